This is an optimization exercise on Yosys and OpenROAD, whose aim is small area, not a production implementation. Where RTL was checked, it was by simulation tests only, not by an equivalence proof against the original. The runs stand in the order in which they began. Some may have run side by side, so a run need not build on the results above it, and the first need not be the original design. Not every run is shown, and edits may drop behaviour that the tests do not exercise. For runs 2 to 8, only the layout was checked, not whether the RTL still works.

<file path="flow/config.mk">
export PLATFORM = sky130hd
export DESIGN_NAME = bb_sync
export DESIGN_NICKNAME = bb_sync
export VERILOG_FILES = /design/flow/design.v
export SDC_FILE = /design/flow/constraint.sdc
export NUM_CORES = 4
export LEC_CHECK = 0
export CAP_MARGIN = 20
export CORE_MARGIN = 2
export CORE_UTILIZATION = 40
export SLEW_MARGIN = 20
</file>
<file path="flow/constraint.sdc">
create_clock -name core_clock -period 8.0 [get_ports {clk}]
set_input_delay 1.6000 -clock core_clock [delete_from_list [all_inputs] [get_ports {clk}]]
set_output_delay 1.6000 -clock core_clock [all_outputs]
set_load 0.01 [all_outputs]
</file>
<file path="flow/design.v">
module bb_sync (
    input  wire        clk,
    input  wire        rst,           
    input  wire        cmd_valid,
    output wire        cmd_ready,
    input  wire [31:0] cmd_data,
    output wire        kbc_rd,
    output wire        kbc_port,      
    input  wire        kbc_ack,
    input  wire [7:0]  kbc_rdata,
    output wire        rec_valid,
    input  wire        rec_ready,
    output wire [31:0] rec_data
);
    localparam [3:0] POLL_BUDGET = 4'd10;
    localparam ST_OBF     = 0;
    localparam ST_AUX     = 5;
    localparam ST_TIMEOUT = 6;
    localparam ST_PARITY  = 7;
    localparam [7:0] EXT_PREFIX = 8'hE0;
    localparam SUM_W = 16;         
    localparam [1:0] CH_KBD   = 2'd0;
    localparam [1:0] CH_MOUSE = 2'd1;
    localparam [1:0] CH_CTRL  = 2'd2;
    localparam [7:0] E_POLL_TIMEOUT = 8'h01;
    localparam [7:0] E_PARITY       = 8'h02;
    localparam [7:0] E_CTRL_TIMEOUT = 8'h03;
    localparam [7:0] E_WRONG_ORIGIN = 8'h04;
    localparam [7:0] E_SYNC         = 8'h05;
    localparam [7:0] E_ILLEGAL_OP   = 8'h06;
    localparam [2:0] G_IDLE     = 3'd0;
    localparam [2:0] G_STROKE_1 = 3'd1;
    localparam [2:0] G_APEX     = 3'd2;
    localparam [2:0] G_STROKE_2 = 3'd3;
    localparam [2:0] G_COMPLETE = 3'd4;
    localparam [3:0] S_IDLE   = 4'd0;
    localparam [3:0] S_DECODE = 4'd1;
    localparam [3:0] S_POLL   = 4'd2;
    localparam [3:0] S_DATA   = 4'd3;
    localparam [3:0] S_KREASM = 4'd4;
    localparam [3:0] S_MREASM = 4'd5;
    localparam [3:0] S_GSTEP  = 4'd6;
    localparam [3:0] S_EMIT   = 4'd7;
    localparam [3:0] S_FINISH = 4'd8;
    reg  [1:0]  sub_r;             
    reg         kbd_pending;
    reg  [7:0]  kbd_prefix;
    reg  [1:0]  mouse_slot;
    reg  [7:0]  mouse_b0, mouse_b1, mouse_b2;
    reg         mouse_xs, mouse_ys;
    reg  [8:0]  mouse_dx, mouse_dy;
    reg  [2:0]  gest_state;
    reg  [SUM_W-1:0] x_sum, y_sum;
    reg  [7:0]  gest_xlen, gest_tol;
    reg  [3:0]  state;
    reg  [3:0]  emit_next;         
    reg  [31:0] op;                
    reg  [1:0]  ch;                
    reg         mouse_queued;      
    reg  [3:0]  poll_cnt;
    reg  [7:0]  status_r;          
    reg  [7:0]  byte_r;            
    reg  [31:0] rec_r;
    reg  [2:0]  g_btn;             
    reg  [8:0]  g_dx, g_dy;
    assign cmd_ready = (state == S_IDLE);
    assign kbc_rd    = (state == S_POLL) || (state == S_DATA);
    assign kbc_port  = (state == S_DATA);
    assign rec_valid = (state == S_EMIT);
    assign rec_data  = rec_r;
    wire [7:0]  opc = op[31:24];
    wire op_nop        = (opc == 8'h00) && (op[23:0]  == 24'd0);
    wire op_sub        = (opc == 8'h01) && (op[23:1]  == 23'd0);
    wire op_unsub      = (opc == 8'h02) && (op[23:1]  == 23'd0);
    wire op_irq        = (opc == 8'h03) && (op[23:8]  == 16'd0);
    wire op_kbd_int    = (opc == 8'h10) && (op[23:0]  == 24'd0);
    wire op_kbd_reasm  = (opc == 8'h11) && (op[23:8]  == 16'd0);
    wire op_mouse_int  = (opc == 8'h20) && (op[23:0]  == 24'd0);
    wire op_mouse_reasm= (opc == 8'h21) && (op[23:8]  == 16'd0);
    wire op_gest_step  = (opc == 8'h30) && (op[5:3]   == 3'd0);
    wire op_gest_reset = (opc == 8'h31) && (op[23:0]  == 24'd0);
    wire op_gest_cfg   = (opc == 8'h32) && (op[23:16] == 8'd0);
    function [31:0] key_rec(input len2, input [7:0] by0, input [7:0] by1, input [7:0] last);
        key_rec = {8'h81, 6'd0, len2, ~last[7], by1, by0};
    endfunction
    function [31:0] discard_rec(input [1:0] c, input [7:0] code);
        discard_rec = {8'h84, 14'd0, c, code};
    endfunction
    wire        g_lb = g_btn[0];
    wire        g_rb = g_btn[1];
    wire        g_mb = g_btn[2];
    wire        left_only  =  g_lb && !g_rb && !g_mb;
    wire        right_only = !g_lb &&  g_rb && !g_mb;
    wire        released   = !g_lb && !g_rb && !g_mb;
    wire signed [10:0] dx_s   = {{2{g_dx[8]}}, g_dx};
    wire signed [10:0] dy_s   = {{2{g_dy[8]}}, g_dy};
    wire signed [10:0] tol_s  = {3'd0, gest_tol};
    wire signed [10:0] ntol_s = -tol_s;
    wire signed [10:0] adx_s  = dx_s[10] ? -dx_s : dx_s;
    wire signed [10:0] ady_s  = dy_s[10] ? -dy_s : dy_s;
    wire [SUM_W-1:0] x_add = x_sum + {{(SUM_W-9){g_dx[8]}}, g_dx};
    wire [SUM_W-1:0] y_add = y_sum + {{(SUM_W-9){g_dy[8]}}, g_dy};
    wire [SUM_W-1:0] x_clamp_pos = x_add[SUM_W-1] ? {SUM_W{1'b0}} : x_add;    
    wire [SUM_W-1:0] y_clamp_pos = y_add[SUM_W-1] ? {SUM_W{1'b0}} : y_add;    
    wire [SUM_W-1:0] y_clamp_neg = y_add[SUM_W-1] ? y_add : {SUM_W{1'b0}};    
    wire signed [SUM_W:0] xs_w   = {x_sum[SUM_W-1], x_sum};
    wire signed [SUM_W:0] ys_w   = {y_sum[SUM_W-1], y_sum};
    wire signed [SUM_W:0] nys_w  = -ys_w;
    wire signed [SUM_W:0] xlen_w = {{(SUM_W-7){1'b0}}, gest_xlen};
    wire x_long   = (xs_w >= xlen_w);
    wire y_steep  = (ys_w > xs_w);
    wire ny_steep = (nys_w > xs_w);
    reg  [2:0]  g_next_state;
    reg  [SUM_W-1:0] g_next_x, g_next_y;
    reg         g_done;
    always @(*) begin
        g_next_state = gest_state;
        g_next_x     = x_sum;
        g_next_y     = y_sum;
        g_done       = 1'b0;
        case (gest_state)
            G_IDLE: begin
                if (left_only) begin
                    g_next_state = G_STROKE_1; g_next_x = {SUM_W{1'b0}}; g_next_y = {SUM_W{1'b0}};
                end
            end
            G_STROKE_1: begin
                if (left_only) begin
                    if (dx_s < ntol_s || dy_s < ntol_s) begin
                        g_next_state = G_IDLE; g_next_x = {SUM_W{1'b0}}; g_next_y = {SUM_W{1'b0}};
                    end else begin
                        g_next_x = x_clamp_pos;
                        g_next_y = y_clamp_pos;
                    end
                end else if (released) begin
                    if (x_long && y_steep) g_next_state = G_APEX;
                    else                   g_next_state = G_IDLE;
                    g_next_x = {SUM_W{1'b0}}; g_next_y = {SUM_W{1'b0}};
                end else begin
                    g_next_state = G_IDLE; g_next_x = {SUM_W{1'b0}}; g_next_y = {SUM_W{1'b0}};
                end
            end
            G_APEX: begin
                if (g_lb || g_mb || adx_s > tol_s || ady_s > tol_s) begin
                    g_next_state = G_IDLE; g_next_x = {SUM_W{1'b0}}; g_next_y = {SUM_W{1'b0}};
                end else if (g_rb) begin
                    g_next_state = G_STROKE_2; g_next_x = {SUM_W{1'b0}}; g_next_y = {SUM_W{1'b0}};
                end
            end
            G_STROKE_2: begin
                if (right_only) begin
                    if (dx_s < ntol_s || dy_s > tol_s) begin
                        g_next_state = G_IDLE; g_next_x = {SUM_W{1'b0}}; g_next_y = {SUM_W{1'b0}};
                    end else begin
                        g_next_x = x_clamp_pos;
                        g_next_y = y_clamp_neg;
                    end
                end else if (released) begin
                    if (x_long && ny_steep) begin
                        g_next_state = G_COMPLETE;
                        g_done       = 1'b1;
                    end else begin
                        g_next_state = G_IDLE;
                    end
                    g_next_x = {SUM_W{1'b0}}; g_next_y = {SUM_W{1'b0}};
                end else begin
                    g_next_state = G_IDLE; g_next_x = {SUM_W{1'b0}}; g_next_y = {SUM_W{1'b0}};
                end
            end
            default: ;  
        endcase
    end
    wire [8:0] slot1_dx = {mouse_xs, byte_r};
    wire [8:0] slot2_dy = {mouse_ys, byte_r};
    always @(posedge clk) begin
        if (rst) begin
            sub_r        <= 2'b00;
            kbd_pending  <= 1'b0;
            kbd_prefix   <= 8'h00;
            mouse_slot   <= 2'd0;
            mouse_b0     <= 8'h00;
            mouse_b1     <= 8'h00;
            mouse_b2     <= 8'h00;
            mouse_xs     <= 1'b0;
            mouse_ys     <= 1'b0;
            mouse_dx     <= 9'd0;
            mouse_dy     <= 9'd0;
            gest_state   <= G_IDLE;
            x_sum        <= {SUM_W{1'b0}};
            y_sum        <= {SUM_W{1'b0}};
            gest_xlen    <= 8'h00;
            gest_tol     <= 8'h00;
            state        <= S_IDLE;
            emit_next    <= S_IDLE;
            op           <= 32'd0;
            ch           <= CH_KBD;
            mouse_queued <= 1'b0;
            poll_cnt     <= 4'd0;
            status_r     <= 8'h00;
            byte_r       <= 8'h00;
            rec_r        <= 32'd0;
            g_btn        <= 3'd0;
            g_dx         <= 9'd0;
            g_dy         <= 9'd0;
        end else begin
            case (state)
                S_IDLE: begin
                    if (cmd_valid) begin
                        op    <= cmd_data;
                        state <= S_DECODE;
                    end
                end
                S_DECODE: begin
                    mouse_queued <= 1'b0;
                    poll_cnt     <= 4'd0;
                    if (op_nop) begin
                        state <= S_IDLE;
                    end else if (op_sub) begin
                        if (op[0]) sub_r[1] <= 1'b1; else sub_r[0] <= 1'b1;
                        state <= S_IDLE;
                    end else if (op_unsub) begin
                        if (op[0]) sub_r[1] <= 1'b0; else sub_r[0] <= 1'b0;
                        state <= S_IDLE;
                    end else if (op_irq) begin
                        mouse_queued <= op[1] && sub_r[1];
                        if (op[0] && sub_r[0]) begin
                            ch    <= CH_KBD;
                            state <= S_POLL;
                        end else begin
                            state <= S_FINISH;
                        end
                    end else if (op_kbd_int) begin
                        ch    <= CH_KBD;
                        state <= S_POLL;
                    end else if (op_kbd_reasm) begin
                        byte_r <= op[7:0];
                        state  <= S_KREASM;
                    end else if (op_mouse_int) begin
                        ch    <= CH_MOUSE;
                        state <= S_POLL;
                    end else if (op_mouse_reasm) begin
                        byte_r <= op[7:0];
                        state  <= S_MREASM;
                    end else if (op_gest_step) begin
                        g_btn <= op[2:0];
                        g_dx  <= op[14:6];
                        g_dy  <= op[23:15];
                        state <= S_GSTEP;
                    end else if (op_gest_reset) begin
                        gest_state <= G_IDLE;
                        x_sum      <= {SUM_W{1'b0}};
                        y_sum      <= {SUM_W{1'b0}};
                        state      <= S_IDLE;
                    end else if (op_gest_cfg) begin
                        gest_xlen <= op[7:0];
                        gest_tol  <= op[15:8];
                        state     <= S_IDLE;
                    end else begin
                        rec_r     <= discard_rec(CH_CTRL, E_ILLEGAL_OP);
                        emit_next <= S_IDLE;
                        state     <= S_EMIT;
                    end
                end
                S_POLL: begin
                    if (kbc_ack) begin
                        if (kbc_rdata[ST_OBF]) begin
                            status_r <= kbc_rdata;
                            state    <= S_DATA;
                        end else if (poll_cnt == POLL_BUDGET - 4'd1) begin
                            rec_r     <= discard_rec(ch, E_POLL_TIMEOUT);
                            emit_next <= S_FINISH;
                            state     <= S_EMIT;
                        end else begin
                            poll_cnt <= poll_cnt + 4'd1;
                        end
                    end
                end
                S_DATA: begin
                    if (kbc_ack) begin
                        byte_r <= kbc_rdata;
                        if (status_r[ST_PARITY]) begin
                            rec_r     <= discard_rec(ch, E_PARITY);
                            emit_next <= S_FINISH;
                            state     <= S_EMIT;
                        end else if (status_r[ST_TIMEOUT]) begin
                            rec_r     <= discard_rec(ch, E_CTRL_TIMEOUT);
                            emit_next <= S_FINISH;
                            state     <= S_EMIT;
                        end else if (status_r[ST_AUX] != (ch == CH_MOUSE)) begin
                            rec_r     <= discard_rec(ch, E_WRONG_ORIGIN);
                            emit_next <= S_FINISH;
                            state     <= S_EMIT;
                        end else if (ch == CH_MOUSE) begin
                            state <= S_MREASM;
                        end else begin
                            state <= S_KREASM;
                        end
                    end
                end
                S_KREASM: begin
                    if (byte_r == EXT_PREFIX) begin
                        kbd_prefix  <= byte_r;
                        kbd_pending <= 1'b1;
                        state       <= S_FINISH;
                    end else if (kbd_pending) begin
                        kbd_pending <= 1'b0;
                        rec_r       <= key_rec(1'b1, kbd_prefix, byte_r, byte_r);
                        emit_next   <= S_FINISH;
                        state       <= S_EMIT;
                    end else begin
                        rec_r     <= key_rec(1'b0, byte_r, 8'h00, byte_r);
                        emit_next <= S_FINISH;
                        state     <= S_EMIT;
                    end
                end
                S_MREASM: begin
                    case (mouse_slot)
                        2'd0: begin
                            if (!byte_r[3]) begin
                                rec_r     <= discard_rec(CH_MOUSE, E_SYNC);
                                emit_next <= S_FINISH;
                                state     <= S_EMIT;
                            end else begin
                                mouse_b0   <= byte_r;
                                mouse_xs   <= byte_r[4];
                                mouse_ys   <= byte_r[5];
                                mouse_slot <= 2'd1;
                                state      <= S_FINISH;
                            end
                        end
                        2'd1: begin
                            mouse_b1   <= byte_r;
                            mouse_dx   <= slot1_dx;
                            mouse_slot <= 2'd2;
                            state      <= S_FINISH;
                        end
                        default: begin
                            mouse_b2   <= byte_r;
                            mouse_dy   <= slot2_dy;
                            mouse_slot <= 2'd0;
                            rec_r      <= {8'h82, byte_r, mouse_b1, mouse_b0};
                            g_btn      <= mouse_b0[2:0];
                            g_dx       <= mouse_dx;
                            g_dy       <= slot2_dy;
                            emit_next  <= S_GSTEP;
                            state      <= S_EMIT;
                        end
                    endcase
                end
                S_GSTEP: begin
                    gest_state <= g_next_state;
                    x_sum      <= g_next_x;
                    y_sum      <= g_next_y;
                    if (g_done) begin
                        rec_r     <= 32'h8300_0000;
                        emit_next <= S_FINISH;
                        state     <= S_EMIT;
                    end else begin
                        state <= S_FINISH;
                    end
                end
                S_EMIT: begin
                    if (rec_ready) state <= emit_next;
                end
                S_FINISH: begin
                    if (mouse_queued) begin
                        mouse_queued <= 1'b0;
                        ch           <= CH_MOUSE;
                        poll_cnt     <= 4'd0;
                        state        <= S_POLL;
                    end else begin
                        state <= S_IDLE;
                    end
                end
                default: state <= S_IDLE;
            endcase
        end
    end
endmodule
</file>
<file path="flow/run.sh">
#!/bin/bash
# synth_recipe.tcl (not shown) runs the flow's synth.tcl, then flattens the netlist and writes it again
# the make line also repeats each setting of config.mk as NAME=value (left out here)
make -C /OpenROAD-flow-scripts/flow DESIGN_CONFIG=/design/flow/config.mk WORK_HOME=/design/flow/orfs CLKGATE_MAP_FILE= SYNTH_SCRIPT=/design/flow/synth_recipe.tcl finish
</file>
==> impl_metrics.env, run 1 <==
export IMPL_ys_seq_elements=184
export IMPL_r2r_end="rec_r[15]"
export IMPL_final_nets=1629
export IMPL_grt_pass1_vias=9973
export IMPL_dr_pass1_iters=5
export IMPL_die_w_um=177.4
export IMPL_crit_path_start_kind="flip-flop"
export IMPL_die_h_um=177.4
export IMPL_r2r_start="y_sum[2]"
export IMPL_fin_skew_ns=0.01977
export IMPL_worst_r2r_path_depth=13
export IMPL_clock_fmax_mhz=226.9
export IMPL_ys_top_cells_by_area="dfxtp_1 (31%), ha_1 (12%), mux2i_1 (6.9%), nor2_1 (4.7%), a21oi_1 (4.6%)"
export IMPL_dieArea_sq_um=31460
export IMPL_grt_max_degree=93
export IMPL_multiInputGateArea_sq_um=7705
export IMPL_vias=10500
export IMPL_cts_buffers_inserted=17
export IMPL_synth_ff_type="dfxtp_1"
export IMPL_cts_hold_buf=0
export IMPL_r2r_slack_ns=3.59
export IMPL_fillCellCount=2948
export IMPL_cp_endpoint="rec_r[15]"
export IMPL_status="no timing/DRC/antenna violations"
export IMPL_wirelength_um=33740
export IMPL_cp_max_fo=24
export IMPL_finalSetupViolations=0
export IMPL_grt_usage_pct=21.83
export IMPL_cp_data_required_time_ns=8.35
export IMPL_place_congestion=0.9054
export IMPL_yosys_warnings=1
export IMPL_remaining_drc_errors=0
export IMPL_clk_latency_ns=0.44
export IMPL_holdCritPathClass="flip-flop to flip-flop"
export IMPL_finalCriticalPeriod_ns=4.407
export IMPL_root_buffer="clkbuf_16"
export IMPL_via_per_inst=5.620
export IMPL_clock_path_buffers=2
export IMPL_routedWlPerCell_um=18.06
export IMPL_htree_num_levels=4
export IMPL_postRouteAntennaNets=0
export IMPL_min_path_cells=1
export IMPL_rows=63
export IMPL_rsz0062_at_grt="false"
export IMPL_hold_violations=0
export IMPL_fin_tns_setup_ns=0
export IMPL_core_sq_um=29640
export IMPL_syn_area_per_cell_sq_um=8.391
export IMPL_synth_area_sq_um=12020
export IMPL_maxSlewHeadroom_pct=24.59
export IMPL_cp_startpoint="y_sum[2]"
export IMPL_drt_iter0_drc=749
export IMPL_fin_crit_sh_pct=55.09
export IMPL_port_buffers=76
export IMPL_seq_area_frac_synth_pct=30.63
export IMPL_netlist_instances=1433
export IMPL_area_growth_pct=13.05
export IMPL_cp_data_arrival_time_ns=4.75
export IMPL_clk_pin_slew_ns=0.09
export IMPL_drive_gt1_share_pct=5.548
export IMPL_crit_type="flip-flop to flip-flop"
export IMPL_synth_enable_flop_cells=0
export IMPL_synth_area_leader_cell="dfxtp_1"
export IMPL_tritoncts="done"
export IMPL_diodes=0
export IMPL_ys_async_sr_fraction_pct=0
export IMPL_io_pins=81
export IMPL_dpl_hpwl_um=25360
export IMPL_antenna_found_initial=0
export IMPL_worst_pin_slew_ns=1.131
export IMPL_cts_resized=0
export IMPL_slew_violations=0
export IMPL_cts_setup_buffers=0
export IMPL_grt_pass1_wl_um=54310
export IMPL_cp_end_kind="flip-flop"
export IMPL_synth_top_cell_area_share_pct=30.63
export IMPL_overflow=0
export IMPL_drv_cap=0
export IMPL_initial_utilization_pct=40.57
export IMPL_cts_sinks=184
export IMPL_regArea_sq_um=3684
export IMPL_synth_distinct_cells=82
final cells by class:
class / instances / share of cell area, %
clock buffers: 18 / 3.157
repair buffers: 89 / 6.296
flip-flops and latches: 184 / 27.10
clock inverters: 14 / 1.519
multi-input cells: 1113 / 56.68
well taps: 390 / 3.590
inverters: 60 / 1.657
routing by layer:
layer / share of wire [%] / vias to the layer above / GRT usage [%]
met5: 0 / - / 0
met4: 2.6 / 0 / 6.967
met3: 3.8 / 52 / 3.513
met2: 46 / 242 / 35.88
met1: 47 / 4951 / 29.21
li1: - / 5253 / -
logic make-up (layout without fill, tap and decap cells):
kind of cell | after synthesis | after routing | synth area share [%]
simple gates | 480 | 480 | 19.17
other cells | 1 | 4 | 0.03119
xor+xnor | 60 | 60 | 4.370
fa+ha+maj | 119 | 119 | 12.51
flops | 184 | 184 | 30.63
compound gates | 366 | 366 | 20.66
mux | 84 | 84 | 7.003
buf+inv | 139 | 181 | 5.630
synth_stat cells, types with 6 or more instances:
| cell type | number |
|---|---|
| o21bai_1 | 6 |
| o21ai_0 | 44 |
| a31oi_1 | 6 |
| o211ai_1 | 8 |
| ha_1 | 117 |
| nand2_1 | 137 |
| nor3_1 | 40 |
| inv_1 | 60 |
| nor4_1 | 15 |
| o21a_1 | 13 |
| a21oi_1 | 111 |
| a211oi_1 | 47 |
| a22oi_1 | 10 |
| nor2_1 | 151 |
| nand3b_1 | 15 |
| a21o_1 | 26 |
| dfxtp_1 | 184 |
| or4_1 | 10 |
| nand3_1 | 20 |
| a22o_1 | 24 |
| buf_6 | 8 |
| clkbuf_1 | 52 |
| mux2i_1 | 83 |
| nor2b_1 | 12 |
| nand4_1 | 15 |
| buf_4 | 6 |
| nand2b_1 | 21 |
| xor2_1 | 17 |
| and2_1 | 8 |
| o31ai_1 | 8 |
| xnor2_1 | 43 |
worst max-delay path, cell delays in order (launching register included):
cell       delay (ns)
dfxtp_1          0.40
or4_1            0.58
nor4b_1          0.61
nand2_1          0.14
xnor2_1          0.16
ha_1             0.29
nand4_1          0.12
nor2_1           0.12
a211o_1          0.12
a2111oi_0        0.06
o21a_1           0.29
o21ai_2          0.91
a21oi_1          0.20
a211oi_1         0.31
worst min-delay path by stage:
stage | end | slack [ns] | startpoint
after CTS | kbd_prefix[2] | 0.47 | kbd_prefix[2]
after global placement | kbd_prefix[2] | 0.45 | kbd_prefix[2]
final | kbd_prefix[2] | 0.47 | kbd_prefix[2]
after floorplan | mouse_b0[3] | 0.43 | mouse_b0[3]
after detailed placement | kbd_prefix[2] | 0.45 | kbd_prefix[2]
after global routing | mouse_b0[3] | 0.48 | mouse_b0[3]
flip-flops by register name, summed over array words and instances (netlist names), 3 cells and up:
| register | flops |
|---|---|
| op | 32 |
| rec_r | 28 |
| y_sum | 16 |
| x_sum | 15 |
| g_dx | 9 |
| g_dy | 9 |
| mouse_dx | 9 |
| byte_r | 8 |
| gest_tol | 8 |
| gest_xlen | 8 |
| kbd_prefix | 8 |
| mouse_b0 | 8 |
| poll_cnt | 4 |
| state | 4 |
| g_btn | 3 |
| gest_state | 3 |
| status_r | 3 |
layout by cell type (no fill, tap or decap), types with 15 or more instances in the layout:
master / instances
dfxtp_1: 184
nor2_1: 149
nand2_1: 137
ha_1: 117
a21oi_1: 111
mux2i_1: 83
clkdlybuf4s50_1: 75
inv_1: 60
a211oi_1: 47
o21ai_0: 44
xnor2_1: 43
nor3_1: 37
a21o_1: 26
a22o_1: 24
nand2b_1: 21
nand3_1: 20
xor2_1: 17
clkbuf_16: 17
nand3b_1: 15
nor4_1: 15
nand4_1: 15
per-stage QoR:
step / area [sq um] / cells / setup slack [ns] / utilization [%] / hold slack, ns
after floorplan: 12040 / 1436 / 4.394 / - / 0.4259
after global routing: 13590 / 1868 / 3.316 / 45.86 / 0.4792
final: 13590 / 1868 / 3.593 / 45.86 / 0.4659
after CTS: 13590 / 1868 / 3.640 / 45.84 / 0.4749
after global placement: 12950 / 1836 / 3.336 / 43.70 / 0.4456
after detailed placement: 12950 / 1836 / 3.266 / 43.70 / 0.4510
Power of run 1 is not shown: the default activity estimate is doubtful for this run.
==> run 2, diff against run 1 <==
==> flow/design.v (replaced) <==
module bb_sync (
    input  wire        clk,
    input  wire        rst,           
    input  wire        cmd_valid,
    output wire        cmd_ready,
    input  wire [31:0] cmd_data,
    output wire        kbc_rd,
    output wire        kbc_port,      
    input  wire        kbc_ack,
    input  wire [7:0]  kbc_rdata,
    output wire        rec_valid,
    input  wire        rec_ready,
    output wire [31:0] rec_data
);
    localparam [1:0] S_IDLE = 2'b00;
    localparam [1:0] S_EMIT = 2'b01;
    localparam [1:0] S_POLL = 2'b10;
    localparam [1:0] S_DATA = 2'b11;
    localparam [1:0] R_DISC = 2'b00;
    localparam [1:0] R_KEY  = 2'b01;
    localparam [1:0] R_PKT  = 2'b10;
    localparam [1:0] R_GD   = 2'b11;
    localparam [2:0] G_IDLE     = 3'd0;
    localparam [2:0] G_STROKE_1 = 3'd1;
    localparam [2:0] G_APEX     = 3'd2;
    localparam [2:0] G_STROKE_2 = 3'd3;
    localparam [2:0] G_COMPLETE = 3'd4;
    reg  [1:0]  state;
    reg  [1:0]  sub_r;             
    reg         kbd_pending;       
    reg  [1:0]  mouse_slot;
    reg  [7:0]  mouse_b0;          
    reg  [7:0]  mouse_b1;
    reg  [2:0]  gest_state;
    reg  [14:0] x_sum;             
    reg  [15:0] y_sum;             
    reg  [7:0]  gest_xlen, gest_tol;
    reg         ch;                
    reg         mouse_queued;      
    reg  [3:0]  poll_cnt;
    reg  [2:0]  aux;               
    reg  [1:0]  rtype;
    reg  [7:0]  byte_r;            
    assign cmd_ready = (state == S_IDLE);
    assign kbc_rd    = state[1];
    assign kbc_port  = state[0];
    assign rec_valid = (state == S_EMIT);
    wire key_len2 = aux[0];
    wire [31:0] rec_key  = {8'h81, 6'd0, key_len2, ~byte_r[7],
                            key_len2 ? byte_r : 8'h00, key_len2 ? 8'hE0 : byte_r};
    wire [31:0] rec_pkt  = {8'h82, byte_r, mouse_b1, mouse_b0[7:4], 1'b1, mouse_b0[2:0]};
    wire [31:0] rec_disc = {8'h84, 14'd0, aux == 3'd6, ch, 5'd0, aux};
    assign rec_data = (rtype == R_KEY) ? rec_key :
                      (rtype == R_PKT) ? rec_pkt :
                      (rtype == R_GD)  ? 32'h8300_0000 : rec_disc;
    wire [7:0] opc = cmd_data[31:24];
    wire z23_16 = (cmd_data[23:16] == 8'd0);
    wire z15_8  = (cmd_data[15:8]  == 8'd0);
    wire z7_1   = (cmd_data[7:1]   == 7'd0);
    wire z23_8  = z23_16 && z15_8;
    wire z23_1  = z23_8 && z7_1;
    wire z23_0  = z23_1 && !cmd_data[0];
    wire op_nop        = (opc == 8'h00) && z23_0;
    wire op_sub        = (opc == 8'h01) && z23_1;
    wire op_unsub      = (opc == 8'h02) && z23_1;
    wire op_irq        = (opc == 8'h03) && z23_8;
    wire op_kbd_int    = (opc == 8'h10) && z23_0;
    wire op_kbd_reasm  = (opc == 8'h11) && z23_8;
    wire op_mouse_int  = (opc == 8'h20) && z23_0;
    wire op_mouse_reasm= (opc == 8'h21) && z23_8;
    wire op_gest_step  = (opc == 8'h30) && (cmd_data[5:3] == 3'd0);
    wire op_gest_reset = (opc == 8'h31) && z23_0;
    wire op_gest_cfg   = (opc == 8'h32) && z23_16;
    wire take = cmd_valid && (state == S_IDLE);
    wire [7:0] byte_in = state[1] ? kbc_rdata : cmd_data[7:0];
    wire       from_cmd = !state[1] && cmd_data[28];    
    wire [2:0] g_btn = from_cmd ? cmd_data[2:0]  : mouse_b0[2:0];
    wire [8:0] g_dx  = from_cmd ? cmd_data[14:6] : {mouse_b0[4], mouse_b1};
    wire [8:0] g_dy  = from_cmd ? cmd_data[23:15] : {mouse_b0[5], byte_in};
    wire g_lb = g_btn[0], g_rb = g_btn[1], g_mb = g_btn[2];
    wire left_only  =  g_lb && !g_rb && !g_mb;
    wire right_only = !g_lb &&  g_rb && !g_mb;
    wire released   = !g_lb && !g_rb && !g_mb;
    wire signed [9:0] dx_s  = {g_dx[8], g_dx};
    wire signed [9:0] dy_s  = {g_dy[8], g_dy};
    wire signed [9:0] tol_s = {2'b00, gest_tol};
    wire dx_lo = (dx_s + tol_s) < 0;     
    wire dx_hi = (tol_s - dx_s) < 0;     
    wire dy_lo = (dy_s + tol_s) < 0;     
    wire dy_hi = (tol_s - dy_s) < 0;     
    wire in_s2 = (gest_state == G_STROKE_2);
    wire [15:0] x_add = {1'b0, x_sum} + {{7{g_dx[8]}}, g_dx};
    wire [15:0] y_add = y_sum + {{7{g_dy[8]}}, g_dy};
    wire [14:0] x_cl  = x_add[15] ? 15'd0 : x_add[14:0];                  
    wire [15:0] y_cl  = (y_add[15] ^ in_s2) ? 16'd0 : y_add;   
    wire [16:0] xy    = {2'b00, x_sum} + (in_s2 ? {y_sum[15], y_sum} : ~{y_sum[15], y_sum}) + {16'd0, !in_s2};
    wire steep  = xy[16];
    wire x_long = (x_sum >= {7'd0, gest_xlen});
    reg  [2:0]  g_next;
    reg         g_keep;            
    reg         g_done;
    always @(*) begin
        g_next = gest_state;
        g_keep = 1'b0;
        g_done = 1'b0;
        case (gest_state)
            G_IDLE:
                if (left_only) g_next = G_STROKE_1;
            G_STROKE_1:
                if (left_only) begin
                    if (dx_lo || dy_lo) g_next = G_IDLE;
                    else                g_keep = 1'b1;
                end else if (released && x_long && steep)
                    g_next = G_APEX;
                else
                    g_next = G_IDLE;
            G_APEX:
                if (g_lb || g_mb || dx_lo || dx_hi || dy_lo || dy_hi) g_next = G_IDLE;
                else if (g_rb)                                       g_next = G_STROKE_2;
            G_STROKE_2:
                if (right_only) begin
                    if (dx_lo || dy_hi) g_next = G_IDLE;
                    else                g_keep = 1'b1;
                end else if (released && x_long && steep) begin
                    g_next = G_COMPLETE;
                    g_done = 1'b1;
                end else
                    g_next = G_IDLE;
            default: ;
        endcase
    end
    wire [2:0] verdict = kbc_rdata[7] ? 3'd2 :
                         kbc_rdata[6] ? 3'd3 :
                         (kbc_rdata[5] != ch) ? 3'd4 : 3'd0;
    wire [1:0] fin_state = mouse_queued ? S_POLL : S_IDLE;
    wire legal = op_nop || op_sub || op_unsub || op_irq || op_kbd_int || op_kbd_reasm ||
                 op_mouse_int || op_mouse_reasm || op_gest_step || op_gest_reset || op_gest_cfg;
    reg do_kreasm, do_mreasm, do_gstep;
    always @(*) begin
        do_kreasm = 1'b0;
        do_mreasm = 1'b0;
        do_gstep  = 1'b0;
        if (take) begin
            do_kreasm = op_kbd_reasm;
            do_mreasm = op_mouse_reasm;
            do_gstep  = op_gest_step;
        end else if (state == S_DATA && kbc_ack && aux == 3'd0) begin
            do_kreasm = !ch;
            do_mreasm = ch;
        end
        if (do_mreasm && mouse_slot == 2'd2) do_gstep = 1'b1;
    end
    wire reasm_emit = (do_kreasm && byte_in != 8'hE0) ||
                      (do_mreasm && (mouse_slot == 2'd2 || (mouse_slot == 2'd0 && !byte_in[3]))) ||
                      (do_gstep && !do_mreasm && g_done);
    wire data_done = (state == S_DATA) && kbc_ack;
    wire emit_done = (state == S_EMIT) && rec_ready && !(rtype == R_PKT && aux[0]);
    wire finish    = (data_done && aux == 3'd0 && !reasm_emit) || emit_done;
    always @(posedge clk) begin
        if (take) begin
            mouse_queued <= op_irq && cmd_data[1] && sub_r[1] && cmd_data[0] && sub_r[0];
            ch           <= op_mouse_int || op_mouse_reasm ||
                            (op_irq && !(cmd_data[0] && sub_r[0]));
        end else if (finish && mouse_queued) begin
            mouse_queued <= 1'b0;
            ch           <= 1'b1;
        end
        if (state == S_POLL) begin
            if (kbc_ack) poll_cnt <= poll_cnt + 4'd1;
        end else
            poll_cnt <= 4'd0;
        if (do_gstep) begin
            x_sum <= g_keep ? x_cl : 15'd0;
            y_sum <= g_keep ? y_cl : 16'd0;
        end
        if (do_kreasm && byte_in != 8'hE0) begin
            byte_r <= byte_in;
            rtype  <= R_KEY;
            aux    <= {2'b00, kbd_pending};
        end
        if (do_mreasm) begin
            case (mouse_slot)
                2'd0: if (!byte_in[3]) begin
                          rtype <= R_DISC;
                          aux   <= 3'd5;
                      end else
                          mouse_b0 <= byte_in;
                2'd1: mouse_b1 <= byte_in;
                default: begin
                    byte_r <= byte_in;
                    rtype  <= R_PKT;
                    aux    <= {2'b00, g_done};
                end
            endcase
        end else if (do_gstep && g_done)
            rtype <= R_GD;
        case (state)
            S_POLL:
                if (kbc_ack) begin
                    if (kbc_rdata[0])
                        aux <= verdict;
                    else if (poll_cnt == 4'd9) begin
                        rtype <= R_DISC;
                        aux   <= 3'd1;
                    end
                end
            S_DATA:
                if (kbc_ack && aux != 3'd0)
                    rtype <= R_DISC;
            S_EMIT:
                if (rec_ready && rtype == R_PKT && aux[0])
                    rtype <= R_GD;
            default:
                if (take && !legal) begin
                    rtype <= R_DISC;
                    aux   <= 3'd6;
                end
        endcase
        if (rst) begin
            state       <= S_IDLE;
            sub_r       <= 2'b00;
            kbd_pending <= 1'b0;
            mouse_slot  <= 2'd0;
            gest_state  <= G_IDLE;
            gest_xlen   <= 8'h00;
            gest_tol    <= 8'h00;
        end else begin
            if (do_kreasm)
                kbd_pending <= (byte_in == 8'hE0);
            if (do_mreasm) begin
                case (mouse_slot)
                    2'd0:    if (byte_in[3]) mouse_slot <= 2'd1;
                    2'd1:    mouse_slot <= 2'd2;
                    default: mouse_slot <= 2'd0;
                endcase
            end
            if (do_gstep)
                gest_state <= g_next;
            if (take) begin
                if (op_sub)   sub_r[cmd_data[0]] <= 1'b1;
                if (op_unsub) sub_r[cmd_data[0]] <= 1'b0;
                if (op_gest_reset) gest_state <= G_IDLE;
                if (op_gest_cfg) begin
                    gest_xlen <= cmd_data[7:0];
                    gest_tol  <= cmd_data[15:8];
                end
                if (op_kbd_int || op_mouse_int ||
                    (op_irq && ((cmd_data[0] && sub_r[0]) || (cmd_data[1] && sub_r[1]))))
                    state <= S_POLL;
                else if (reasm_emit || !legal)
                    state <= S_EMIT;
            end
            if (state == S_POLL && kbc_ack) begin
                if (kbc_rdata[0])          state <= S_DATA;
                else if (poll_cnt == 4'd9) state <= S_EMIT;
            end
            if (data_done && (aux != 3'd0 || reasm_emit))
                state <= S_EMIT;
            if (finish)
                state <= fin_state;
        end
    end
endmodule
==> impl_metrics.env, run 2 <==
export IMPL_clock_fmax_mhz=178.1
export IMPL_routedWlPerCell_um=18.14
export IMPL_dr_pass1_iters=5
export IMPL_diodes=0
export IMPL_clock_path_buffers=2
export IMPL_synth_top_cell_area_share_pct=19.14
export IMPL_initial_utilization_pct=40.53
export IMPL_drt_iter0_drc=433
export IMPL_synth_simple_area_share_pct=22.73
export IMPL_htree_num_levels=3
export IMPL_min_to="gest_xlen[7]"
export IMPL_die_w_um=141.2
export IMPL_tritoncts="done"
export IMPL_overflow=0
export IMPL_netlist_instances=863
export IMPL_cp_max_fo=31
export IMPL_maxSlewHeadroom_pct=28.11
export IMPL_cts_setup_buffers=0
export IMPL_grt_pass1_vias=6257
export IMPL_dieArea_sq_um=19940
export IMPL_largest_reg_flops=16
export IMPL_synth_ff_type="edfxtp_1"
export IMPL_final_cell_mix="nand2_1 (83), ha_1 (83), clkdlybuf4s50_1 (75)"
export IMPL_top_usage_layer="met2"
export IMPL_remaining_drc_errors=0
export IMPL_synth_compound_area_share_pct=17.84
export IMPL_grt_max_degree=34
export IMPL_cts_sinks=91
export IMPL_holdCritStartpoint="gest_xlen[7]"
export IMPL_crit_type="input port to flip-flop"
export IMPL_cts_hold_buf=0
export IMPL_postRouteAntennaNets=0
export IMPL_synthAdderAreaFrac_pct=14.32
export IMPL_grtUsageMet3_pct=4.518
export IMPL_clk_latency_ns=0.36
export IMPL_fillCellCount=1815
export IMPL_yosys_top_cells_count="ha_1 (83), nand2_1 (83), nor2_1 (72)"
export IMPL_r2r_end="x_sum[10]"
export IMPL_via_per_inst=5.623
export IMPL_ys_seq_elements=91
export IMPL_root_buffer="clkbuf_16"
export IMPL_cp_end_kind="flip-flop"
export IMPL_min_path_cells=2
export IMPL_synth_distinct_cells=86
export IMPL_crit_path_start_kind="input port"
export IMPL_cts_buffers_inserted=9
export IMPL_holdCritPathClass="flip-flop to flip-flop"
export IMPL_synthMuxAreaShare_pct=4.835
export IMPL_drv_cap=0
export IMPL_regMostFlops="y_sum"
export IMPL_yosys_warnings=1
export IMPL_dpl_hpwl_um=16780
export IMPL_synth_comb_area_leader="simple AND/OR/NAND/NOR gates"
export IMPL_cp_data_arrival_time_ns=5.73
export IMPL_ys_top_cells_by_area="edfxtp_1 (19%), ha_1 (14%), dfxtp_1 (11%), a21oi_1 (4.2%), nand2_1 (4.1%)"
export IMPL_worst_pin_slew_ns=1.075
export IMPL_status="no timing/DRC/antenna violations"
export IMPL_rows=50
export IMPL_drive_gt1_share_pct=6.674
export IMPL_pre_cts_slack_ns=2.040
export IMPL_fin_skew_ns=0.01008
export IMPL_synth_area_sq_um=7531
export IMPL_vias=6539
export IMPL_seq_area_frac_synth_pct=30.57
export IMPL_syn_area_per_cell_sq_um=8.727
export IMPL_r2r_slack_ns=3.93
export IMPL_grt_use_met1_pct=31.06
export IMPL_cts_resized=0
export IMPL_synth_xor_area_share_pct=4.718
export IMPL_antenna_found_initial=0
export IMPL_area_growth_pct=16.30
export IMPL_synth_area_leader_cell="edfxtp_1"
export IMPL_place_congestion=0.8869
export IMPL_io_pins=81
export IMPL_fin_crit_sh_pct=70.18
export IMPL_grt_usage_pct=21.46
export IMPL_gr_usage_met2_pct=33.39
export IMPL_core_sq_um=18580
export IMPL_fin_ws_ns=2.385
export IMPL_port_buffers=75
export IMPL_fin_tns_setup_ns=0
export IMPL_regArea_sq_um=2302
export IMPL_die_h_um=141.2
export IMPL_final_nets=1054
export IMPL_worst_r2r_path_depth=11
export IMPL_finalSetupViolations=0
export IMPL_grt_pass1_wl_um=33470
export IMPL_ys_async_sr_fraction_pct=0
export IMPL_slew_violations=0
export IMPL_hold_violations=0
export IMPL_synth_enable_flop_cells=48
export IMPL_r2r_start="state[1]"
export IMPL_rsz0062_at_grt="false"
export IMPL_wirelength_um=21100
export IMPL_cp_data_required_time_ns=8.11
export IMPL_clk_pin_slew_ns=0.07
export IMPL_finalCriticalPeriod_ns=5.615
export IMPL_largestRegisters="y_sum: 16 flops, x_sum: 15 flops"
export IMPL_hold_slack_ns=0.4541
export IMPL_multiInputGateArea_sq_um=4880
## run 2: cell types whose count changed after synthesis, moves of 34 or more
| cell | change |
|---|---|
| edfxtp_1 | +48 |
| a21oi_1 | -48 |
| nand2_1 | -54 |
| a211oi_1 | -34 |
| mux2i_1 | -65 |
| dfxtp_1 | -141 |
| clkbuf_1 | -36 |
| ha_1 | -34 |
| nor2_1 | -79 |
## run 2: cells by family after synthesis
logic type | Yosys count
mux | 34
other cells | 2
compound gates | 199
xor+xnor | 39
flops | 91
fa+ha+maj | 85
buf+inv | 89
simple gates | 324
## run 2: how the worst max path moves through the flow
stage / startpoint / end / slack (ns) / cells after the start
global route: cmd_data[28] / y_sum[11] / 2.11 / 12
CTS: cmd_data[28] / x_sum[10] / 2.42 / 12
finish: cmd_data[28] / x_sum[10] / 2.39 / 12
detailed placement: cmd_data[28] / x_sum[10] / 2.04 / 12
global placement: cmd_data[28] / x_sum[10] / 2.10 / 12
floorplan: cmd_data[28] / x_sum[10] / 2.99 / 15
## run 2: per-stage QoR
| stage | area, sq um | instances | util, % |
|---|---|---|---|
| after global routing | 8758 | 1163 | 47.14 |
| after detailed placement | 8463 | 1147 | 45.55 |
| after CTS | 8756 | 1163 | 47.12 |
| after global placement | 8458 | 1147 | 45.52 |
| after floorplan | 7542 | 866 | - |
| final | 8758 | 1163 | 47.14 |
## run 2: layout make-up
cell class | count | share of cell area [%]
well taps | 234 | 3.343
clock inverters | 7 | 0.7714
flip-flops and latches | 91 | 26.29
multi-input cells | 686 | 55.71
clock buffers | 9 | 2.571
inverters | 58 | 2.486
repair buffers | 78 | 8.829
## run 2: critical path: stages
cell,delay [ns]
clkdlybuf4s50_1,0.61
nand2b_2,0.58
mux2_2,0.43
ha_1,0.22
fa_1,0.41
a21oi_1,0.16
o21ai_1,0.12
a2111oi_0,0.79
nor2_1,0.08
a21o_1,0.24
and4_1,0.20
o31a_1,0.28
## run 2: per-layer routing
| layer | share of wire (%) | wire [um] |
|---|---|---|
| met2 | 45 | 9533 |
| met4 | 0.93 | 197 |
| met5 | 0 | 0 |
| met1 | 49 | 10370 |
| met3 | 4.7 | 991 |
Power of run 2 is not shown: the default activity estimate is doubtful for this run.
==> run 3, diff against run 2 <==
--- a/flow/config.mk
+++ b/flow/config.mk
@@ -6,4 +6,5 @@
 export NUM_CORES = 4
 export LEC_CHECK = 0
+export ABC_AREA = 1
 export CAP_MARGIN = 20
 export CORE_MARGIN = 2
==> impl_metrics.env, run 3 <==
export IMPL_status="no timing/DRC/antenna violations"
export IMPL_yosys_warnings=1
export IMPL_yosysMostFrequentCell="nand2_1"
export IMPL_initial_utilization_pct=40.60
export IMPL_via_per_inst=5.239
export IMPL_worst_pin_slew_ns=0.8552
export IMPL_grt_pass1_vias=6410
export IMPL_regArea_sq_um=2302
export IMPL_place_congestion=0.8887
export IMPL_synth_distinct_cells=54
export IMPL_antenna_found_initial=0
export IMPL_cts_sinks=91
export IMPL_drive_gt1_share_pct=5.947
export IMPL_cts_hold_buf=0
export IMPL_port_buffers=75
export IMPL_maxSlewHeadroom_pct=42.77
export IMPL_vias=6952
export IMPL_ys_top_cells_by_area="edfxtp_1 (19%), ha_1 (14%), dfxtp_1 (11%), nand2_1 (9.0%), inv_1 (7.6%)"
export IMPL_remaining_drc_errors=0
export IMPL_drv_cap=0
export IMPL_finalSetupViolations=0
export IMPL_cts_buffers_inserted=9
export IMPL_core_sq_um=18580
export IMPL_clk_pin_slew_ns=0.08
export IMPL_rsz0062_at_grt="false"
export IMPL_fin_tns_setup_ns=0
export IMPL_cp_max_fo=5
export IMPL_clk_latency_ns=0.36
export IMPL_r2r_slack_ns=4.03
export IMPL_ys_async_sr_fraction_pct=0
export IMPL_postRouteAntennaNets=0
export IMPL_fillCellCount=1903
export IMPL_synth_area_sq_um=7543
export IMPL_grt_pass1_wl_um=32870
export IMPL_dp_cells=1311
export IMPL_root_buffer="clkbuf_16"
export IMPL_fin_crit_sh_pct=61.19
export IMPL_routedWlPerCell_um=15.57
export IMPL_drt_iter0_drc=432
export IMPL_area_growth_pct=16.21
export IMPL_yosys_top_cells_count="nand2_1 (181), inv_1 (152), a21oi_1 (89)"
export IMPL_die_w_um=141.3
export IMPL_grt_max_degree=33
export IMPL_diodes=0
export IMPL_cp_data_arrival_time_ns=4.99
export IMPL_synth_enable_flop_cells=48
export IMPL_stdcell_count=1327
export IMPL_dieArea_sq_um=19970
export IMPL_largestRegisters="y_sum: 16 flops, x_sum: 15 flops"
export IMPL_slew_violations=0
export IMPL_cts_setup_buffers=0
export IMPL_final_common_cell="nand2_1"
export IMPL_synth_area_leader_cell="edfxtp_1"
export IMPL_largest_reg_flops=16
export IMPL_hold_violations=0
export IMPL_synth_ff_type="edfxtp_1"
export IMPL_dpl_hpwl_um=16630
export IMPL_clock_fmax_mhz=204.3
export IMPL_seq_area_frac_synth_pct=30.52
export IMPL_rows=50
export IMPL_fin_skew_ns=0.01609
export IMPL_multiInputGateArea_sq_um=4518
export IMPL_clock_path_buffers=2
export IMPL_cp_data_required_time_ns=8.09
export IMPL_final_nets=1218
export IMPL_ys_seq_elements=91
export IMPL_htree_num_levels=3
export IMPL_cts_resized=0
export IMPL_finalCriticalPeriod_ns=4.896
export IMPL_regMostFlops="y_sum"
export IMPL_cp_end_kind="flip-flop"
export IMPL_crit_path_start_kind="input port"
export IMPL_syn_area_per_cell_sq_um=7.396
export IMPL_netlist_instances=1020
export IMPL_tritoncts="done"
export IMPL_synth_top_cell_area_share_pct=19.11
export IMPL_holdCritPathClass="flip-flop to flip-flop"
export IMPL_io_pins=81
export IMPL_grt_usage_pct=20.83
export IMPL_final_cell_mix="nand2_1 (181), inv_1 (152), a21oi_1 (89)"
export IMPL_overflow=0
export IMPL_wirelength_um=20660
export IMPL_die_h_um=141.3
export IMPL_crit_type="input port to flip-flop"
export IMPL_dr_pass1_iters=5
-- run 3: final timing paths --
check / start / end / cells past startpoint
min: poll_cnt[3] / poll_cnt[3] / 1
min reg2reg: poll_cnt[3] / poll_cnt[3] / 1
max: cmd_data[0] / y_sum[14] / 15
max reg2reg: state[1] / y_sum[14] / 20
-- run 3: cell type report --
cell class              count  area share, %
clock buffers               9          2.569
clock inverters             7         0.6851
inverters                 155          6.694
multi-input cells         752          51.54
flip-flops and latches     91          26.26
well taps                 234          3.340
repair buffers             79          8.907
-- run 3: per-layer routing --
metal	vias up	wire, um	part of all wire, %	global-route usage [%]
met5	-	0	0	0
met4	0	187	0.91	3.895
met3	11	1027	5.0	3.982
met2	149	9312	45	32.70
met1	3215	10130	49	30.14
li1	3577	-	-	-
-- run 3: critical path, cell delays in order --
cell and delay, ns:
clkdlybuf4s50_1 0.55, inv_1 0.13, o21ai_0 0.51, nand2_1 0.09, o21ai_0 0.20, ha_1 0.25, inv_1 0.06, fa_1 0.38
o21ai_0 0.47, nand3_1 0.13, o2111ai_1 0.17, a21oi_1 0.10, o21bai_1 0.16, or2_2 0.13, a21oi_1 0.06
-- run 3: per-stage QoR --
step                worst slack [ns]  util [%]  hold slack, ns  instance area, sq um
CTS                            3.120     47.18          0.4637                  8766
floorplan                      3.871         -          0.4227                  7555
global route                   2.732     47.18          0.5038                  8766
finish                         3.104     47.18          0.4621                  8766
global placement               2.915     45.64          0.4531                  8481
detailed placement             2.750     45.64          0.4518                  8481
-- run 3: cell families after synthesis --
kind of cell / after synthesis / synth area share [%]
adders and majority gates: 85 / 14.30
buffers and inverters: 180 / 9.736
and+or+nand+nor: 399 / 24.17
other: 2 / 0.09956
xor gates and xnor gates: 35 / 4.064
AOI/OAI and AO/OA: 228 / 17.12
DFF: 91 / 30.52
Power of run 3 is not shown: the default activity estimate is doubtful for this run.
==> run 4, diff against run 3 <==
==> flow/design.v (replaced) <==
module bb_sync (
    input  wire        clk,
    input  wire        rst,           
    input  wire        cmd_valid,
    output wire        cmd_ready,
    input  wire [31:0] cmd_data,
    output wire        kbc_rd,
    output wire        kbc_port,      
    input  wire        kbc_ack,
    input  wire [7:0]  kbc_rdata,
    output wire        rec_valid,
    input  wire        rec_ready,
    output wire [31:0] rec_data
);
    localparam [2:0] S_IDLE = 3'd0;    
    localparam [2:0] S_PASS = 3'd1;    
    localparam [2:0] S_EMIT = 3'd2;
    localparam [2:0] S_POLL = 3'd4;
    localparam [2:0] S_DATA = 3'd5;
    localparam [1:0] R_DISC = 2'b00;
    localparam [1:0] R_KEY  = 2'b01;
    localparam [1:0] R_PKT  = 2'b10;
    localparam [1:0] R_GD   = 2'b11;
    localparam [2:0] G_IDLE     = 3'd0;
    localparam [2:0] G_STROKE_1 = 3'd1;
    localparam [2:0] G_APEX     = 3'd2;
    localparam [2:0] G_STROKE_2 = 3'd3;
    localparam [2:0] G_COMPLETE = 3'd4;
    reg  [2:0]  state;
    reg  [3:0]  ph;                
    reg  [1:0]  sub_r;             
    reg         kbd_pending;       
    reg  [1:0]  mouse_slot;
    reg  [7:0]  mouse_b0;          
    reg  [7:0]  mouse_b1;
    reg  [7:0]  byte_r;            
    reg  [2:0]  gest_state;
    reg  [15:0] x_ring, y_ring;    
    reg         x_zero, y_zero;    
    reg  [15:0] cfg_ring;          
    reg         ch;                
    reg         mouse_queued;      
    reg  [3:0]  poll_cnt;
    reg  [1:0]  rtype;
    reg         key_len2;
    reg         c_x, c_y, c_t, c_g, c_a, c_b, c_c, c_d;    
    wire ph15 = (ph == 4'd15);
    wire in_pass = (state == S_PASS);
    wire commit  = in_pass && ph15;
    assign cmd_ready = commit && !ch;
    assign kbc_rd    = state[2];
    assign kbc_port  = state[0];
    assign rec_valid = (state == S_EMIT);
    wire is_key  = (rtype == R_KEY);
    wire is_pkt  = (rtype == R_PKT);
    wire is_disc = (rtype == R_DISC);
    assign rec_data[31:24] = {5'b10000, is_disc, rtype};
    assign rec_data[23:16] = is_pkt ? byte_r : {6'd0, is_key && key_len2, is_key && !byte_r[7]};
    assign rec_data[15:8]  = is_pkt ? mouse_b1 :
                             is_key ? (key_len2 ? byte_r : 8'h00) :
                             {6'd0, is_disc && byte_r[2] && byte_r[1], is_disc && ch};
    assign rec_data[7:0]   = is_pkt ? {mouse_b0[7:4], 1'b1, mouse_b0[2:0]} :
                             (is_key && key_len2) ? 8'hE0 :
                             (rtype[1] ? 8'h00 : byte_r);
    wire [7:0] opc = cmd_data[31:24];
    wire z23_16 = (cmd_data[23:16] == 8'd0);
    wire z15_8  = (cmd_data[15:8]  == 8'd0);
    wire z7_1   = (cmd_data[7:1]   == 7'd0);
    wire z23_8  = z23_16 && z15_8;
    wire z23_1  = z23_8 && z7_1;
    wire z23_0  = z23_1 && !cmd_data[0];
    wire op_nop        = (opc == 8'h00) && z23_0;
    wire op_sub        = (opc == 8'h01) && z23_1;
    wire op_unsub      = (opc == 8'h02) && z23_1;
    wire op_irq        = (opc == 8'h03) && z23_8;
    wire op_kbd_int    = (opc == 8'h10) && z23_0;
    wire op_kbd_reasm  = (opc == 8'h11) && z23_8;
    wire op_mouse_int  = (opc == 8'h20) && z23_0;
    wire op_mouse_reasm= (opc == 8'h21) && z23_8;
    wire op_gest_step  = (opc == 8'h30) && (cmd_data[5:3] == 3'd0);
    wire op_gest_reset = (opc == 8'h31) && z23_0;
    wire op_gest_cfg   = (opc == 8'h32) && z23_16;
    wire legal = op_nop || op_sub || op_unsub || op_irq || op_kbd_int || op_kbd_reasm ||
                 op_mouse_int || op_mouse_reasm || op_gest_step || op_gest_reset || op_gest_cfg;
    wire       g_act = in_pass && (ch || op_gest_step);    
    wire [7:0] dx_lo = ch ? mouse_b1 : cmd_data[13:6];
    wire [7:0] dy_lo = ch ? byte_r   : cmd_data[22:15];
    wire       dx_sg = ch ? mouse_b0[4] : cmd_data[14];
    wire       dy_sg = ch ? mouse_b0[5] : cmd_data[23];
    wire       dxb = g_act && (ph[3] ? dx_sg : dx_lo[ph[2:0]]);
    wire       dyb = g_act && (ph[3] ? dy_sg : dy_lo[ph[2:0]]);
    wire       tolb = !ph[3] && cfg_ring[8];
    wire       xlb  = !ph[3] && cfg_ring[0];
    wire       xb = x_ring[0] && !x_zero;
    wire       yb = y_ring[0] && !y_zero;
    wire       in_s2 = (gest_state == G_STROKE_2);
    wire sx = xb ^ dxb ^ c_x;                  
    wire sy = yb ^ dyb ^ c_y;                  
    wire xt = xb ^ !in_s2;                     
    wire r_a  = dxb ^ c_a;                     
    wire r_b  = dxb ^ c_b;                     
    wire r_c  = dyb ^ c_c;                     
    wire r_d  = dyb ^ c_d;                     
    wire r_ge = !xb ^ c_g;                     
    wire r_st = yb ^ xb ^ c_t;                 
    wire x_cl = sx;                            
    wire y_cl = sy ^ in_s2;                    
    wire [2:0] g_btn = ch ? mouse_b0[2:0] : cmd_data[2:0];
    wire g_lb = g_btn[0], g_rb = g_btn[1], g_mb = g_btn[2];
    wire left_only  =  g_lb && !g_rb && !g_mb;
    wire right_only = !g_lb &&  g_rb && !g_mb;
    wire released   = !g_lb && !g_rb && !g_mb;
    reg  [2:0] g_next;
    reg        g_keep;
    reg        g_done;
    always @(*) begin
        g_next = gest_state;
        g_keep = 1'b0;
        g_done = 1'b0;
        case (gest_state)
            G_IDLE:
                if (left_only) g_next = G_STROKE_1;
            G_STROKE_1:
                if (left_only) begin
                    if (r_a || r_c) g_next = G_IDLE;
                    else            g_keep = 1'b1;
                end else if (released && r_ge && r_st)
                    g_next = G_APEX;
                else
                    g_next = G_IDLE;
            G_APEX:
                if (g_lb || g_mb || r_a || r_b || r_c || r_d) g_next = G_IDLE;
                else if (g_rb)                               g_next = G_STROKE_2;
            G_STROKE_2:
                if (right_only) begin
                    if (r_a || r_d) g_next = G_IDLE;
                    else            g_keep = 1'b1;
                end else if (released && r_ge && r_st) begin
                    g_next = G_COMPLETE;
                    g_done = 1'b1;
                end else
                    g_next = G_IDLE;
            default: ;
        endcase
    end
    wire g_commit = commit && (ch || op_gest_step);
    always @(posedge clk) begin
        ph <= ph + 4'd1;
        x_ring <= {sx, x_ring[15:1]};
        y_ring <= {sy, y_ring[15:1]};
        c_x <= !ph15 && ((xb & dxb) | (xb & c_x) | (dxb & c_x));
        c_y <= !ph15 && ((yb & dyb) | (yb & c_y) | (dyb & c_y));
        c_t <= !ph15 && ((yb & xt) | (yb & c_t) | (xt & c_t));
        c_g <= !ph15 && ((xlb & !xb) | (xlb & c_g) | (!xb & c_g));
        c_a <= !ph15 && ((dxb & tolb) | (dxb & c_a) | (tolb & c_a));
        c_b <= !ph15 && ((dxb & !tolb) | (dxb & c_b) | (!tolb & c_b));
        c_c <= !ph15 && ((dyb & tolb) | (dyb & c_c) | (tolb & c_c));
        c_d <= !ph15 && ((dyb & !tolb) | (dyb & c_d) | (!tolb & c_d));
        if (ph15) begin
            x_zero <= g_commit ? (!g_keep || x_cl) : 1'b0;
            y_zero <= g_commit ? (!g_keep || y_cl) : 1'b0;
        end
        if (rst)
            cfg_ring <= 16'd0;
        else if (commit && !ch && op_gest_cfg)
            cfg_ring <= cmd_data[15:0];
        else
            cfg_ring <= {cfg_ring[0], cfg_ring[15:1]};
    end
    wire take = commit && !ch;
    wire data_ack = (state == S_DATA) && kbc_ack;
    wire [7:0] byte_in = state[2] ? kbc_rdata : cmd_data[7:0];
    wire do_kreasm = (take && op_kbd_reasm)   || (data_ack && byte_r[2:0] == 3'd0 && !ch);
    wire do_mreasm = (take && op_mouse_reasm) || (data_ack && byte_r[2:0] == 3'd0 && ch);
    wire k_emit = do_kreasm && (byte_in != 8'hE0);
    wire m_sync = do_mreasm && (mouse_slot == 2'd0) && !byte_in[3];
    wire m_pkt  = do_mreasm && (mouse_slot == 2'd2);
    wire [2:0] verdict = kbc_rdata[7] ? 3'd2 :
                         kbc_rdata[6] ? 3'd3 :
                         (kbc_rdata[5] != ch) ? 3'd4 : 3'd0;
    wire poll_obf  = (state == S_POLL) && kbc_ack && kbc_rdata[0];
    wire poll_tmo  = (state == S_POLL) && kbc_ack && !kbc_rdata[0] && (poll_cnt == 4'd9);
    wire data_err  = data_ack && (byte_r[2:0] != 3'd0);
    wire illegal   = take && !legal;
    wire gd        = g_commit && g_done;
    wire emit_now  = k_emit || m_sync || m_pkt || data_err || poll_tmo || illegal || gd;
    wire finish    = (data_ack && !emit_now) ||
                     (state == S_EMIT && rec_ready && !is_pkt) ||
                     (commit && ch && !g_done);
    wire irq_k = cmd_data[0] && sub_r[0];
    wire irq_m = cmd_data[1] && sub_r[1];
    wire start_poll = take && (op_kbd_int || op_mouse_int || (op_irq && (irq_k || irq_m)));
    always @(posedge clk) begin
        if (state == S_POLL) begin
            if (kbc_ack) poll_cnt <= poll_cnt + 4'd1;
        end else
            poll_cnt <= 4'd0;
        if (poll_obf)      byte_r <= {5'd0, verdict};
        else if (poll_tmo) byte_r <= 8'd1;
        else if (m_sync)   byte_r <= 8'd5;
        else if (illegal)  byte_r <= 8'd6;
        else if (k_emit || m_pkt) byte_r <= byte_in;
        if (do_mreasm && mouse_slot == 2'd0) mouse_b0 <= byte_in;
        if (do_mreasm && mouse_slot == 2'd1) mouse_b1 <= byte_in;
        if (k_emit)  key_len2 <= kbd_pending;
        if (k_emit)                                 rtype <= R_KEY;
        else if (m_pkt)                             rtype <= R_PKT;
        else if (gd)                                rtype <= R_GD;
        else if (m_sync || data_err || poll_tmo || illegal) rtype <= R_DISC;
        if (take) begin
            mouse_queued <= op_irq && irq_k && irq_m;
            ch <= op_mouse_int || (op_irq && !irq_k) || (op_mouse_reasm && (m_sync || m_pkt));
        end else if (finish) begin
            mouse_queued <= 1'b0;
            ch <= mouse_queued;
        end
        if (rst) begin
            state       <= S_IDLE;
            ch          <= 1'b0;
            sub_r       <= 2'b00;
            kbd_pending <= 1'b0;
            mouse_slot  <= 2'd0;
            gest_state  <= G_IDLE;
        end else begin
            if (do_kreasm)
                kbd_pending <= (byte_in == 8'hE0);
            if (do_mreasm) begin
                case (mouse_slot)
                    2'd0:    if (byte_in[3]) mouse_slot <= 2'd1;
                    2'd1:    mouse_slot <= 2'd2;
                    default: mouse_slot <= 2'd0;
                endcase
            end
            if (g_commit)
                gest_state <= g_next;
            if (take) begin
                if (op_sub)   sub_r[cmd_data[0]] <= 1'b1;
                if (op_unsub) sub_r[cmd_data[0]] <= 1'b0;
                if (op_gest_reset) gest_state <= G_IDLE;
            end
            case (state)
                S_IDLE:
                    if ((ch || cmd_valid) && ph15) state <= S_PASS;
                S_PASS:
                    if (ph15) begin
                        if (start_poll)    state <= S_POLL;
                        else if (emit_now) state <= S_EMIT;
                        else               state <= S_IDLE;
                    end
                S_POLL:
                    if (poll_obf)      state <= S_DATA;
                    else if (poll_tmo) state <= S_EMIT;
                S_DATA:
                    if (kbc_ack) begin
                        if (emit_now) state <= S_EMIT;
                        else          state <= mouse_queued ? S_POLL : S_IDLE;
                    end
                default:  
                    if (rec_ready) begin
                        if (is_pkt) state <= S_IDLE;       
                        else        state <= mouse_queued ? S_POLL : S_IDLE;
                    end
            endcase
        end
    end
endmodule
--- a/flow/config.mk
+++ b/flow/config.mk
@@ -6,5 +6,4 @@
 export NUM_CORES = 4
 export LEC_CHECK = 0
-export ABC_AREA = 1
 export CAP_MARGIN = 20
 export CORE_MARGIN = 2
==> impl_metrics.env, run 4 <==
export IMPL_wirelength_um=12990
export IMPL_cts_hold_buf=0
export IMPL_dieArea_sq_um=13640
export IMPL_status="no timing/DRC/antenna violations"
export IMPL_final_nets=641
export IMPL_finalSetupViolations=0
export IMPL_final_cell_mix="dfxtp_1 (83), clkdlybuf4s50_1 (75), nor2_1 (60)"
export IMPL_cts_setup_buffers=0
export IMPL_io_pins=81
export IMPL_drive_gt1_share_pct=7.107
export IMPL_diodes=0
export IMPL_initial_utilization_pct=40.65
export IMPL_synth_ff_type="dfxtp_1"
export IMPL_drt_iter0_drc=201
export IMPL_multiInputGateArea_sq_um=2532
export IMPL_ys_async_sr_fraction_pct=0
export IMPL_regArea_sq_um=2322
export IMPL_maxSlewHeadroom_pct=27.32
export IMPL_postRouteAntennaNets=0
export IMPL_clock_fmax_mhz=199.0
export IMPL_syn_area_per_cell_sq_um=9.619
export IMPL_cp_max_fo=9
export IMPL_synth_top_cell_area_share_pct=32.65
export IMPL_grt_pass1_vias=3854
export IMPL_die_h_um=116.8
export IMPL_worst_pin_slew_ns=1.087
export IMPL_clock_path_buffers=2
export IMPL_synth_distinct_cells=72
export IMPL_port_buffers=75
export IMPL_routedWlPerCell_um=17.02
export IMPL_final_common_cell="dfxtp_1"
export IMPL_fillCellCount=1215
export IMPL_core_sq_um=12520
export IMPL_finalCriticalPeriod_ns=5.024
export IMPL_root_buffer="clkbuf_16"
export IMPL_rows=41
export IMPL_dpl_hpwl_um=9711
export IMPL_cts_resized=0
export IMPL_htree_num_levels=3
export IMPL_slew_violations=0
export IMPL_crit_path_start_kind="input port"
export IMPL_fin_skew_ns=0.006946
export IMPL_yosys_top_cells_count="dfxtp_1 (83), nor2_1 (60), nand2_1 (45)"
export IMPL_ys_top_cells_by_area="dfxtp_1 (33%), edfxtp_1 (13%), mux2i_1 (5.9%), nor2_1 (4.4%), mux4_2 (3.5%)"
export IMPL_vias=4084
export IMPL_holdCritPathClass="flip-flop to flip-flop"
export IMPL_overflow=0
export IMPL_grt_pass1_wl_um=20360
export IMPL_cts_sinks=105
export IMPL_dr_pass1_iters=4
export IMPL_crit_type="input port to flip-flop"
export IMPL_fin_tns_setup_ns=0
export IMPL_drv_cap=0
export IMPL_cts_buffers_inserted=9
export IMPL_grt_max_degree=28
export IMPL_seq_area_frac_synth_pct=45.64
export IMPL_place_congestion=0.8749
export IMPL_die_w_um=116.8
export IMPL_grt_usage_pct=19.56
export IMPL_synth_enable_flop_cells=22
export IMPL_largestRegisters="cfg_ring: 16 flops, x_ring: 16 flops, y_ring: 16 flops"
export IMPL_netlist_instances=529
export IMPL_cp_data_arrival_time_ns=5.13
export IMPL_yosys_warnings=1
export IMPL_synth_area_leader_cell="dfxtp_1"
export IMPL_ys_seq_elements=105
export IMPL_tritoncts="done"
export IMPL_area_growth_pct=22.47
export IMPL_rsz0062_at_grt="false"
export IMPL_remaining_drc_errors=0
export IMPL_fin_crit_sh_pct=62.80
export IMPL_clk_latency_ns=0.35
export IMPL_hold_violations=0
export IMPL_antenna_found_initial=0
export IMPL_synth_area_sq_um=5089
export IMPL_cp_end_kind="flip-flop"
export IMPL_cp_data_required_time_ns=8.11
export IMPL_clk_pin_slew_ns=0.06
export IMPL_via_per_inst=5.353
export IMPL_yosysMostFrequentCell="dfxtp_1"
## run 4: cell types whose count changed in the layout (fill, tap and decap cells not counted), sizes merged, moves of 21 or more
| cell | before | now |
|---|---|---|
| edfxtp | 48 | 22 |
| ha | 83 | 8 |
| nand2 | 184 | 45 |
| o21ai | 93 | 26 |
| nor2 | 98 | 61 |
| inv | 159 | 18 |
| mux2i | 0 | 30 |
| nand4 | 23 | 2 |
| dfxtp | 43 | 83 |
| nand3 | 47 | 8 |
| a21oi | 91 | 16 |
## run 4: layout make-up
| type | count | share of cell area (%) |
|---|---|---|
| clock inverter | 3 | 0.3011 |
| clock buffer | 13 | 4.698 |
| tap | 172 | 3.453 |
| timing repair buffer | 79 | 12.49 |
| sequential | 105 | 37.26 |
| inverter | 19 | 1.164 |
| multi-input combinational | 372 | 40.63 |
## run 4: cells by family (layout without fill, tap and decap cells)
kind of cell	count (synthesis)	in the layout	share of synthesized area, %
muxes	44	44	10.77
DFF	105	105	45.64
AOI/OAI and AO/OA	91	91	12.52
xor gates and xnor gates	11	11	2.164
other	2	5	0.1476
buffers and inverters	55	114	4.819
and+or+nand+nor	211	211	21.20
adders and majority gates	10	10	2.754
## run 4: path summary, 6_finish.rpt
check,startpoint,to,slack (ns),cells after the start
setup / recovery,cmd_data[28],y_zero,2.98,13
hold / removal,x_ring[15],x_ring[14],0.33,0
setup reg to reg,ch,y_zero,4.25,13
hold reg to reg,x_ring[15],x_ring[14],0.33,0
## run 4: layer usage
layer	global-route usage [%]	share of wire, %	vias to the layer above
met3	5.098	5.2	15
met5	0	0	-
met2	30.98	47	117
met1	26.37	47	1945
met4	6.039	1.7	0
li1	-	-	2007
## run 4: through the flow
step	std cells	setup WS, ns	cell area (sq um)	hold slack (ns)	util, %
floorplan	532	3.586	5100	0.3096	-
global placement	746	2.734	5916	0.3119	47.26
detailed placement	746	2.638	5916	0.3121	47.26
CTS	762	2.990	6227	0.3269	49.75
global route	763	2.719	6232	0.3336	49.79
finish	763	2.976	6232	0.3269	49.79
## run 4: worst max-delay path, cell delays in order
cell and delay, ns:
clkdlybuf4s50_1 0.64, nor4bb_1 0.58, a31oi_1 0.24, nor2_1 0.34, o211ai_1 0.24, inv_1 0.13
ha_1 0.24, nor4b_1 0.25, o21ai_0 0.14, or2_2 0.34, inv_1 0.08, o21ai_0 0.11
o21a_1 0.21
Power of run 4 is not shown: the default activity estimate is doubtful for this run.
==> run 5, diff against run 4 <==
==> flow/flow/run.sh (new file) <==
#!/bin/bash
# Standard layout, with the smallest buffer on the ports.
set -euo pipefail
export BUFFER_PORTS_ARGS="-buffer_cell sky130_fd_sc_hd__buf_1"
bash standard.sh > standard.log 2>&1
==> flow/standard.sh (new file) <==
#!/bin/bash
# synth_recipe.tcl (not shown) runs the flow's synth.tcl, then flattens the netlist and writes it again
# the make line also repeats each setting of config.mk as NAME=value (left out here)
make -C /OpenROAD-flow-scripts/flow DESIGN_CONFIG=/design/flow/config.mk WORK_HOME=/design/flow/orfs CLKGATE_MAP_FILE= SYNTH_SCRIPT=/design/flow/synth_recipe.tcl "${@:-finish}"
removed: flow/run.sh
==> impl_metrics.env, run 5 <==
export IMPL_remaining_drc_errors=0
export IMPL_die_h_um=116.8
export IMPL_ys_seq_elements=105
export IMPL_synth_area_leader_cell="dfxtp_1"
export IMPL_fin_tns_setup_ns=0
export IMPL_clk_latency_ns=0.35
export IMPL_cts_buffers_inserted=9
export IMPL_dieArea_sq_um=13640
export IMPL_final_cell_mix="dfxtp_1 (83), buf_1 (75), nor2_1 (60)"
export IMPL_crit_type="input port to flip-flop"
export IMPL_drt_iter0_drc=250
export IMPL_tritoncts="done"
export IMPL_clock_path_buffers=2
export IMPL_crit_path_start_kind="input port"
export IMPL_finalSetupViolations=0
export IMPL_syn_area_per_cell_sq_um=9.619
export IMPL_cts_hold_buf=0
export IMPL_grt_pass1_vias=3771
export IMPL_status="no timing/DRC/antenna violations"
export IMPL_initial_utilization_pct=40.65
export IMPL_path_buf_inv=3
export IMPL_drv_cap=0
export IMPL_die_w_um=116.8
export IMPL_regArea_sq_um=2322
export IMPL_maxSlewHeadroom_pct=31.97
export IMPL_routedWlPerCell_um=16.29
export IMPL_largestRegisters="cfg_ring: 16 flops, x_ring: 16 flops, y_ring: 16 flops"
export IMPL_synth_top_cell_area_share_pct=32.65
export IMPL_synth_area_sq_um=5089
export IMPL_via_per_inst=5.265
export IMPL_overflow=0
export IMPL_slowest_delay_ns=0.63
export IMPL_dpl_hpwl_um=9402
export IMPL_core_sq_um=12520
export IMPL_seq_area_frac_synth_pct=45.64
export IMPL_crit_chain="buf_1, nor4bb_1, a31oi_1, nor2_1, o211ai_1, inv_1, ha_1, nor4b_1, o21ai_0, or2_2, inv_1, o21ai_0, o21a_1"
export IMPL_finalCriticalPeriod_ns=4.601
export IMPL_synth_ff_type="dfxtp_1"
export IMPL_final_nets=641
export IMPL_io_pins=81
export IMPL_cp_end_kind="flip-flop"
export IMPL_grt_pass1_wl_um=19820
export IMPL_cp_max_fo=7
export IMPL_cp_data_required_time_ns=8.11
export IMPL_yosys_top_cells_count="dfxtp_1 (83), nor2_1 (60), nand2_1 (45)"
export IMPL_fin_skew_ns=0.01105
export IMPL_ys_top_cells_by_area="dfxtp_1 (33%), edfxtp_1 (13%), mux2i_1 (5.9%), nor2_1 (4.4%), mux4_2 (3.5%)"
export IMPL_cpMaxStageDelayCell="nor4bb_1"
export IMPL_wirelength_um=12430
export IMPL_dr_pass1_iters=4
export IMPL_antenna_found_initial=0
export IMPL_holdCritPathClass="flip-flop to flip-flop"
export IMPL_grt_usage_pct=19.08
export IMPL_drive_gt1_share_pct=7.107
export IMPL_rows=41
export IMPL_final_common_cell="dfxtp_1"
export IMPL_synth_distinct_cells=72
export IMPL_yosysMostFrequentCell="dfxtp_1"
export IMPL_postRouteAntennaNets=0
export IMPL_cts_sinks=105
export IMPL_synth_enable_flop_cells=22
export IMPL_place_congestion=0.8732
export IMPL_slew_violations=0
export IMPL_clock_fmax_mhz=217.3
export IMPL_root_buffer="clkbuf_16"
export IMPL_htree_num_levels=3
export IMPL_ys_async_sr_fraction_pct=0
export IMPL_yosys_warnings=1
export IMPL_fillCellCount=1289
export IMPL_diodes=0
export IMPL_area_growth_pct=12.66
export IMPL_worst_pin_slew_ns=1.019
export IMPL_rsz0062_at_grt="false"
export IMPL_cts_setup_buffers=0
export IMPL_cp_top_family="simple AND/OR/NAND/NOR gates"
export IMPL_clk_pin_slew_ns=0.07
export IMPL_hold_violations=0
export IMPL_grt_max_degree=28
export IMPL_r2r_slack_ns=4.34
export IMPL_port_buffers=75
export IMPL_vias=4017
export IMPL_cts_resized=0
export IMPL_fin_crit_sh_pct=57.51
export IMPL_cp_data_arrival_time_ns=4.71
export IMPL_netlist_instances=529
export IMPL_multiInputGateArea_sq_um=2532
==> run 5: layout make-up <==
| class | count | share of cell area, % |
|---|---|---|
| flip-flops and latches | 105 | 40.51 |
| multi-input cells | 372 | 44.17 |
| clock buffers | 11 | 4.234 |
| repair buffers | 79 | 5.434 |
| clock inverters | 5 | 0.6329 |
| inverters | 19 | 1.266 |
| well taps | 172 | 3.754 |
==> run 5: logic make-up after synthesis <==
kind of cell,after synthesis,share of synthesized area [%]
XOR/XNOR,11,2.164
other,2,0.1476
AND/OR/NAND/NOR,211,21.20
adder cells (fa/ha/maj),10,2.754
buffers and inverters,55,4.819
multiplexers,44,10.77
flip-flops,105,45.64
AO/OA/AOI/OAI,91,12.52
==> run 5: worst paths after layout <==
check,startpoint,to,cells past startpoint
worst max-delay path,cmd_data[29],y_zero,13
worst min-delay path,x_ring[3],x_ring[2],0
worst min register to register,x_ring[3],x_ring[2],0
worst max register to register,ph[0],y_zero,12
==> run 5: stage by stage <==
step | std cells | worst slack, ns | hold WS, ns | area [sq um] | util, %
floorplan | 532 | 3.586 | 0.3096 | 5100 | -
global placement | 747 | 3.147 | 0.3144 | 5454 | 43.57
detailed placement | 747 | 2.965 | 0.3135 | 5454 | 43.57
CTS | 763 | 3.361 | 0.3311 | 5733 | 45.80
global route | 763 | 2.964 | 0.3340 | 5733 | 45.80
finish | 763 | 3.399 | 0.3281 | 5733 | 45.80
==> run 5: routing by layer <==
metal	GRT usage [%]	part of all wire, %	vias to the layer above
met2	31.33	49	107
met3	3.708	5.4	17
met1	24.94	43	1886
met4	7.529	2.0	0
met5	0	0	-
li1	-	-	2007
==> run 5: worst register-to-register path: cells and delay by family (launching register included) <==
family | cells | cell delay [ns]
flops | 1 | 0.66
fa+ha+maj | 1 | 0.29
compound gates | 6 | 1.14
buf+inv | 2 | 0.19
mux | 1 | 0.57
simple gates | 2 | 0.59
Power of run 5 is not shown: the default activity estimate is doubtful for this run.
==> run 6, diff against run 5 <==
==> flow/run.sh (new file) <==
#!/bin/bash
# synth_recipe.tcl (not shown) runs the flow's synth.tcl, then flattens the netlist and writes it again
# the make line also repeats each setting of config.mk as NAME=value (left out here)
make -C /OpenROAD-flow-scripts/flow DESIGN_CONFIG=/design/flow/config.mk WORK_HOME=/design/flow/orfs CLKGATE_MAP_FILE= SYNTH_SCRIPT=/design/flow/synth_recipe.tcl finish
--- a/flow/config.mk
+++ b/flow/config.mk
@@ -9,3 +9,4 @@
 export CORE_MARGIN = 2
 export CORE_UTILIZATION = 40
+export CTS_BUF_LIST = sky130_fd_sc_hd__clkbuf_8
 export SLEW_MARGIN = 20
removed: flow/flow/run.sh
removed: flow/standard.sh
==> impl_metrics.env, run 6 <==
export IMPL_status="no timing/DRC/antenna violations"
export IMPL_crit_path_start_kind="input port"
export IMPL_maxSlewHeadroom_pct=26.30
export IMPL_initial_utilization_pct=40.65
export IMPL_fin_crit_sh_pct=62.04
export IMPL_hold_slack_ns=0.3326
export IMPL_synth_area_leader_cell="dfxtp_1"
export IMPL_cts_sinks=105
export IMPL_cts_buffers_inserted=9
export IMPL_grt_pass1_vias=3832
export IMPL_cp_end_kind="flip-flop"
export IMPL_cts_hold_buf=0
export IMPL_cp_max_fo=9
export IMPL_clock_path_buffers=2
export IMPL_ys_seq_elements=105
export IMPL_cts_resized=0
export IMPL_regArea_sq_um=2322
export IMPL_syn_area_per_cell_sq_um=9.619
export IMPL_multiInputGateArea_sq_um=2532
export IMPL_crit_type="input port to flip-flop"
export IMPL_holdCritPathClass="flip-flop to flip-flop"
export IMPL_fin_skew_ns=0.008651
export IMPL_root_buffer="clkbuf_8"
export IMPL_tritoncts="done"
export IMPL_io_pins=81
export IMPL_diodes=0
export IMPL_die_h_um=116.8
export IMPL_synth_distinct_cells=72
export IMPL_cp_top_family="simple AND/OR/NAND/NOR gates"
export IMPL_ys_top_cells_by_area="dfxtp_1 (33%), edfxtp_1 (13%), mux2i_1 (5.9%), nor2_1 (4.4%), mux4_2 (3.5%)"
export IMPL_port_buffers=75
export IMPL_postRouteAntennaNets=0
export IMPL_vias=4061
export IMPL_final_common_cell="dfxtp_1"
export IMPL_drt_iter0_drc=204
export IMPL_stdcell_count=763
export IMPL_synth_enable_flop_cells=22
export IMPL_grt_usage_pct=19.48
export IMPL_area_growth_pct=20.68
export IMPL_largestRegisters="cfg_ring: 16 flops, x_ring: 16 flops, y_ring: 16 flops"
export IMPL_synth_ff_type="dfxtp_1"
export IMPL_cp_data_arrival_time_ns=5.11
export IMPL_ys_async_sr_fraction_pct=0
export IMPL_remaining_drc_errors=0
export IMPL_synth_top_cell_area_share_pct=32.65
export IMPL_cp_data_required_time_ns=8.14
export IMPL_yosys_top_cells_count="dfxtp_1 (83), nor2_1 (60), nand2_1 (45)"
export IMPL_fin_ws_ns=3.037
export IMPL_rows=41
export IMPL_dr_pass1_iters=4
export IMPL_cts_setup_buffers=0
export IMPL_rsz0062_at_grt="false"
export IMPL_wirelength_um=12940
export IMPL_drv_cap=0
export IMPL_slowest_delay_ns=0.64
export IMPL_finalSetupViolations=0
export IMPL_hold_violations=0
export IMPL_grt_pass1_wl_um=20300
export IMPL_place_congestion=0.8749
export IMPL_dieArea_sq_um=13640
export IMPL_finalCriticalPeriod_ns=4.963
export IMPL_dp_cells=746
export IMPL_via_per_inst=5.322
export IMPL_pre_cts_slack_ns=2.638
export IMPL_antenna_found_initial=0
export IMPL_fin_tns_setup_ns=0
export IMPL_grt_max_degree=28
export IMPL_yosys_warnings=1
export IMPL_overflow=0
export IMPL_core_sq_um=12520
export IMPL_synth_area_sq_um=5089
export IMPL_clock_fmax_mhz=201.5
export IMPL_die_w_um=116.8
export IMPL_dpl_hpwl_um=9711
export IMPL_final_cell_mix="dfxtp_1 (83), clkdlybuf4s50_1 (75), nor2_1 (60)"
export IMPL_clk_pin_slew_ns=0.09
export IMPL_crit_chain="clkdlybuf4s50_1, nor4bb_1, a31oi_1, nor2_1, o211ai_1, inv_1, ha_1, nor4b_1, o21ai_0, or2_2, inv_1, o21ai_0, o21a_1"
export IMPL_cpMaxStageDelayCell="clkdlybuf4s50_1"
export IMPL_yosysMostFrequentCell="dfxtp_1"
export IMPL_worst_pin_slew_ns=1.102
export IMPL_netlist_instances=529
export IMPL_seq_area_frac_synth_pct=45.64
export IMPL_clk_latency_ns=0.38
export IMPL_routedWlPerCell_um=16.96
export IMPL_htree_num_levels=3
export IMPL_path_buf_inv=3
export IMPL_drive_gt1_share_pct=7.107
export IMPL_slew_violations=0
export IMPL_fillCellCount=1225
export IMPL_final_nets=641
## run 6: path summary, 6_finish.rpt
| kind | start | end | slack, ns | cells after the start |
|---|---|---|---|---|
| worst max-delay path | cmd_data[28] | y_zero | 3.04 | 13 |
| worst min-delay path | x_ring[15] | x_ring[14] | 0.33 | 0 |
| worst max register to register | ch | y_zero | 4.25 | 13 |
| worst min register to register | x_ring[15] | x_ring[14] | 0.33 | 0 |
## run 6: final cells by class
class                      instances  share of cell area (%)
tap                              172                   3.504
multi-input combinational        372                   41.24
clock inverter                     6                   1.345
sequential                       105                   37.82
clock buffer                      10                   2.241
inverter                          19                   1.182
timing repair buffer              79                   12.67
## run 6: worst register-to-register path, cell delays in order, from the launching register on
cell and delay [ns]:
dfxtp_1 0.66, mux4_2 0.56, nor2b_1 0.14, a211oi_1 0.21, a21oi_1 0.08, o211ai_1 0.33
inv_1 0.12, ha_1 0.29, nor4b_1 0.25, o21ai_0 0.14, or2_2 0.34, inv_1 0.07
o21ai_0 0.11, o21a_1 0.21
## run 6: kinds of logic (layout without fill, tap and decap cells)
| family | count (synthesis) | in the layout | share of synthesized area, % |
|---|---|---|---|
| AND/OR/NAND/NOR | 211 | 211 | 21.20 |
| flip-flops | 105 | 105 | 45.64 |
| AO/OA/AOI/OAI | 91 | 91 | 12.52 |
| buffers and inverters | 55 | 114 | 4.819 |
| multiplexers | 44 | 44 | 10.77 |
| XOR/XNOR | 11 | 11 | 2.164 |
| adder cells (fa/ha/maj) | 10 | 10 | 2.754 |
| other | 2 | 5 | 0.1476 |
## run 6: through the flow
step	instance area [sq um]	util [%]
4_1_cts	6136	49.02
3_3_place_gp	5916	47.26
5_1_grt	6141	49.06
2_1_floorplan	5100	-
6_report	6141	49.06
3_5_place_dp	5916	47.26
## run 6: layer usage
layer | part of all wire, % | track usage, %
met1 | 46 | 26.42
met2 | 47 | 30.87
met3 | 5.5 | 5.098
met4 | 1.7 | 5.569
met5 | 0 | 0
Power of run 6 is not shown: the default activity estimate is doubtful for this run.
==> run 7, diff against run 6 <==
--- a/flow/design.v
+++ b/flow/design.v
@@ -44,9 +44,9 @@
     reg  [1:0]  rtype;
     reg         key_len2;
-    reg         c_x, c_y, c_t, c_g, c_a, c_b, c_c, c_d;    
+    reg         c_x, c_y, c_ax, c_ay;    
     wire ph15 = (ph == 4'd15);
     wire in_pass = (state == S_PASS);
     wire commit  = in_pass && ph15;
-    assign cmd_ready = commit && !ch;
+    assign cmd_ready = commit && cmdp;
     assign kbc_rd    = state[2];
     assign kbc_port  = state[0];
@@ -83,5 +83,12 @@
     wire legal = op_nop || op_sub || op_unsub || op_irq || op_kbd_int || op_kbd_reasm ||
                  op_mouse_int || op_mouse_reasm || op_gest_step || op_gest_reset || op_gest_cfg;
-    wire       g_act = in_pass && (ch || op_gest_step);    
+    wire [2:0] g_btn = ch ? mouse_b0[2:0] : cmd_data[2:0];
+    wire g_lb = g_btn[0], g_rb = g_btn[1], g_mb = g_btn[2];
+    wire left_only  =  g_lb && !g_rb && !g_mb;
+    wire right_only = !g_lb &&  g_rb && !g_mb;
+    wire released   = !g_lb && !g_rb && !g_mb;
+    wire       cmdp  = !ch && !mouse_queued;       
+    wire       g_act = in_pass && (ch || (cmdp && op_gest_step));
+    wire       rel   = g_act && released;
     wire [7:0] dx_lo = ch ? mouse_b1 : cmd_data[13:6];
     wire [7:0] dy_lo = ch ? byte_r   : cmd_data[22:15];
@@ -95,20 +102,20 @@
     wire       yb = y_ring[0] && !y_zero;
     wire       in_s2 = (gest_state == G_STROKE_2);
-    wire sx = xb ^ dxb ^ c_x;                  
-    wire sy = yb ^ dyb ^ c_y;                  
-    wire xt = xb ^ !in_s2;                     
-    wire r_a  = dxb ^ c_a;                     
-    wire r_b  = dxb ^ c_b;                     
-    wire r_c  = dyb ^ c_c;                     
-    wire r_d  = dyb ^ c_d;                     
-    wire r_ge = !xb ^ c_g;                     
-    wire r_st = yb ^ xb ^ c_t;                 
+    wire xa = xb ^ rel;
+    wire xo = rel ? xlb : dxb;
+    wire sx = xa ^ xo ^ c_x;
+    wire yo = rel ? (xb ^ !in_s2) : dyb;
+    wire sy = yb ^ yo ^ c_y;
+    wire tx = tolb ^ !dx_sg;
+    wire ty = tolb ^ !dy_sg;
+    wire r_ax = c_ax ^ dx_sg;                  
+    wire r_ay = c_ay ^ dy_sg;                  
+    wire r_a  = r_ax && dx_sg;                 
+    wire r_c  = r_ay && dy_sg;                 
+    wire r_d  = r_ay && !dy_sg;                
+    wire r_ge = sx;                            
+    wire r_st = !(sy ^ in_s2);                 
     wire x_cl = sx;                            
     wire y_cl = sy ^ in_s2;                    
-    wire [2:0] g_btn = ch ? mouse_b0[2:0] : cmd_data[2:0];
-    wire g_lb = g_btn[0], g_rb = g_btn[1], g_mb = g_btn[2];
-    wire left_only  =  g_lb && !g_rb && !g_mb;
-    wire right_only = !g_lb &&  g_rb && !g_mb;
-    wire released   = !g_lb && !g_rb && !g_mb;
     reg  [2:0] g_next;
     reg        g_keep;
@@ -130,6 +137,6 @@
                     g_next = G_IDLE;
             G_APEX:
-                if (g_lb || g_mb || r_a || r_b || r_c || r_d) g_next = G_IDLE;
-                else if (g_rb)                               g_next = G_STROKE_2;
+                if (g_lb || g_mb || r_ax || r_ay) g_next = G_IDLE;
+                else if (g_rb)                   g_next = G_STROKE_2;
             G_STROKE_2:
                 if (right_only) begin
@@ -144,29 +151,22 @@
         endcase
     end
-    wire g_commit = commit && (ch || op_gest_step);
+    wire g_commit = commit && (ch || (cmdp && op_gest_step));
+    wire cfg_load = in_pass && cmdp && op_gest_cfg;
+    wire cfg_in   = (in_pass && mouse_queued) ? 1'b0 : cfg_load ? cmd_data[ph] : cfg_ring[0];
     always @(posedge clk) begin
         ph <= ph + 4'd1;
-        x_ring <= {sx, x_ring[15:1]};
-        y_ring <= {sy, y_ring[15:1]};
-        c_x <= !ph15 && ((xb & dxb) | (xb & c_x) | (dxb & c_x));
-        c_y <= !ph15 && ((yb & dyb) | (yb & c_y) | (dyb & c_y));
-        c_t <= !ph15 && ((yb & xt) | (yb & c_t) | (xt & c_t));
-        c_g <= !ph15 && ((xlb & !xb) | (xlb & c_g) | (!xb & c_g));
-        c_a <= !ph15 && ((dxb & tolb) | (dxb & c_a) | (tolb & c_a));
-        c_b <= !ph15 && ((dxb & !tolb) | (dxb & c_b) | (!tolb & c_b));
-        c_c <= !ph15 && ((dyb & tolb) | (dyb & c_c) | (tolb & c_c));
-        c_d <= !ph15 && ((dyb & !tolb) | (dyb & c_d) | (!tolb & c_d));
+        x_ring   <= {sx, x_ring[15:1]};
+        y_ring   <= {sy, y_ring[15:1]};
+        cfg_ring <= {cfg_in, cfg_ring[15:1]};
+        c_x  <= !ph15 && ((xa & xo) | (xa & c_x) | (xo & c_x));
+        c_y  <= !ph15 && ((yb & yo) | (yb & c_y) | (yo & c_y));
+        c_ax <= !ph15 && ((dxb & tx) | (dxb & c_ax) | (tx & c_ax));
+        c_ay <= !ph15 && ((dyb & ty) | (dyb & c_ay) | (ty & c_ay));
         if (ph15) begin
             x_zero <= g_commit ? (!g_keep || x_cl) : 1'b0;
             y_zero <= g_commit ? (!g_keep || y_cl) : 1'b0;
         end
-        if (rst)
-            cfg_ring <= 16'd0;
-        else if (commit && !ch && op_gest_cfg)
-            cfg_ring <= cmd_data[15:0];
-        else
-            cfg_ring <= {cfg_ring[0], cfg_ring[15:1]};
     end
-    wire take = commit && !ch;
+    wire take = commit && cmdp;
     wire data_ack = (state == S_DATA) && kbc_ack;
     wire [7:0] byte_in = state[2] ? kbc_rdata : cmd_data[7:0];
@@ -214,8 +214,10 @@
             mouse_queued <= 1'b0;
             ch <= mouse_queued;
-        end
+        end else if (commit)
+            mouse_queued <= 1'b0;        
         if (rst) begin
             state       <= S_IDLE;
             ch          <= 1'b0;
+            mouse_queued <= 1'b1;
             sub_r       <= 2'b00;
             kbd_pending <= 1'b0;
@@ -241,5 +243,5 @@
             case (state)
                 S_IDLE:
-                    if ((ch || cmd_valid) && ph15) state <= S_PASS;
+                    if ((ch || cmd_valid || mouse_queued) && ph15) state <= S_PASS;
                 S_PASS:
                     if (ph15) begin
--- a/flow/config.mk
+++ b/flow/config.mk
@@ -6,4 +6,5 @@
 export NUM_CORES = 4
 export LEC_CHECK = 0
+export ABC_AREA = 1
 export CAP_MARGIN = 20
 export CORE_MARGIN = 2
==> impl_metrics.env, run 7 <==
export IMPL_status="no timing/DRC/antenna violations"
export IMPL_crit_chain="inv_1, nor2_1, inv_1, o21ai_0, clkdlybuf4s50_1"
export IMPL_diodes=0
export IMPL_synth_distinct_cells=52
export IMPL_place_congestion=0.9025
export IMPL_drv_cap=0
export IMPL_maxSlewHeadroom_pct=40.43
export IMPL_yosys_warnings=1
export IMPL_core_sq_um=12010
export IMPL_drive_gt1_share_pct=7.507
export IMPL_netlist_instances=630
export IMPL_final_cell_mix="nand2_1 (122), inv_1 (83), dfxtp_1 (80)"
export IMPL_final_common_cell="nand2_1"
export IMPL_dieArea_sq_um=13210
export IMPL_dr_pass1_iters=5
export IMPL_ys_seq_elements=101
export IMPL_fin_crit_sh_pct=62.51
export IMPL_synth_enable_flop_cells=21
export IMPL_slowest_delay_ns=0.68
export IMPL_drt_iter0_drc=297
export IMPL_cpMaxStageDelayCell="dfxtp_1"
export IMPL_clock_path_buffers=2
export IMPL_grt_usage_pct=21.27
export IMPL_cts_sinks=101
export IMPL_syn_area_per_cell_sq_um=7.811
export IMPL_holdCritPathClass="flip-flop to flip-flop"
export IMPL_synth_top_cell_area_share_pct=32.55
export IMPL_cts_resized=0
export IMPL_largestRegisters="cfg_ring: 16 flops, x_ring: 16 flops, y_ring: 16 flops"
export IMPL_cp_end_kind="output port"
export IMPL_routedWlPerCell_um=15.67
export IMPL_worst_r2r_path_depth=20
export IMPL_postRouteAntennaNets=0
export IMPL_fillCellCount=1218
export IMPL_yosysMostFrequentCell="nand2_1"
export IMPL_cp_max_fo=16
export IMPL_crit_top_cell="inv_1"
export IMPL_cp_data_arrival_time_ns=3.40
export IMPL_min_path_cells=0
export IMPL_die_w_um=114.9
export IMPL_port_buffers=75
export IMPL_htree_num_levels=3
export IMPL_fin_skew_ns=0.01215
export IMPL_ys_async_sr_fraction_pct=0
export IMPL_dpl_hpwl_um=10410
export IMPL_yosys_top_cells_count="nand2_1 (122), inv_1 (83), dfxtp_1 (80)"
export IMPL_synth_area_sq_um=4921
export IMPL_via_per_inst=5.110
export IMPL_synth_ff_type="dfxtp_1"
export IMPL_multiInputGateArea_sq_um=2263
export IMPL_worst_pin_slew_ns=0.8924
export IMPL_remaining_drc_errors=0
export IMPL_cts_hold_buf=0
export IMPL_io_pins=81
export IMPL_hold_slack_ns=0.3273
export IMPL_dp_cells=837
export IMPL_crit_type="flip-flop to output port"
export IMPL_crit_path_start_kind="flip-flop"
export IMPL_fin_util_pct=49.81
export IMPL_wirelength_um=13370
export IMPL_ys_top_cells_by_area="dfxtp_1 (33%), edfxtp_1 (13%), nand2_1 (9.3%), inv_1 (6.3%), nor2_1 (6.0%)"
export IMPL_grt_pass1_wl_um=21770
export IMPL_grt_max_degree=25
export IMPL_grt_pass1_vias=4220
export IMPL_antenna_found_initial=0
export IMPL_root_buffer="clkbuf_8"
export IMPL_clk_pin_slew_ns=0.11
export IMPL_finalCriticalPeriod_ns=5.000
export IMPL_final_nets=754
export IMPL_initial_utilization_pct=40.97
export IMPL_seq_area_frac_synth_pct=45.36
export IMPL_cp_data_required_time_ns=6.40
export IMPL_area_growth_pct=21.59
export IMPL_tritoncts="done"
export IMPL_clk_latency_ns=0.39
export IMPL_vias=4359
export IMPL_overflow=0
export IMPL_slew_violations=0
export IMPL_rsz0062_at_grt="false"
export IMPL_hold_violations=0
export IMPL_regArea_sq_um=2232
export IMPL_clock_fmax_mhz=200.0
export IMPL_rows=40
export IMPL_stdcell_count=853
export IMPL_fin_tns_setup_ns=0
export IMPL_cts_setup_buffers=0
export IMPL_synth_area_leader_cell="dfxtp_1"
export IMPL_finalSetupViolations=0
export IMPL_cts_buffers_inserted=9
export IMPL_die_h_um=114.9
run 7: cells by family (layout without fill, tap and decap cells):
logic type	after synthesis	in the layout	share of synthesized area, %
AO/OA/AOI/OAI	111	111	13.88
XOR/XNOR	9	9	1.602
adder cells (fa/ha/maj)	8	8	2.339
buffers and inverters	107	180	8.874
flip-flops	101	101	45.36
multiplexers	2	2	0.4068
other	2	5	0.1526
AND/OR/NAND/NOR	290	290	27.38
run 7: area by class of cell:
type / instances / share of cell area, %
Multi-Input combinational cell: 425 / 37.83
Sequential cell: 101 / 37.31
Timing Repair Buffer: 75 / 12.55
Inverter: 89 / 5.583
Tap cell: 147 / 3.074
Clock buffer: 9 / 2.070
Clock inverter: 7 / 1.589
run 7: metrics by stage:
stage               worst slack [ns]  area, sq um
CTS                            3.042         5983
detailed placement             2.822         5764
floorplan                      3.839         4932
finish                         3.000         5983
global route                   2.772         5983
global placement               2.950         5764
run 7: worst paths after layout:
check | from | to | slack (ns)
setup reg to reg | ch | ch | 3.71
hold / removal | cfg_ring[4] | cfg_ring[3] | 0.33
setup / recovery | rtype[1] | rec_data[16] | 3.00
hold reg to reg | cfg_ring[4] | cfg_ring[3] | 0.33
run 7: metal layers:
| layer | wire (um) | GRT usage (%) | vias to the layer above |
|---|---|---|---|
| met2 | 6427 | 34.94 | 107 |
| li1 | - | - | 2211 |
| met1 | 6178 | 28.23 | 2025 |
| met4 | 223 | 6.908 | 0 |
| met3 | 536 | 4.164 | 16 |
| met5 | 0 | 0 | - |
run 7: worst max-delay path: cells and delay by family (launching register included):
kind | cells | cell delay (ns)
AND/OR/NAND/NOR | 1 | 0.68
AO/OA/AOI/OAI | 1 | 0.38
buffers and inverters | 3 | 1.28
flip-flops | 1 | 0.68
Power of run 7 is not shown: the default activity estimate is doubtful for this run.
==> run 8, diff against run 7 <==
==> flow/flow/run.sh (new file) <==
#!/bin/bash
# Standard layout (standard.sh), with the smallest buffer on the ports and
# power recovery (downsizing of gates off the critical paths) after global routing.
set -euo pipefail
export BUFFER_PORTS_ARGS="-buffer_cell sky130_fd_sc_hd__buf_1"
export RECOVER_POWER=100
bash standard.sh > standard.log 2>&1
==> flow/standard.sh (new file) <==
#!/bin/bash
# synth_recipe.tcl (not shown) runs the flow's synth.tcl, then flattens the netlist and writes it again
# the make line also repeats each setting of config.mk as NAME=value (left out here)
make -C /OpenROAD-flow-scripts/flow DESIGN_CONFIG=/design/flow/config.mk WORK_HOME=/design/flow/orfs CLKGATE_MAP_FILE= SYNTH_SCRIPT=/design/flow/synth_recipe.tcl "${@:-finish}"
removed: flow/run.sh
==> impl_metrics.env, run 8 <==
export IMPL_port_buffers=75
export IMPL_yosys_top_cells_count="nand2_1 (122), inv_1 (83), dfxtp_1 (80)"
export IMPL_grt_usage_pct=20.19
export IMPL_synth_distinct_cells=52
export IMPL_syn_area_per_cell_sq_um=7.811
export IMPL_grt_pass1_vias=4143
export IMPL_drt_iter0_drc=299
export IMPL_grt_pass1_wl_um=20800
export IMPL_crit_path_start_kind="input port"
export IMPL_fin_crit_sh_pct=57.37
export IMPL_cp_end_kind="flip-flop"
export IMPL_clock_path_buffers=2
export IMPL_yosysMostFrequentCell="nand2_1"
export IMPL_tritoncts="done"
export IMPL_rows=40
export IMPL_die_w_um=114.9
export IMPL_via_per_inst=5.219
export IMPL_cts_resized=0
export IMPL_slew_violations=0
export IMPL_cp_data_arrival_time_ns=4.90
export IMPL_routedWlPerCell_um=15.21
export IMPL_diodes=0
export IMPL_final_common_cell="nand2_1"
export IMPL_ys_seq_elements=101
export IMPL_area_growth_pct=10.22
export IMPL_drive_gt1_share_pct=5.382
export IMPL_seq_area_frac_synth_pct=45.36
export IMPL_io_pins=81
export IMPL_die_h_um=114.9
export IMPL_postRouteAntennaNets=0
export IMPL_root_buffer="clkbuf_8"
export IMPL_ys_top_cells_by_area="dfxtp_1 (33%), edfxtp_1 (13%), nand2_1 (9.3%), inv_1 (6.3%), nor2_1 (6.0%)"
export IMPL_core_sq_um=12010
export IMPL_clk_latency_ns=0.37
export IMPL_synth_area_sq_um=4921
export IMPL_synth_area_leader_cell="dfxtp_1"
export IMPL_cp_max_fo=4
export IMPL_fin_skew_ns=0.009717
export IMPL_maxSlewHeadroom_pct=41.14
export IMPL_synth_enable_flop_cells=21
export IMPL_netlist_instances=630
export IMPL_cts_hold_buf=0
export IMPL_synth_ff_type="dfxtp_1"
export IMPL_dpl_hpwl_um=10110
export IMPL_drv_cap=0
export IMPL_cts_sinks=101
export IMPL_holdCritPathClass="flip-flop to flip-flop"
export IMPL_vias=4452
export IMPL_hold_violations=0
export IMPL_cts_buffers_inserted=9
export IMPL_final_cell_mix="nand2_1 (126), inv_1 (85), nor2_1 (81)"
export IMPL_htree_num_levels=3
export IMPL_cp_data_required_time_ns=8.31
export IMPL_finalSetupViolations=0
export IMPL_clock_fmax_mhz=217.9
export IMPL_cts_setup_buffers=0
export IMPL_wirelength_um=12980
export IMPL_synth_top_cell_area_share_pct=32.55
export IMPL_overflow=0
export IMPL_finalCriticalPeriod_ns=4.589
export IMPL_fin_tns_setup_ns=0
export IMPL_status="no timing/DRC/antenna violations"
export IMPL_worst_pin_slew_ns=0.8817
export IMPL_dieArea_sq_um=13210
export IMPL_initial_utilization_pct=40.97
export IMPL_largestRegisters="cfg_ring: 16 flops, x_ring: 16 flops, y_ring: 16 flops"
export IMPL_rsz0062_at_grt="false"
export IMPL_place_congestion=0.9583
export IMPL_crit_type="input port to flip-flop"
export IMPL_yosys_warnings=1
export IMPL_grt_max_degree=25
export IMPL_final_nets=754
export IMPL_remaining_drc_errors=0
export IMPL_antenna_found_initial=0
export IMPL_clk_pin_slew_ns=0.09
export IMPL_dr_pass1_iters=5
export IMPL_ys_async_sr_fraction_pct=0
-- run 8: path summary, 6_finish.rpt --
kind / start / to / slack (ns) / cells after the start
hold reg to reg: x_ring[9] / x_ring[8] / 0.33 / 0
setup / recovery: cmd_data[29] / ch / 3.41 / 22
hold / removal: x_ring[9] / x_ring[8] / 0.33 / 0
setup reg to reg: ch / state[1] / 3.71 / 19
-- run 8: logic make-up after synthesis --
kind of cell	share of synthesized area (%)
xor+xnor	1.602
fa+ha+maj	2.339
buf+inv	8.874
mux	0.4068
flops	45.36
simple gates	27.38
other cells	0.1526
compound gates	13.88
-- run 8: worst max-delay path, cell delays in order --
cell and delay (ns):
buf_1 0.12, inv_1 0.08, nor3_1 0.40, nand3_1 0.16, nand2_1 0.09, nand2_1 0.10, nor3_1 0.37, nand2_1 0.11
o211ai_1 0.13, fa_1 0.45, inv_1 0.09, xor2_1 0.24, nand3_1 0.11, nor2_1 0.16, nand2_1 0.13, nand2_1 0.11
nor2_1 0.07, nand4_2 0.09, nand3_1 0.09, nand2_1 0.07, inv_1 0.04, nor2_1 0.09
-- run 8: layout make-up --
cell class	instances	area, sq um
clock buffers	9	123.9
clock inverters	7	77.57
fillers	1261	6588
inverters	89	334.1
multi-input cells	425	2191
flip-flops and latches	101	2232
well taps	147	183.9
repair buffers	75	281.5
-- run 8: layer usage --
layer	vias to the layer above	global-route usage [%]	part of all wire [%]
li1	2196	-	-
met1	2103	26.48	44
met2	139	33.45	48
met3	14	4.586	6.2
met4	0	5.863	1.3
met5	-	0	0
-- run 8: stage by stage --
step,area (sq um),cells,hold WS (ns),utilization (%),setup slack [ns]
after floorplan,4932,633,0.3096,-,3.839
after global placement,5295,837,0.3133,44.08,3.404
after detailed placement,5295,837,0.3132,44.08,3.230
after CTS,5497,853,0.3344,45.76,3.621
after global routing,5424,853,0.3426,45.16,2.969
final,5424,853,0.3304,45.16,3.411
Power of run 8 is not shown: the default activity estimate is doubtful for this run.

==> port drivers added, routing unchanged <==
How much do the figures lean on ideal ports? The routed layouts below were timed once more, with nothing changed but the port constraints. Step 1 (the two cells are an assumption about what drives the block):
set clk [get_ports {clk}]
set_driving_cell -lib_cell sky130_fd_sc_hd__clkbuf_16 $clk
set_driving_cell -lib_cell sky130_fd_sc_hd__buf_2 [delete_from_list [all_inputs] $clk]
Step 2, shift: input delay + t, output delay - t, t = (earliest + latest rising clock arrival at the registers) / 2. This alone moves slack from input paths to output paths. a / b / c = no drivers / after step 1 / after step 2; a / b = the first two.
run	t (ns)	slack for setup (ns)	hold WS [ns]	worst register clock-pin slew, ns	cell pins on the clock port's net
run 1	0.485	3.593 / 3.593 / 3.230	0.466 / 0.466 / 0.466	0.09 / 0.09	1
run 2	0.398	2.385 / 2.411 / 2.013	0.454 / 0.454 / 0.454	0.08 / 0.08	1
run 3	0.397	3.104 / 3.123 / 2.726	0.462 / 0.462 / 0.462	0.08 / 0.08	1
run 4	0.390	2.976 / 2.989 / 2.599	0.327 / 0.327 / 0.327	0.07 / 0.07	1
run 5	0.390	3.399 / 3.417 / 3.027	0.328 / 0.328 / 0.328	0.07 / 0.07	1
run 6	0.412	3.037 / 3.044 / 2.632	0.333 / 0.333 / 0.333	0.09 / 0.09	1
run 7	0.419	3.000 / 2.963 / 2.752	0.327 / 0.327 / 0.327	0.11 / 0.11	1
run 8	0.400	3.411 / 3.418 / 3.018	0.330 / 0.330 / 0.330	0.10 / 0.10	1
After both steps every run listed still meets setup and hold. The setup slack of run 6, which loses most, moves by +0.007 ns with the drivers and by -0.405 ns with both steps.
